Background: an optimization exercise with open tools, aiming at a short achievable clock period and few clock cycles. Do not read the settings as production practice. At most, simulation tests tie the RTL to the original design; equivalence was not proved. Order is by start time. A run may have started before the one above it ended, and the first run may already hold edits. The series may have gaps, and a smaller design here may also do less where the tests do not look. Function not checked in runs 3 and 4: the RTL went through the layout flow alone. The clock port is modelled as an ideal driver, which makes a skipped or thinned clock tree look cheaper than it is; a real chip needs a root buffer or a tree. Power figures rest on the tool's default switching activity, not on a simulated workload.

$ cat run.sh
#!/bin/bash
# synth_recipe.tcl (not shown) runs the flow's synth.tcl, then flattens the netlist and writes it again
# the make line also repeats each setting of config.mk as NAME=value (left out here)
make -C /OpenROAD-flow-scripts/flow DESIGN_CONFIG=/design/flow/config.mk WORK_HOME=/design/flow/orfs CLKGATE_MAP_FILE= SYNTH_SCRIPT=/design/flow/synth_recipe.tcl finish
$ cat config.mk
export PLATFORM = sky130hd
export DESIGN_NAME = ssq_chunkenc
export DESIGN_NICKNAME = ssq_chunkenc
export VERILOG_FILES = /design/flow/design.v
export SDC_FILE = /design/flow/constraint.sdc
export NUM_CORES = 4
export LEC_CHECK = 0
export CAP_MARGIN = 20
export CORE_MARGIN = 2
export CORE_UTILIZATION = 40
export SLEW_MARGIN = 20
$ cat constraint.sdc
create_clock -name core_clock -period 6.5 [get_ports {clk}]
set_input_delay 1.3000 -clock core_clock [delete_from_list [all_inputs] [get_ports {clk}]]
set_output_delay 1.3000 -clock core_clock [all_outputs]
set_load 0.01 [all_outputs]
$ cat design.v
module ssq_chunkenc (
    input  wire        clk,
    input  wire        rst,
    input  wire        in_valid,
    output wire        in_ready,
    input  wire [7:0]  in_data,
    input  wire        in_last,
    output reg         out_valid,
    input  wire        out_ready,
    output reg  [7:0]  out_data,
    output reg         out_last,
    output reg  [15:0] out_sym_len,
    output reg  [2:0]  out_chunk_pad,
    output reg  [15:0] out_total,
    output reg  [15:0] out_conv
);
    localparam ST_RUN   = 2'd0;   
    localparam ST_FLUSH = 2'd1;   
    localparam ST_END   = 2'd2;   
    reg [1:0]  state;
    reg [11:0] bbuf;
    reg [3:0]  bcnt;
    reg        seen_last;
    reg [4:0]  sbits;
    reg [2:0]  scnt;
    reg [7:0]  acc;
    reg [3:0]  acc_cnt;
    reg [15:0] sym_len;
    reg [15:0] total;
    reg [15:0] conv;
    reg [2:0]  chunk_pad;
    function [7:0] norm;
        input [7:0] b;
        begin
            if (b >= 8'd32 && b <= 8'd126)
                norm = b;
            else if (b >= 8'd128)
                norm = 8'd48 + ((b - 8'd128) % 8'd75);
            else if ((b >= 8'd16 && b <= 8'd26) || (b >= 8'd28 && b <= 8'd31))
                norm = b + 8'd64;                   
            else begin
                case (b)                            
                    8'd0:   norm = 8'd48;   
                    8'd1:   norm = 8'd49;   
                    8'd2:   norm = 8'd50;   
                    8'd3:   norm = 8'd51;   
                    8'd4:   norm = 8'd52;   
                    8'd5:   norm = 8'd53;   
                    8'd6:   norm = 8'd54;   
                    8'd7:   norm = 8'd55;   
                    8'd8:   norm = 8'd56;   
                    8'd9:   norm = 8'd57;   
                    8'd10:  norm = 8'd32;   
                    8'd11:  norm = 8'd118;  
                    8'd12:  norm = 8'd102;  
                    8'd13:  norm = 8'd114;  
                    8'd14:  norm = 8'd83;   
                    8'd15:  norm = 8'd73;   
                    8'd27:  norm = 8'd69;   
                    default: norm = 8'd68;  
                endcase
            end
        end
    endfunction
    wire       in_conv = (in_data < 8'd32) || (in_data > 8'd126);
    wire [7:0] in_norm = norm(in_data);
    reg  [4:0] chunk;
    reg  [4:0] tab_bits;
    reg  [2:0] tab_len;
    always @(*) begin
        chunk = bbuf[11:7];
        case (chunk)
            5'b00000: begin tab_bits = 5'b00000; tab_len = 3'd0; end  
            5'b00001: begin tab_bits = 5'b10000; tab_len = 3'd1; end  
            5'b00010: begin tab_bits = 5'b10000; tab_len = 3'd1; end  
            5'b00011: begin tab_bits = 5'b11000; tab_len = 3'd2; end  
            5'b00100: begin tab_bits = 5'b10000; tab_len = 3'd1; end  
            5'b00101: begin tab_bits = 5'b10100; tab_len = 3'd3; end  
            5'b00110: begin tab_bits = 5'b11000; tab_len = 3'd2; end  
            5'b00111: begin tab_bits = 5'b11100; tab_len = 3'd3; end  
            5'b01000: begin tab_bits = 5'b10000; tab_len = 3'd1; end  
            5'b01001: begin tab_bits = 5'b10100; tab_len = 3'd3; end  
            5'b01010: begin tab_bits = 5'b10100; tab_len = 3'd3; end  
            5'b01011: begin tab_bits = 5'b10110; tab_len = 3'd4; end  
            5'b01100: begin tab_bits = 5'b11000; tab_len = 3'd2; end  
            5'b01101: begin tab_bits = 5'b11010; tab_len = 3'd4; end  
            5'b01110: begin tab_bits = 5'b11100; tab_len = 3'd3; end  
            5'b01111: begin tab_bits = 5'b11110; tab_len = 3'd4; end  
            5'b10000: begin tab_bits = 5'b10000; tab_len = 3'd1; end  
            5'b10001: begin tab_bits = 5'b10100; tab_len = 3'd3; end  
            5'b10010: begin tab_bits = 5'b10100; tab_len = 3'd3; end  
            5'b10011: begin tab_bits = 5'b10110; tab_len = 3'd4; end  
            5'b10100: begin tab_bits = 5'b10100; tab_len = 3'd3; end  
            5'b10101: begin tab_bits = 5'b10101; tab_len = 3'd5; end  
            5'b10110: begin tab_bits = 5'b10110; tab_len = 3'd4; end  
            5'b10111: begin tab_bits = 5'b10111; tab_len = 3'd5; end  
            5'b11000: begin tab_bits = 5'b11000; tab_len = 3'd2; end  
            5'b11001: begin tab_bits = 5'b11010; tab_len = 3'd4; end  
            5'b11010: begin tab_bits = 5'b11010; tab_len = 3'd4; end  
            5'b11011: begin tab_bits = 5'b11011; tab_len = 3'd5; end  
            5'b11100: begin tab_bits = 5'b11100; tab_len = 3'd3; end  
            5'b11101: begin tab_bits = 5'b11101; tab_len = 3'd5; end  
            5'b11110: begin tab_bits = 5'b11110; tab_len = 3'd4; end  
            5'b11111: begin tab_bits = 5'b11111; tab_len = 3'd5; end  
            default: begin tab_bits = 5'b00000; tab_len = 3'd0; end
        endcase
    end
    wire out_free   = !out_valid || out_ready;
    wire chunk_full = (bcnt >= 4'd5);
    wire chunk_tail = seen_last && (bcnt != 4'd0) && (bcnt < 4'd5);
    assign in_ready = (state == ST_RUN) && !seen_last && (bcnt <= 4'd4);
    wire in_fire = in_valid && in_ready;
    always @(posedge clk) begin
        if (rst) begin
            state         <= ST_RUN;
            bbuf          <= 12'd0;
            bcnt          <= 4'd0;
            seen_last     <= 1'b0;
            sbits         <= 5'd0;
            scnt          <= 3'd0;
            acc           <= 8'd0;
            acc_cnt       <= 4'd0;
            sym_len       <= 16'd0;
            total         <= 16'd0;
            conv          <= 16'd0;
            chunk_pad     <= 3'd0;
            out_valid     <= 1'b0;
            out_data      <= 8'd0;
            out_last      <= 1'b0;
            out_sym_len   <= 16'd0;
            out_chunk_pad <= 3'd0;
            out_total     <= 16'd0;
            out_conv      <= 16'd0;
        end else begin
            if (out_valid && out_ready)
                out_valid <= 1'b0;
            case (state)
            ST_RUN: begin
                if (in_fire) begin
                    bbuf  <= bbuf | ({in_norm, 4'd0} >> bcnt);
                    bcnt  <= bcnt + 4'd8;
                    total <= total + 16'd1;
                    if (in_conv)
                        conv <= conv + 16'd1;
                    if (in_last)
                        seen_last <= 1'b1;
                end else if (acc_cnt == 4'd8) begin
                    if (out_free) begin
                        out_valid     <= 1'b1;
                        out_data      <= acc;
                        out_last      <= 1'b0;
                        out_sym_len   <= 16'd0;
                        out_chunk_pad <= 3'd0;
                        out_total     <= 16'd0;
                        out_conv      <= 16'd0;
                        acc           <= 8'd0;
                        acc_cnt       <= 4'd0;
                    end
                end else if (scnt != 3'd0) begin
                    acc      <= acc | ({sbits[4], 7'd0} >> acc_cnt);
                    acc_cnt  <= acc_cnt + 4'd1;
                    sbits    <= sbits << 1;
                    scnt     <= scnt - 3'd1;
                    sym_len  <= sym_len + 16'd1;
                end else if (chunk_full || chunk_tail) begin
                    sbits <= tab_bits;
                    scnt  <= tab_len;
                    bbuf  <= bbuf << 5;
                    if (chunk_full) begin
                        bcnt <= bcnt - 4'd5;
                    end else begin
                        bcnt      <= 4'd0;
                        chunk_pad <= 3'd5 - bcnt[2:0];
                    end
                end else if (seen_last) begin
                    state <= ST_FLUSH;
                end
            end
            ST_FLUSH: begin
                if (acc_cnt == 4'd0) begin
                    state <= ST_END;
                end else if (out_free) begin
                    out_valid     <= 1'b1;
                    out_data      <= acc;
                    out_last      <= 1'b0;
                    out_sym_len   <= 16'd0;
                    out_chunk_pad <= 3'd0;
                    out_total     <= 16'd0;
                    out_conv      <= 16'd0;
                    acc           <= 8'd0;
                    acc_cnt       <= 4'd0;
                    state         <= ST_END;
                end
            end
            default: begin  
                if (out_free) begin
                    out_valid     <= 1'b1;
                    out_data      <= 8'd0;
                    out_last      <= 1'b1;
                    out_sym_len   <= sym_len;
                    out_chunk_pad <= chunk_pad;
                    out_total     <= total;
                    out_conv      <= conv;
                    state         <= ST_RUN;
                    bbuf          <= 12'd0;
                    bcnt          <= 4'd0;
                    seen_last     <= 1'b0;
                    sym_len       <= 16'd0;
                    total         <= 16'd0;
                    conv          <= 16'd0;
                    chunk_pad     <= 3'd0;
                end
            end
            endcase
        end
    end
endmodule
==> summary.txt, run 1 <==
Logic synthesis
  • XOR/XNOR share of the synthesized area: roughly 4.7%
  • Cell count after synthesis: 1034
  • Compound-Gate Fraction of Synth Area: 21.9%
  • Yosys cell types: 83
  • Synth Flop Type: dfxtp_1
  • Post-synthesis sequential area ratio: 37.9%
  • Yosys reg bits: 159
  • Synth area leader: dfxtp_1
  • Syn Nets: about 1100
  • Adder-Cell Fraction of Synth Area: ~4.3%
  • Top cell type's share of synthesized area: 37.9%
  • Post-synthesis mux area share: around 2.8%
  • Ys Warns: 1
  • Top post-synthesis cells by count: nor2_1, dfxtp_1, a21oi_1
  • Mapped cell area: 0.00839 mm²
  • Simple-Gate Fraction of Synth Area: between 20% and 30%
  • Ys async rst share: 0%
  • Top cells by area, synth: dfxtp_1, nor2_1, a22oi_1
  • Most frequent cell after synthesis: nor2_1
  • Largest family of logic cells by synthesized area: simple AND/OR/NAND/NOR gates
  • Syn avg cell area: 8.12 µm²
  • Post-synth EDFFs: 0

Clocking
  • CTS root buf: clkbuf_16
  • Maximum clock path buffer count: 2
  • Setup Buffers After CTS: 0
  • H-tree depth: 4
  • Post-CTS sizing: 0
  • Worst skew pair latency: ~0.42 ns
  • CTS buffer count: 17
  • Worst-path clk slew: 0.07 ns
  • Hold buffer count at CTS: 0
  • Total clock sinks: 159
  • CTS tree: done

Place
  • DP Worst Slack: -0.0611 ns
  • # port buffers: 74
  • Hpwl dp: 14.4 mm
  • Dpl cells: about 1300
  • Placer congestion estimate: 0.922
  • Dpl cell area: approximately 0.0096 mm²

Global route
  • Number of global-route vias before repair: slightly below 7000
  • Gr usage total: roughly a fifth
  • First-pass GRT wire length: around 35 mm
  • Overflow after GRT: 0
  • Maximum number of pins on one net before global-route repair: 77
  • Antenna violations before repair: 0

Timing
  • Unrepaired setup endpoints after global routing: no
  • Clock skew: approximately 0.0090 ns
  • Hold WS: roughly 0.45 ns
  • Worst-Margin Slew: ~1 ns
  • Slew Viols, Final: 0
  • Final Hold Vio Count: 0
  • Final WS setup: 0.367 ns
  • Final setup vio count: 0
  • Highest clock rate: 0.163 GHz
  • Worst relative slew slack: between 30% and 40%
  • Period utilization: around 94%
  • Setup_tns: 0 ns
  • Final worst path period need: a little over 6 ns

Critical path
  • CP required: a little under 7 ns
  • Crit Reg-Reg Startpoint: bcnt[1]
  • CP Class: input pin to flop
  • Slowest-stage cell, CP: clkdlybuf4s50_1
  • WP buf/inv: 4
  • Worst-path maximum fanout: 7
  • Slowest stage delay, CP: about 0.43 ns
  • CP arrival: between 6 and 7 ns
  • Critical Path Most Common Cell: inv_1
  • CP startpoint kind: input pin
  • Reg2reg path depth: 13
  • Critical path's top delay family: simple AND/OR/NAND/NOR gates
  • Critical path origin: in_data[7]
  • Critical path depth: 29
  • Crit end category: flop

Floorplan
  • Core Rows: 52
  • Die area: about 0.022 mm²
  • Top Ports: 75
  • Core area: 0.0204 mm²
  • Die Span X: 149 µm
  • Die Ht: between 100 and 150 µm
  • Initial core utilization: 41.1%

Finish
  • Area grow syn2layout: 21.6%
  • Final core occ: about half
  • Layout cell share with drive strength beyond 1: roughly a tenth
  • Nets: approximately 1100
  • Filler cells: approximately 2000
  • Post-Layout Cell Count: 1380
  • Ant diodes: 0
  • Finished Cell Area: 0.0102 mm²

Worst hold path
  • Worst hold-check path type: flop to flop
  • Hold_sp: bbuf[0]
  • Cells on Worst Hold Path: 2

Routing
  • DRC: 0
  • Initial DRC count: 406
  • Total wire length: roughly 21 mm
  • Drt first pass iters: 5
  • Average wire per standard cell: approximately 15 µm
  • Vias after detailed routing: approximately 7500
  • Routed Antenna Nets: 0
  • Vias per inst: between 5 and 6

Power and ir drop
  • Pwr Total: 2.98 mW
  • Maximum VDD drop: between 0.00015 and 0.0002 V
  • Cell area power density: just under 300 mW/mm²
  • Leak pwr: 3.71 nW

Status
  • Status: complete, no violations

Flow run
  • Max_cap viols: 0
report_power, final:
| part | switching, mW | leakage (nW) | internal (mW) | total (mW) |
|---|---|---|---|---|
| clock | 0.419 | 0.293 | 0.614 | 1.03 |
| sequential | 0.0712 | 1.29 | 1.05 | 1.12 |
| combinational | 0.503 | 2.13 | 0.319 | 0.822 |
final timing paths:
check | to | slack [ns]
hold reg to reg | bbuf[0] | 0.45
setup / recovery | tab_len[0] | 0.37
setup reg to reg | conv[13] | 1.54
hold / removal | bbuf[0] | 0.45
placed cells by master, fill, tap and decap left out, types with 15 or more instances in the layout:
master and count:
dfxtp_1 159, nand2_1 66, nor3_1 17, a31oi_1 15, ha_1 27, clkbuf_16 17
xor2_1 33, nand3_1 34, a21oi_1 78, a22oi_1 56, nand2b_1 15, buf_4 38
clkdlybuf4s50_1 73, inv_1 27, nor2_1 175, nand4_1 17, o21ai_0 38
logic make-up (layout without fill, tap and decap cells):
| group | after synthesis | count (layout) |
|---|---|---|
| mux | 20 | 20 |
| simple gates | 411 | 411 |
| xor+xnor | 45 | 45 |
| compound gates | 273 | 273 |
| flops | 159 | 159 |
| fa+ha+maj | 29 | 29 |
| buf+inv | 97 | 173 |
flip-flops by register name (all words and copies together) (netlist names), 5 cells and up:
signal,cells
acc,8
out_total,16
tab_bits,5
out_sym_len,16
sym_len,16
conv,16
total,16
sbits,5
out_data,8
out_conv,16
bbuf,12
cell type report:
| class | instances | area [µm²] | area share, % |
|---|---|---|---|
| Sequential cell | 159 | 3180 | 31.2 |
| Timing Repair Buffer | 111 | 1020 | 9.96 |
| Tap cell | 270 | 338 | 3.31 |
| Clock buffer | 19 | 433 | 4.24 |
| Multi-Input combinational cell | 778 | 4940 | 48.4 |
| Inverter | 30 | 115 | 1.13 |
| Clock inverter | 13 | 176 | 1.73 |
per-layer routing:
layer / track usage [%] / up-vias / part of all wire (%)
met2: 28.7 / 169 / 43
met4: 7.14 / 0 / 2.1
met3: 3.67 / 30 / 4.1
met5: 0 / - / 0
li1: - / 3836 / -
met1: 27.9 / 3460 / 51
tightest hold or removal path, delay by kind of cell (launching register included):
family | cells | cell delay [ns]
DFF | 1 | 0.31
and+or+nand+nor | 1 | 0.05
AOI/OAI and AO/OA | 1 | 0.05
Testbench counts, summed over its fixed seeds: cycles 455,462.
==> run 2: changes to the inputs <==
==> design.v (replaced) <==
module ssq_chunkenc (
    input  wire        clk,
    input  wire        rst,
    input  wire        in_valid,
    output reg         in_ready,
    input  wire [7:0]  in_data,
    input  wire        in_last,
    output reg         out_valid,
    input  wire        out_ready,
    output reg  [7:0]  out_data,
    output reg         out_last,
    output reg  [15:0] out_sym_len,
    output reg  [2:0]  out_chunk_pad,
    output reg  [15:0] out_total,
    output reg  [15:0] out_conv
);
    localparam DDEPTH = 32;         
    localparam EDEPTH = 8;          
    localparam DTH    = 12;         
    localparam MTH    = EDEPTH - 2; 
    integer i, j;
    function [7:0] norm;
        input [7:0] b;
        begin
            if (b >= 8'd32 && b <= 8'd126)
                norm = b;
            else if (b >= 8'd128)
                norm = 8'd48 + ((b - 8'd128) % 8'd75);
            else if ((b >= 8'd16 && b <= 8'd26) || (b >= 8'd28 && b <= 8'd31))
                norm = b + 8'd64;                   
            else begin
                case (b)                            
                    8'd0:   norm = 8'd48;   
                    8'd1:   norm = 8'd49;   
                    8'd2:   norm = 8'd50;   
                    8'd3:   norm = 8'd51;   
                    8'd4:   norm = 8'd52;   
                    8'd5:   norm = 8'd53;   
                    8'd6:   norm = 8'd54;   
                    8'd7:   norm = 8'd55;   
                    8'd8:   norm = 8'd56;   
                    8'd9:   norm = 8'd57;   
                    8'd10:  norm = 8'd32;   
                    8'd11:  norm = 8'd118;  
                    8'd12:  norm = 8'd102;  
                    8'd13:  norm = 8'd114;  
                    8'd14:  norm = 8'd83;   
                    8'd15:  norm = 8'd73;   
                    8'd27:  norm = 8'd69;   
                    default: norm = 8'd68;  
                endcase
            end
        end
    endfunction
    reg        v1, l1;
    reg [7:0]  d1;
    wire       in_fire = in_valid && in_ready;
    always @(posedge clk) begin
        v1 <= !rst && in_fire;
        d1 <= in_data;
        l1 <= in_last;
    end
    reg        v2, l2, c2, f2;
    reg [7:0]  n2;
    reg [2:0]  ph2;
    reg [2:0]  ph_s;      
    reg        first_s;   
    always @(posedge clk) begin
        n2  <= norm(d1);
        c2  <= (d1 < 8'd32) || (d1 > 8'd126);
        l2  <= l1;
        ph2 <= ph_s;
        f2  <= first_s;
        if (rst) begin
            v2      <= 1'b0;
            ph_s    <= 3'd0;
            first_s <= 1'b1;
        end else begin
            v2 <= v1;
            if (v1) begin
                first_s <= l1;
                if (l1)
                    ph_s <= 3'd0;
                else
                    case (ph_s)             
                        3'd0: ph_s <= 3'd3;
                        3'd1: ph_s <= 3'd4;
                        3'd2: ph_s <= 3'd0;
                        3'd3: ph_s <= 3'd1;
                        default: ph_s <= 3'd2;
                    endcase
            end
        end
    end
    reg [7:0]  prevn;     
    reg        v3, l3, c3, f3;
    reg [7:0]  b3;
    reg [8:0]  keep3;
    reg [2:0]  pad3;
    reg [11:0] w;         
    reg [8:0]  sp;        
    reg [8:0]  keep_c;
    integer    cp, s, any;
    always @(*) begin
        w = {prevn[3:0], n2};
        for (j = 0; j < 8; j = j + 1) begin
            cp  = (ph2 + j) % 5;      
            s   = j - cp;             
            any = 0;
            for (i = -4; i < 7; i = i + 1)
                if (i >= s && i <= j - 2 && w[7 - i])
                    any = 1;
            sp[j] = w[7 - j] && (cp >= 2) && !w[8 - j] && (any != 0);
        end
        sp[8] = 1'b0;
        for (j = 0; j < 8; j = j + 1)
            keep_c[7 - j] = w[7 - j] || sp[j + 1];
        keep_c[8] = sp[0];
    end
    always @(posedge clk) begin
        if (v2)
            prevn <= n2;
        b3    <= n2;
        keep3 <= keep_c;
        l3    <= l2;
        c3    <= c2;
        f3    <= f2;
        case (ph2)                  
            3'd0: pad3 <= 3'd2;
            3'd1: pad3 <= 3'd1;
            3'd2: pad3 <= 3'd0;
            3'd3: pad3 <= 3'd4;
            default: pad3 <= 3'd3;
        endcase
        v3 <= !rst && v2;
    end
    reg        v4, l4, c4, f4;
    reg [7:0]  b4;
    reg [31:0] rank4;     
    reg [3:0]  t4;
    reg [2:0]  pad4;
    reg [3:0]  r_c [0:8];
    reg [31:0] rank_c;
    always @(*) begin
        r_c[0] = {3'd0, keep3[8]};
        for (j = 0; j < 8; j = j + 1)
            r_c[j + 1] = r_c[j] + {3'd0, keep3[7 - j]};
        for (j = 0; j < 8; j = j + 1)
            rank_c[4*j +: 4] = r_c[j];
    end
    always @(posedge clk) begin
        b4    <= b3;
        rank4 <= rank_c;
        t4    <= r_c[8];
        l4    <= l3;
        c4    <= c3;
        f4    <= f3;
        pad4  <= pad3;
        v4    <= !rst && v3;
    end
    reg        v5, l5, c5, f5;
    reg [8:0]  sym5;
    reg [3:0]  t5;
    reg [2:0]  pad5;
    reg [8:0]  sym_c;
    always @(*) begin
        sym_c = 9'd0;
        for (i = 0; i < 9; i = i + 1)
            for (j = 0; j < 8; j = j + 1)
                if (b4[7 - j] && rank4[4*j +: 4] == i)
                    sym_c[8 - i] = 1'b1;
    end
    always @(posedge clk) begin
        sym5 <= sym_c;
        t5   <= t4;
        l5   <= l4;
        c5   <= c4;
        f5   <= f4;
        pad5 <= pad4;
        v5   <= !rst && v4;
    end
    reg        v6, l6, c6, f6;
    reg [8:0]  sym6;
    reg [3:0]  t6;
    reg [2:0]  pad6;
    reg [2:0]  pos6;
    reg        ge8_6, eq16_6, gt8_6;
    reg [2:0]  pos_s;
    wire [4:0] q5 = {2'd0, pos_s} + {1'b0, t5};
    always @(posedge clk) begin
        sym6   <= sym5;
        t6     <= t5;
        l6     <= l5;
        c6     <= c5;
        f6     <= f5;
        pad6   <= pad5;
        pos6   <= pos_s;
        ge8_6  <= q5 >= 5'd8;
        gt8_6  <= q5 > 5'd8;
        eq16_6 <= q5 == 5'd16;
        if (rst) begin
            v6    <= 1'b0;
            pos_s <= 3'd0;
        end else begin
            v6 <= v5;
            if (v5)
                pos_s <= l5 ? 3'd0 : q5[2:0];
        end
    end
    reg [7:0]  acc;
    reg        v7, l7, w0_7, w1_7;
    reg [7:0]  d0_7, d1_7;
    reg [2:0]  pad7;
    reg [15:0] symcnt, totcnt, convcnt;
    wire [15:0] win = {acc, 8'd0} | ({sym6, 7'd0} >> pos6);
    always @(posedge clk) begin
        d0_7 <= win[15:8];
        d1_7 <= win[7:0];
        w0_7 <= ge8_6 || l6;
        w1_7 <= eq16_6 || (l6 && gt8_6);
        l7   <= l6;
        pad7 <= pad6;
        if (rst) begin
            v7  <= 1'b0;
            acc <= 8'd0;
        end else begin
            v7 <= v6;
            if (v6)
                acc <= (l6 || eq16_6) ? 8'd0 : (ge8_6 ? win[7:0] : win[15:8]);
        end
        if (v6) begin
            symcnt  <= (f6 ? 16'd0 : symcnt) + {12'd0, t6};
            totcnt  <= (f6 ? 16'd0 : totcnt) + 16'd1;
            convcnt <= (f6 ? 16'd0 : convcnt) + {15'd0, c6};
        end
    end
    reg [8:0]        dmem [0:DDEPTH-1];   
    reg [DDEPTH-1:0] wp;                  
    reg [DDEPTH-1:0] rp;                  
    reg [5:0]        dcnt;
    reg [50:0]       emem [0:EDEPTH-1];   
    reg [EDEPTH-1:0] ewp, erp;
    reg [3:0]        mcnt;                
    wire dw0 = v7 && w0_7;
    wire dw1 = v7 && w1_7;
    reg  [8:0]  dhead;
    reg  [50:0] ehead;
    always @(*) begin
        dhead = 9'd0;
        for (i = 0; i < DDEPTH; i = i + 1)
            dhead = dhead | (dmem[i] & {9{rp[i]}});
        ehead = 51'd0;
        for (i = 0; i < EDEPTH; i = i + 1)
            ehead = ehead | (emem[i] & {51{erp[i]}});
    end
    reg  out_tag;
    wire dne      = (dcnt != 6'd0);
    wire next_end = out_valid && !out_last && out_tag;
    wire load     = !out_valid || out_ready;
    wire pop      = load && !next_end && dne;
    wire end_done = out_valid && out_last && out_ready;
    always @(posedge clk) begin
        for (i = 0; i < DDEPTH; i = i + 1) begin
            if (dw0 && wp[i])
                dmem[i] <= {l7 && !w1_7, d0_7};
            else if (dw1 && wp[(i + DDEPTH - 1) % DDEPTH])
                dmem[i] <= {l7, d1_7};
        end
        for (i = 0; i < EDEPTH; i = i + 1)
            if (v7 && l7 && ewp[i])
                emem[i] <= {symcnt, pad7, totcnt, convcnt};
        if (load) begin
            out_data <= dhead[7:0];
            out_tag  <= dhead[8];
        end
        if (!(out_valid && out_last))
            {out_sym_len, out_chunk_pad, out_total, out_conv} <= ehead;
        if (rst) begin
            wp        <= {{(DDEPTH-1){1'b0}}, 1'b1};
            rp        <= {{(DDEPTH-1){1'b0}}, 1'b1};
            dcnt      <= 6'd0;
            ewp       <= {{(EDEPTH-1){1'b0}}, 1'b1};
            erp       <= {{(EDEPTH-1){1'b0}}, 1'b1};
            mcnt      <= 4'd0;
            out_valid <= 1'b0;
            out_last  <= 1'b0;
            in_ready  <= 1'b1;
        end else begin
            if (dw1)
                wp <= {wp[DDEPTH-3:0], wp[DDEPTH-1:DDEPTH-2]};
            else if (dw0)
                wp <= {wp[DDEPTH-2:0], wp[DDEPTH-1]};
            if (pop)
                rp <= {rp[DDEPTH-2:0], rp[DDEPTH-1]};
            dcnt <= dcnt + {5'd0, dw0} + {5'd0, dw1} - {5'd0, pop};
            if (v7 && l7)
                ewp <= {ewp[EDEPTH-2:0], ewp[EDEPTH-1]};
            if (end_done)
                erp <= {erp[EDEPTH-2:0], erp[EDEPTH-1]};
            mcnt <= mcnt + {3'd0, in_fire && in_last} - {3'd0, end_done};
            if (load) begin
                out_valid <= next_end || dne;
                out_last  <= next_end;
            end
            in_ready <= (dcnt <= DTH) && (mcnt <= MTH);
        end
    end
endmodule
==> run 2 against run 1 <==
  * Still clean on timing, DRC and antenna
  * Clock power rose to 6.3 times the previous value
  * Routed wire length increased to 6.7 times the previous value
  * Setup slack better by 0.43 ns
  * Synthesized cell count grew to 3.9 times the previous value
  * Hold slack got worse by 0.13 ns
  * Power grew to 5.8 times the previous value
  * Combinational power grew to 3.3 times the previous value
  * Critical endpoint is now keep3[1]
==> summary.txt, run 2 <==
Finish
  • Largest register FFs: around 410
  • Largest registers: emem x408, dmem x288
  • Most flops, register: emem
  • Post-Layout Cell Count: 5688
  • Most common cell after layout, fill and taps aside: edfxtp_1
  • Area grow syn2layout: 12.2%
  • Layout cell share with drive strength beyond 1: 14.6%
  • Most frequent cells in the layout: edfxtp_1, nand2_1, a22oi_1, mux2_2, dfxtp_1
  • Filler cells: around 11000
  • Nets: slightly above 4000

Worst hold path
  • Hold_sp: b3[3]
  • Cells on Worst Hold Path: 0
  • Worst hold-check path type: flop to flop
  • Hold Path End: b4[3]

Critical path
  • Reg2reg path depth: 18
  • Crit end category: flop
  • Crit Reg-Reg Startpoint: ph2[1]
  • CP cell instances: buf_4 -> inv_1 -> ha_1 -> nor2b_1 -> inv_1 -> ha_1 -> or2_2 -> o221ai_2 -> o311ai_2 -> o2111ai_2 -> ha_1 -> inv_1 -> a31o_2 -> a311oi_1 -> o22ai_1 -> o221ai_1 -> nand3_1 -> a41oi_1
  • CP startpoint kind: flop
  • CP required: around 7.1 ns
  • FF-to-FF setup slack: about 0.79 ns
  • Worst-path maximum fanout: 21
  • Reg-to-Reg End: keep3[1]
  • Slowest stage delay, CP: ~0.62 ns
  • CP arrival: 6.31 ns
  • Slowest-stage cell, CP: ha_1
  • CP Class: flop to flop

Place
  • Hpwl dp: roughly 85 mm
  • Dpl cells: between 5000 and 6000
  • Placer congestion estimate: 0.897
  • # port buffers: 74

Logic synthesis
  • Yosys cell types: ~110
  • Yosys reg bits: ~1100
  • Most frequent cell after synthesis: edfxtp_1
  • Syn Nets: between 4000 and 5000
  • Simple-Gate Fraction of Synth Area: 10.5%
  • Post-synthesis mux area share: 6.66%
  • Cell count after synthesis: about 4000
  • Mapped cell area: between 0.04 and 0.05 mm²
  • Top cell type's share of synthesized area: between 40% and 50%
  • Top post-synthesis cells by count: edfxtp_1, nand2_1, a22oi_1
  • Compound-Gate Fraction of Synth Area: 14.3%
  • Post-synth EDFFs: ~800
  • Synth Flop Type: edfxtp_1
  • Ys async rst share: 0%
  • Synth area leader: edfxtp_1
  • Adder-Cell Fraction of Synth Area: between 3 and 4%
  • Post-synthesis sequential area ratio: 60.7%
  • Ys Warns: 4
  • Top cells by area, synth: edfxtp_1, dfxtp_1, mux2_2
  • Syn avg cell area: ~12 µm²
  • XOR/XNOR share of the synthesized area: 1.56%
  • Largest family of logic cells by synthesized area: compound AO/OA/AOI/OAI gates

Floorplan
  • Die Ht: about 350 µm
  • Die Span X: about 350 µm
  • Core area: around 0.12 mm²
  • Die area: roughly 0.13 mm²
  • Core Rows: ~130
  • Top Ports: 75
  • Initial core utilization: between 40% and 50%

Routing
  • Met3 WL post-DR: between 10 and 15 mm
  • Vias after detailed routing: 33500
  • Routed Antenna Nets: 0
  • Total wire length: roughly 140 mm
  • Met2 Wirelength: ~65 mm
  • Drt first pass iters: 5
  • Vias per inst: slightly below 6
  • Average wire per standard cell: around 25 µm
  • DRC: 0
  • Initial DRC count: ~3700
  • Max Used Layer: met5
  • Met1 Routed Length: ~60 mm

Flow run
  • Max_cap viols: 0

Power and ir drop
  • Pwr Total: 17.4 mW
  • Leak pwr: ~19 nW
  • Cell area power density: ~320 mW/mm²
  • Maximum VDD drop: 0.000238 V

Timing
  • Setup_tns: 0 ns
  • Worst-Margin Slew: between 1 and 1.5 ns
  • Unrepaired setup endpoints after global routing: no
  • Highest clock rate: 0.175 GHz
  • Final setup vio count: 0
  • Clock skew: about 0.072 ns
  • Final worst path period need: 5.71 ns
  • Final Hold Vio Count: 0
  • Worst relative slew slack: between 20 and 30%
  • Slew Viols, Final: 0
  • Period utilization: between 80 and 90%

Global route
  • First-pass GRT wire length: roughly 210 mm
  • Gr usage total: around 22%
  • Overflow after GRT: 0
  • Maximum number of pins on one net before global-route repair: 85
  • Number of global-route vias before repair: between 30000 and 40000
  • Antenna violations before repair: 5

Clocking
  • CTS buffer count: 109
  • Setup Buffers After CTS: 0
  • H-tree depth: 3
  • Maximum clock path buffer count: 3
  • Worst-path clk slew: 0.06 ns
  • Total clock sinks: 1085
  • CTS tree: done
  • Hold buffer count at CTS: 0
  • CTS root buf: clkbuf_16
  • Post-CTS sizing: 0
  • Worst skew pair latency: ~0.7 ns

Status
  • Status: complete, no violations
run 2: cell count changes after synthesis, moves of 76 or more:
cell,before,now
a22oi_1,56,320
ha_1,29,123
clkbuf_1,50,209
mux2_2,6,266
a21oi_1,79,160
dfxtp_1,159,277
nand4_1,17,93
nand2_1,66,331
edfxtp_1,0,808
run 2: layout make-up:
cell class,instances,area [µm²],area share (%)
diodes,1,2.50,0.00454
clock buffers,151,3140,5.69
clock inverters,57,653,1.19
repair buffers,119,1080,1.95
flip-flops and latches,1085,29800,54.1
well taps,1625,2030,3.69
inverters,106,398,0.722
multi-input cells,2544,18000,32.6
run 2: where the power goes:
| part | total, mW | internal (mW) | switching, mW | leakage [nW] |
|---|---|---|---|---|
| clock network | 6.52 | 3.79 | 2.73 | 1.86 |
| registers | 8.16 | 7.73 | 0.433 | 9.70 |
| logic | 2.71 | 1.04 | 1.67 | 7.76 |
run 2: metrics by stage:
stage	hold WS, ns	instance area, µm²	util, %	setup slack, ns
2_1_floorplan	0.310	49100	-	0.833
3_3_place_gp	0.310	51300	42.1	0.921
3_5_place_dp	0.312	51300	42.1	0.897
4_1_cts	0.325	55100	45.2	0.855
5_1_grt	0.326	55100	45.2	0.314
6_report	0.321	55100	45.2	0.794
run 2: how the worst max path moves through the flow:
stage               cells past startpoint  startpoint       end  slack [ns]
global placement                       18      ph2[1]  keep3[1]        0.92
floorplan                              24      ph2[0]  keep3[5]        0.83
CTS                                    18      ph2[1]  keep3[1]        0.85
detailed placement                     18      ph2[1]  keep3[1]        0.90
global route                           18      ph2[1]  keep3[1]        0.31
finish                                 18      ph2[1]  keep3[1]        0.79
run 2: critical path: cells and delay by family (launching register included):
| family | cells | cell delay, ns |
|---|---|---|
| fa+ha+maj | 3 | 1.36 |
| simple gates | 3 | 1.01 |
| buf+inv | 4 | 0.94 |
| flops | 1 | 0.30 |
| compound gates | 8 | 1.98 |
run 2: cell families after synthesis:
group	count (synthesis)
flops	1085
simple gates	1047
compound gates	987
buf+inv	352
mux	293
fa+ha+maj	131
xor+xnor	86
run 2: routing by layer:
layer  vias to the layer above  global-route usage (%)
met5                         -                       0
met4                         4                    6.81
met3                       230                    3.44
met2                      1364                    35.0
met1                     16800                    30.6
li1                      15200                       -
Testbench counts for the RTL of run 2, summed over its fixed seeds: cycles 57,805.
==> run 3: changes to the inputs <==
--- a/design.v
+++ b/design.v
@@ -16,5 +16,5 @@
 );
-    localparam DDEPTH = 32;         
-    localparam EDEPTH = 8;          
-    localparam DTH    = 12;         
+    localparam DDEPTH = 20;         
+    localparam EDEPTH = 4;          
+    localparam DTH    = 2;          
     localparam MTH    = EDEPTH - 2; 
@@ -64,4 +64,4 @@
     reg [7:0]  n2;
-    reg [2:0]  ph2;
-    reg [2:0]  ph_s;      
+    reg [4:0]  ph2;       
+    reg [4:0]  ph_s;      
     reg        first_s;   
@@ -75,3 +75,3 @@
             v2      <= 1'b0;
-            ph_s    <= 3'd0;
+            ph_s    <= 5'b00001;
             first_s <= 1'b1;
@@ -82,11 +82,5 @@
                 if (l1)
-                    ph_s <= 3'd0;
-                else
-                    case (ph_s)             
-                        3'd0: ph_s <= 3'd3;
-                        3'd1: ph_s <= 3'd4;
-                        3'd2: ph_s <= 3'd0;
-                        3'd3: ph_s <= 3'd1;
-                        default: ph_s <= 3'd2;
-                    endcase
+                    ph_s <= 5'b00001;
+                else                        
+                    ph_s <= {ph_s[1:0], ph_s[4:2]};
             end
@@ -99,22 +93,30 @@
     reg [2:0]  pad3;
-    reg [11:0] w;         
-    reg [8:0]  sp;        
-    reg [8:0]  keep_c;
-    integer    cp, s, any;
-    always @(*) begin
-        w = {prevn[3:0], n2};
-        for (j = 0; j < 8; j = j + 1) begin
-            cp  = (ph2 + j) % 5;      
-            s   = j - cp;             
-            any = 0;
-            for (i = -4; i < 7; i = i + 1)
-                if (i >= s && i <= j - 2 && w[7 - i])
-                    any = 1;
-            sp[j] = w[7 - j] && (cp >= 2) && !w[8 - j] && (any != 0);
+    wire [11:0] w = {prevn[3:0], n2};    
+    wire [8:0]  keep_ph [0:4];
+    genvar gp, gj, gi;
+    generate
+        for (gp = 0; gp < 5; gp = gp + 1) begin : g_ph
+            wire [8:0] sp;               
+            for (gj = 0; gj < 8; gj = gj + 1) begin : g_bit
+                localparam integer CP = (gp + gj) % 5;    
+                wire [11:0] earlier;
+                for (gi = 0; gi < 12; gi = gi + 1) begin : g_e
+                    assign earlier[gi] = (7 - gi >= gj - CP) && (7 - gi <= gj - 2) ? w[gi] : 1'b0;
+                end
+                if (CP >= 2) begin : g_sp
+                    assign sp[gj] = w[7 - gj] && !w[8 - gj] && (|earlier);
+                end else begin : g_nosp
+                    assign sp[gj] = 1'b0;
+                end
+            end
+            assign sp[8] = 1'b0;
+            for (gj = 0; gj < 8; gj = gj + 1) begin : g_keep
+                assign keep_ph[gp][7 - gj] = w[7 - gj] || sp[gj + 1];
+            end
+            assign keep_ph[gp][8] = sp[0];
         end
-        sp[8] = 1'b0;
-        for (j = 0; j < 8; j = j + 1)
-            keep_c[7 - j] = w[7 - j] || sp[j + 1];
-        keep_c[8] = sp[0];
-    end
+    endgenerate
+    wire [8:0] keep_c = ({9{ph2[0]}} & keep_ph[0]) | ({9{ph2[1]}} & keep_ph[1]) |
+                        ({9{ph2[2]}} & keep_ph[2]) | ({9{ph2[3]}} & keep_ph[3]) |
+                        ({9{ph2[4]}} & keep_ph[4]);
     always @(posedge clk) begin
@@ -127,9 +129,3 @@
         f3    <= f2;
-        case (ph2)                  
-            3'd0: pad3 <= 3'd2;
-            3'd1: pad3 <= 3'd1;
-            3'd2: pad3 <= 3'd0;
-            3'd3: pad3 <= 3'd4;
-            default: pad3 <= 3'd3;
-        endcase
+        pad3 <= {ph2[3], ph2[0] | ph2[4], ph2[1] | ph2[4]};
         v3 <= !rst && v2;
--- a/config.mk
+++ b/config.mk
@@ -7,2 +7,3 @@
 export LEC_CHECK = 0
+export ABC_CLOCK_PERIOD_IN_PS = 2000
 export CAP_MARGIN = 20
@@ -10,2 +11,3 @@
 export CORE_UTILIZATION = 40
+export SETUP_SLACK_MARGIN = 4.0
 export SLEW_MARGIN = 20
==> run 3 against run 2 <==
  * Still clean
  * Combinational power shrank 37%
  * First-iteration DRC count shrank 60%
  * Flip-flop and latch count shrank 339
  * Clock power shrank 32%
  * Critical path depth shrank 6
  * Sequential power shrank 29%
  * Count of clock-buffer cells in the layout shrank 49
  * Largest power group unchanged
==> summary.txt, run 3 <==
Timing
  • Final setup vio count: 0
  • Setup_tns: 0 ns
  • Final Hold Vio Count: 0
  • Unrepaired setup endpoints after global routing: yes
  • Slew Viols, Final: 0
  • Worst relative slew slack: roughly a third
  • Highest clock rate: roughly 0.32 GHz
  • Worst-Margin Slew: between 0.9 and 1 ns
  • Clock skew: between 0.01 and 0.015 ns
  • Final worst path period need: 3.11 ns
  • Period utilization: 47.8%

Place
  • Hpwl dp: approximately 44 mm
  • # port buffers: 74
  • Dpl cells: around 3200
  • Placer congestion estimate: approximately 0.84

Finish
  • Largest registers: emem x204, dmem x180, rank4 x26
  • Most flops, register: emem
  • Nets: 2410
  • Largest register FFs: about 200
  • Most common cell after layout, fill and taps aside: edfxtp_1
  • Most frequent cells in the layout: edfxtp_1, dfxtp_1, mux2_2, nand2_1, nor2_1
  • Layout cell share with drive strength beyond 1: between 20% and 30%
  • Post-Layout Cell Count: 3374
  • Area grow syn2layout: 16.3%

Global route
  • Gr usage total: 18.6%
  • Number of global-route vias before repair: 18900
  • Maximum number of pins on one net before global-route repair: between 80 and 90
  • Antenna violations before repair: 0
  • First-pass GRT wire length: 112 mm
  • Overflow after GRT: 0

Logic synthesis
  • Synth area leader: edfxtp_1
  • Synth Flop Type: edfxtp_1
  • Top cell type's share of synthesized area: 49.2%
  • Post-synth EDFFs: a little under 500
  • Ys Warns: 4
  • Yosys reg bits: around 750
  • Yosys cell types: 80
  • Cell count after synthesis: roughly 2300
  • Top post-synthesis cells by count: edfxtp_1, dfxtp_1, nand2_1
  • Syn Nets: between 2000 and 2500
  • Top cells by area, synth: edfxtp_1, dfxtp_1, mux2_2
  • Syn avg cell area: 13.4 µm²
  • Post-synthesis sequential area ratio: between 60 and 70%
  • Ys async rst share: 0%
  • Most frequent cell after synthesis: edfxtp_1
  • Mapped cell area: ~0.030 mm²

Routing
  • Average wire per standard cell: ~22 µm
  • Vias per inst: between 5 and 6
  • Routed Antenna Nets: 0
  • Drt first pass iters: 5
  • Vias after detailed routing: between 15000 and 20000
  • Initial DRC count: about 1500
  • DRC: 0
  • Total wire length: between 70 and 80 mm

Clocking
  • Maximum clock path buffer count: 3
  • CTS tree: done
  • CTS buffer count: between 70 and 80
  • Worst skew pair latency: 0.63 ns
  • Total clock sinks: between 700 and 800
  • H-tree depth: 3
  • Worst-path clk slew: roughly 0.06 ns
  • CTS root buf: clkbuf_16

Floorplan
  • Top Ports: 75
  • Initial core utilization: approximately two fifths
  • Core Rows: 100
  • Die Span X: 279 µm
  • Core area: ~0.075 mm²
  • Die area: roughly 0.078 mm²
  • Die Ht: between 200 and 300 µm

Critical path
  • CP startpoint kind: flop
  • Critical path's top delay family: adder cells
  • CP cell instances: fa_1 -> ha_4 -> fa_2 -> ha_4 -> xor2_4 -> buf_12 -> xnor2_4 -> xor2_4 -> inv_2 -> and3_4 -> xor2_2 -> xnor2_1
  • Crit end category: flop
  • WP buf/inv: 2
  • Worst-path maximum fanout: 4
  • CP Class: flop to flop
  • Slowest stage delay, CP: 0.59 ns
  • CP arrival: about 3.6 ns
  • Slowest-stage cell, CP: fa_1
  • CP required: 7.01 ns

Power and ir drop
  • Maximum VDD drop: roughly 0.00021 V
  • Switching Fraction: between 20% and 30%
  • Sw Pwr: ~3.1 mW
  • Seq pwr share: roughly half
  • Cell area power density: roughly 340 mW/mm²
  • Clk pwr share: a little under two fifths
  • Leak pwr: around 13 nW
  • Comb pwr share: about 14%
  • Internal power: slightly below 9 mW
  • Pwr Total: 11.9 mW

Status
  • Status: complete, no violations

Flow run
  • Max_cap viols: 0

Worst hold path
  • Worst hold-check path type: flop to flop
run 3: worst register-to-register path, stage by stage, from the launching register on:
cell	delay, ns
dfxtp_2	0.33
fa_1	0.59
ha_4	0.16
fa_2	0.48
ha_4	0.20
xor2_4	0.20
buf_12	0.14
xnor2_4	0.22
xor2_4	0.21
inv_2	0.05
and3_4	0.15
xor2_2	0.15
xnor2_1	0.13
run 3: logic make-up after synthesis:
| group | share of synthesized area (%) |
|---|---|
| buffers and inverters | 2.23 |
| adder cells (fa/ha/maj) | 2.49 |
| XOR/XNOR | 1.74 |
| AO/OA/AOI/OAI | 10.4 |
| AND/OR/NAND/NOR | 9.30 |
| multiplexers | 8.11 |
| flip-flops | 65.7 |
run 3: power by group through the flow:
stage	logic (mW)	clock network, mW	registers (mW)
final	1.71	4.44	5.78
after global routing	1.88	4.72	5.82
after CTS	1.58	4.54	5.77
after detailed placement	1.47	0	5.86
after global placement	1.44	0	5.85
after floorplan	1.20	0	5.61
run 3: stage by stage:
| step | area, µm² | setup WS (ns) | utilization [%] | hold slack, ns |
|---|---|---|---|---|
| 2_1_floorplan | 30600 | 3.24 | - | 0.310 |
| 6_report | 35200 | 3.39 | 47.1 | 0.321 |
| 3_5_place_dp | 32100 | 2.44 | 43.0 | 0.312 |
| 5_1_grt | 35200 | 3.30 | 47.1 | 0.332 |
| 3_3_place_gp | 32100 | 2.46 | 43.0 | 0.312 |
| 4_1_cts | 34800 | 3.40 | 46.6 | 0.325 |
run 3: timing repair:
action                     CTS  global route
pin swaps                   22            23
setup endpoints to repair  439           102
hold buffers                 0             0
setup buffers               26            16
cloned                       1             2
gates resized for setup    312            32
run 3: area by class of cell:
class	instances	area [µm²]
multi-input cells	1337	10300
clock buffers	102	2160
well taps	969	1210
inverters	45	179
clock inverters	42	408
repair buffers	132	1010
flip-flops and latches	746	20000
diodes	1	2.50
fillers	6512	39500
run 3: worst paths after layout:
check | startpoint | endpoint | slack, ns | cells after the start
setup / recovery | keep3[8] | t4[3] | 3.39 | 12
hold / removal | pad6[0] | pad7[0] | 0.32 | 0
setup reg to reg | keep3[8] | t4[3] | 3.39 | 12
hold reg to reg | pad6[0] | pad7[0] | 0.32 | 0
run 3: metal layers:
metal  vias to the layer above  track usage [%]  share of wire (%)
li1                       8654                -                  -
met1                      9411             24.3                 42
met2                       637             31.2                 49
met3                       132             2.99                6.3
met4                         0             6.30                2.6
met5                         -                0                  0
==> run 4: changes to the inputs <==
==> design.v (replaced) <==
module ssq_chunkenc (
    input  wire        clk,
    input  wire        rst,
    input  wire        in_valid,
    output reg         in_ready,
    input  wire [7:0]  in_data,
    input  wire        in_last,
    output reg         out_valid,
    input  wire        out_ready,
    output reg  [7:0]  out_data,
    output reg         out_last,
    output reg  [15:0] out_sym_len,
    output reg  [2:0]  out_chunk_pad,
    output reg  [15:0] out_total,
    output reg  [15:0] out_conv
);
    localparam DDEPTH = 24;         
    localparam EDEPTH = 6;          
    localparam DTH    = 3;          
    localparam MTH    = EDEPTH - 3; 
    integer i, j;
    reg        v1, l1;
    reg [7:0]  d1;
    wire       in_fire = in_valid && in_ready;
    always @(posedge clk) begin
        v1 <= !rst && in_fire;
        d1 <= in_data;
        l1 <= in_last;
    end
    reg        v2, l2, f2;
    reg [7:0]  b2;
    reg        pr2, hi2, lin2, lt75_2;
    reg [7:0]  a48_2, m27_2, ctl2;
    reg [4:0]  ph2;       
    reg [4:0]  ph_s;      
    reg        first_s;   
    reg [7:0]  ctl_c;
    always @(*) begin
        if (d1[6])
            ctl_c = 8'd68;                  
        else
            case (d1[4:0])
                5'd0:   ctl_c = 8'd48;      
                5'd1:   ctl_c = 8'd49;      
                5'd2:   ctl_c = 8'd50;      
                5'd3:   ctl_c = 8'd51;      
                5'd4:   ctl_c = 8'd52;      
                5'd5:   ctl_c = 8'd53;      
                5'd6:   ctl_c = 8'd54;      
                5'd7:   ctl_c = 8'd55;      
                5'd8:   ctl_c = 8'd56;      
                5'd9:   ctl_c = 8'd57;      
                5'd10:  ctl_c = 8'd32;      
                5'd11:  ctl_c = 8'd118;     
                5'd12:  ctl_c = 8'd102;     
                5'd13:  ctl_c = 8'd114;     
                5'd14:  ctl_c = 8'd83;      
                5'd15:  ctl_c = 8'd73;      
                default: ctl_c = 8'd69;     
            endcase
    end
    always @(posedge clk) begin
        b2     <= d1;
        pr2    <= (d1 >= 8'd32) && (d1 <= 8'd126);
        hi2    <= d1[7];
        lin2   <= ((d1 >= 8'd16) && (d1 <= 8'd26)) || ((d1 >= 8'd28) && (d1 <= 8'd31));
        lt75_2 <= d1[6:0] < 7'd75;
        a48_2  <= {1'b0, d1[6:0]} + 8'd48;      
        m27_2  <= {1'b0, d1[6:0]} - 8'd27;      
        ctl2   <= ctl_c;
        l2     <= l1;
        ph2    <= ph_s;
        f2     <= first_s;
        if (rst) begin
            v2      <= 1'b0;
            ph_s    <= 5'b00001;
            first_s <= 1'b1;
        end else begin
            v2 <= v1;
            if (v1) begin
                first_s <= l1;
                if (l1)
                    ph_s <= 5'b00001;
                else                        
                    ph_s <= {ph_s[1:0], ph_s[4:2]};
            end
        end
    end
    reg        v3, l3, c3, f3;
    reg [7:0]  n3;
    reg [4:0]  ph3;
    always @(posedge clk) begin
        if (pr2)
            n3 <= b2;
        else if (hi2)
            n3 <= lt75_2 ? a48_2 : m27_2;
        else if (lin2)
            n3 <= b2 + 8'd64;                   
        else
            n3 <= ctl2;
        c3  <= !pr2;
        l3  <= l2;
        f3  <= f2;
        ph3 <= ph2;
        v3  <= !rst && v2;
    end
    reg [7:0]  prevn;     
    reg        v4, l4, c4, f4;
    reg [7:0]  b4;
    reg [8:0]  keep4;
    reg [2:0]  pad4;
    wire [11:0] w = {prevn[3:0], n3};    
    wire [8:0]  keep_ph [0:4];
    genvar gp, gj, gi;
    generate
        for (gp = 0; gp < 5; gp = gp + 1) begin : g_ph
            wire [8:0] sp;               
            for (gj = 0; gj < 8; gj = gj + 1) begin : g_bit
                localparam integer CP = (gp + gj) % 5;    
                wire [11:0] earlier;
                for (gi = 0; gi < 12; gi = gi + 1) begin : g_e
                    assign earlier[gi] = (7 - gi >= gj - CP) && (7 - gi <= gj - 2) ? w[gi] : 1'b0;
                end
                if (CP >= 2) begin : g_sp
                    assign sp[gj] = w[7 - gj] && !w[8 - gj] && (|earlier);
                end else begin : g_nosp
                    assign sp[gj] = 1'b0;
                end
            end
            assign sp[8] = 1'b0;
            for (gj = 0; gj < 8; gj = gj + 1) begin : g_keep
                assign keep_ph[gp][7 - gj] = w[7 - gj] || sp[gj + 1];
            end
            assign keep_ph[gp][8] = sp[0];
        end
    endgenerate
    wire [8:0] keep_c = ({9{ph3[0]}} & keep_ph[0]) | ({9{ph3[1]}} & keep_ph[1]) |
                        ({9{ph3[2]}} & keep_ph[2]) | ({9{ph3[3]}} & keep_ph[3]) |
                        ({9{ph3[4]}} & keep_ph[4]);
    always @(posedge clk) begin
        if (v3)
            prevn <= n3;
        b4    <= n3;
        keep4 <= keep_c;
        l4    <= l3;
        c4    <= c3;
        f4    <= f3;
        pad4  <= {ph3[3], ph3[0] | ph3[4], ph3[1] | ph3[4]};
        v4    <= !rst && v3;
    end
    reg        v5, l5, c5, f5;
    reg [4:0]  symA5;
    reg [3:0]  symB5;
    reg [2:0]  cntA5, cntB5;
    reg [2:0]  pad5;
    reg [4:0]  symA_c;
    reg [3:0]  symB_c;
    reg [2:0]  ra, rb;
    always @(*) begin
        symA_c = 5'd0;
        ra = {2'd0, keep4[8]};
        for (j = 0; j < 4; j = j + 1) begin
            for (i = 0; i < 5; i = i + 1)
                if (b4[7 - j] && ra == i)
                    symA_c[4 - i] = 1'b1;
            ra = ra + {2'd0, keep4[7 - j]};
        end
        symB_c = 4'd0;
        rb = 3'd0;
        for (j = 4; j < 8; j = j + 1) begin
            for (i = 0; i < 4; i = i + 1)
                if (b4[7 - j] && rb == i)
                    symB_c[3 - i] = 1'b1;
            rb = rb + {2'd0, keep4[7 - j]};
        end
    end
    always @(posedge clk) begin
        symA5 <= symA_c;
        symB5 <= symB_c;
        cntA5 <= ra;
        cntB5 <= rb;
        l5    <= l4;
        c5    <= c4;
        f5    <= f4;
        pad5  <= pad4;
        v5    <= !rst && v4;
    end
    reg        v6, l6, c6, f6;
    reg [8:0]  sym6;
    reg [3:0]  t6;
    reg [2:0]  pad6;
    always @(posedge clk) begin
        sym6 <= {symA5, 4'd0} | ({symB5, 5'd0} >> cntA5);
        t6   <= {1'b0, cntA5} + {1'b0, cntB5};
        l6   <= l5;
        c6   <= c5;
        f6   <= f5;
        pad6 <= pad5;
        v6   <= !rst && v5;
    end
    reg        v7, l7, c7, f7;
    reg [15:0] sh7;       
    reg [3:0]  t7;
    reg [2:0]  pad7;
    reg        ge8_7, eq16_7, gt8_7;
    reg [2:0]  pos_s;
    wire [4:0] q6 = {2'd0, pos_s} + {1'b0, t6};
    always @(posedge clk) begin
        sh7    <= {sym6, 7'd0} >> pos_s;
        t7     <= t6;
        l7     <= l6;
        c7     <= c6;
        f7     <= f6;
        pad7   <= pad6;
        ge8_7  <= q6 >= 5'd8;
        gt8_7  <= q6 > 5'd8;
        eq16_7 <= q6 == 5'd16;
        if (rst) begin
            v7    <= 1'b0;
            pos_s <= 3'd0;
        end else begin
            v7 <= v6;
            if (v6)
                pos_s <= l6 ? 3'd0 : q6[2:0];
        end
    end
    reg [7:0]  acc;
    reg        v8, l8, f8, w0_8, w1_8;
    reg [7:0]  d0_8, d1_8;
    reg [2:0]  pad8;
    reg [7:0]  sym_lo, tot_lo, conv_lo;
    reg        sym_cy8, tot_cy8, conv_cy8;
    wire [15:0] win = {acc, 8'd0} | sh7;
    wire [8:0]  sym_lo_n  = {1'b0, f7 ? 8'd0 : sym_lo}  + {5'd0, t7};
    wire [8:0]  tot_lo_n  = {1'b0, f7 ? 8'd0 : tot_lo}  + 9'd1;
    wire [8:0]  conv_lo_n = {1'b0, f7 ? 8'd0 : conv_lo} + {8'd0, c7};
    always @(posedge clk) begin
        d0_8 <= win[15:8];
        d1_8 <= win[7:0];
        w0_8 <= ge8_7 || l7;
        w1_8 <= eq16_7 || (l7 && gt8_7);
        l8   <= l7;
        f8   <= f7;
        pad8 <= pad7;
        sym_cy8  <= sym_lo_n[8];
        tot_cy8  <= tot_lo_n[8];
        conv_cy8 <= conv_lo_n[8];
        if (rst) begin
            v8  <= 1'b0;
            acc <= 8'd0;
        end else begin
            v8 <= v7;
            if (v7)
                acc <= (l7 || eq16_7) ? 8'd0 : (ge8_7 ? win[7:0] : win[15:8]);
        end
        if (v7) begin
            sym_lo  <= sym_lo_n[7:0];
            tot_lo  <= tot_lo_n[7:0];
            conv_lo <= conv_lo_n[7:0];
        end
    end
    reg        v9, l9;
    reg [2:0]  pad9;
    reg [7:0]  sym_lo9, tot_lo9, conv_lo9;
    reg [7:0]  sym_hi, tot_hi, conv_hi;
    always @(posedge clk) begin
        sym_lo9  <= sym_lo;
        tot_lo9  <= tot_lo;
        conv_lo9 <= conv_lo;
        pad9     <= pad8;
        l9       <= l8;
        v9       <= !rst && v8;
        if (v8) begin
            sym_hi  <= (f8 ? 8'd0 : sym_hi)  + {7'd0, sym_cy8};
            tot_hi  <= (f8 ? 8'd0 : tot_hi)  + {7'd0, tot_cy8};
            conv_hi <= (f8 ? 8'd0 : conv_hi) + {7'd0, conv_cy8};
        end
    end
    reg [8:0]        dmem [0:DDEPTH-1];   
    reg [DDEPTH-1:0] wp;                  
    reg [DDEPTH-1:0] rp;                  
    reg [DDEPTH-1:0] dcnt;                
    reg [50:0]       emem [0:EDEPTH-1];   
    reg [EDEPTH-1:0] ewp, erp;
    reg [EDEPTH-1:0] ewe;                 
    reg [3:0]        mcnt;                
    wire dw0 = v8 && w0_8;
    wire dw1 = v8 && w1_8;
    wire [DDEPTH-1:0] rpm1 = {rp[0], rp[DDEPTH-1:1]};
    reg  [8:0]  dhead, dprev;
    reg  [50:0] ehead;
    always @(*) begin
        dhead = 9'd0;
        dprev = 9'd0;
        for (i = 0; i < DDEPTH; i = i + 1) begin
            dhead = dhead | (dmem[i] & {9{rp[i]}});
            dprev = dprev | (dmem[i] & {9{rpm1[i]}});
        end
        ehead = 51'd0;
        for (i = 0; i < EDEPTH; i = i + 1)
            ehead = ehead | (emem[i] & {51{erp[i]}});
    end
    reg  out_tag;
    wire dne      = |(wp & ~rp);          
    wire next_end = out_valid && !out_last && out_tag;
    wire load     = !out_valid || out_ready;
    wire pop      = load && !next_end && dne;
    wire end_done = out_valid && out_last && out_ready;
    reg        pop_r, end_done_r;
    wire       msg_in = v1 && l1;
    always @(posedge clk) begin
        for (i = 0; i < DDEPTH; i = i + 1) begin
            if (dw0 && wp[i])
                dmem[i] <= {l8 && !w1_8, d0_8};
            else if (dw1 && wp[(i + DDEPTH - 1) % DDEPTH])
                dmem[i] <= {l8, d1_8};
        end
        for (i = 0; i < EDEPTH; i = i + 1)
            if (ewe[i])
                emem[i] <= {sym_hi, sym_lo9, pad9, tot_hi, tot_lo9, conv_hi, conv_lo9};
        {out_tag, out_data} <= load ? dhead : dprev;
        {out_sym_len, out_chunk_pad, out_total, out_conv} <= ehead;
        if (rst) begin
            wp        <= {{(DDEPTH-1){1'b0}}, 1'b1};
            rp        <= {{(DDEPTH-1){1'b0}}, 1'b1};
            dcnt      <= {DDEPTH{1'b0}};
            ewp       <= {{(EDEPTH-1){1'b0}}, 1'b1};
            ewe       <= {EDEPTH{1'b0}};
            erp       <= {{(EDEPTH-1){1'b0}}, 1'b1};
            mcnt      <= 4'd0;
            pop_r     <= 1'b0;
            end_done_r <= 1'b0;
            out_valid <= 1'b0;
            out_last  <= 1'b0;
            in_ready  <= 1'b1;
        end else begin
            if (dw1)
                wp <= {wp[DDEPTH-3:0], wp[DDEPTH-1:DDEPTH-2]};
            else if (dw0)
                wp <= {wp[DDEPTH-2:0], wp[DDEPTH-1]};
            if (pop)
                rp <= {rp[DDEPTH-2:0], rp[DDEPTH-1]};
            pop_r      <= pop;
            end_done_r <= end_done;
            case ({dw1, dw0, pop_r})
                3'b001:         dcnt <= {1'b0, dcnt[DDEPTH-1:1]};
                3'b010, 3'b111: dcnt <= {dcnt[DDEPTH-2:0], 1'b1};
                3'b110:         dcnt <= {dcnt[DDEPTH-3:0], 2'b11};
                default:        dcnt <= dcnt;
            endcase
            ewe <= (v8 && l8) ? ewp : {EDEPTH{1'b0}};
            if (v8 && l8)
                ewp <= {ewp[EDEPTH-2:0], ewp[EDEPTH-1]};
            if (end_done)
                erp <= {erp[EDEPTH-2:0], erp[EDEPTH-1]};
            mcnt <= mcnt + {3'd0, msg_in} - {3'd0, end_done_r};
            out_valid <= (out_valid && !out_ready) || next_end || dne;
            out_last  <= (out_valid && !out_ready && out_last) || (out_ready && next_end);
            in_ready  <= !dcnt[DTH] && (mcnt <= MTH);
        end
    end
endmodule
==> run 4 against run 3 <==
  * First-iteration DRC count up 110%
  * Power up 17%
  * Highest routed layer unchanged
  * Via count up 36%
  * Largest power group unchanged
  * Critical endpoint is now out_data[1]
  * Design area up 23%
  * Clock skew up 0.030 ns
  * Still clean on timing, DRC and antenna
  * Count of clock-buffer cells in the layout up 38
==> summary.txt, run 4 <==
Status
  • Status: complete, no violations

Global route
  • Number of global-route vias before repair: 25100
  • Met1 Use GR: between 20 and 30%
  • Gr usage total: between 20% and 30%
  • Antenna violations before repair: 0
  • Overflow after GRT: 0
  • Global-route met3 utilization: under 10%
  • Maximum number of pins on one net before global-route repair: 77
  • Gr busiest metal: met2
  • First-pass GRT wire length: approximately 160 mm
  • Met2 GRT Util: 35.2%

Finish
  • Largest registers: emem x306, dmem x216
  • Most flops, register: emem
  • Most frequent cells in the layout: edfxtp_1, dfxtp_1, a22oi_1, mux2_2, nor2_1
  • Largest register FFs: a little over 300
  • Nets: approximately 3000
  • Layout cell share with drive strength beyond 1: around a fifth
  • Most common cell after layout, fill and taps aside: edfxtp_1
  • Area grow syn2layout: 14.1%

Timing
  • Final worst path period need: 2.48 ns
  • Final Hold Vio Count: 0
  • Highest clock rate: between 0.4 and 0.5 GHz
  • Period utilization: 38.1%
  • Clock skew: around 0.044 ns
  • Setup_tns: 0 ns
  • Slew Viols, Final: 0
  • Final setup vio count: 0
  • Worst relative slew slack: 19.6%
  • Worst-Margin Slew: roughly 1.2 ns
  • Unrepaired setup endpoints after global routing: yes

Power and ir drop
  • Comb pwr share: around 7.8%
  • Switching Fraction: 24.6%
  • Seq pwr share: 50.4%
  • Internal power: 10.6 mW
  • Maximum VDD drop: 0.000180 V
  • Cell area power density: about 320 mW/mm²
  • Clk pwr share: between 40% and 50%
  • Sw Pwr: roughly 3.4 mW
  • Leak pwr: between 15 and 20 nW
  • Pwr Total: about 14 mW

Routing
  • Routed Antenna Nets: 0
  • Vias per inst: 5.97
  • Initial DRC count: between 3000 and 4000
  • DRC: 0
  • Vias after detailed routing: approximately 26000
  • Average wire per standard cell: around 26 µm
  • Drt first pass iters: 10
  • Total wire length: 111 mm

Logic synthesis
  • Post-synth EDFFs: between 500 and 600
  • Top post-synthesis cells by count: edfxtp_1, dfxtp_1, a22oi_1
  • Top cell type's share of synthesized area: 45.3%
  • Syn avg cell area: ~13 µm²
  • Post-synthesis sequential area ratio: between 60% and 70%
  • Mapped cell area: between 0.03 and 0.04 mm²
  • Yosys cell types: 61
  • Ys Warns: 3
  • Syn Nets: between 2000 and 3000
  • Synth Flop Type: edfxtp_1
  • Yosys reg bits: between 900 and 1000
  • Cell count after synthesis: approximately 2900
  • Top cells by area, synth: edfxtp_1, dfxtp_1, a22oi_1
  • Ys async rst share: 0%
  • Most frequent cell after synthesis: edfxtp_1
  • Synth area leader: edfxtp_1

Critical path
  • Crit end category: output pin
  • Reg-to-Reg End: dmem[20][8]
  • Worst-path maximum fanout: 1
  • Crit Reg-Reg Startpoint: w0_8
  • WP buf/inv: 1
  • Critical path's top delay family: flip-flops
  • CP required: ~5.2 ns
  • CP arrival: 1.18 ns
  • Reg2reg path depth: 5
  • FF-to-FF setup slack: 4.09 ns
  • CP startpoint kind: flop
  • Slowest-stage cell, CP: dfxtp_4
  • CP Class: flop to output pin
  • Slowest stage delay, CP: 0.39 ns
  • CP cell instances: buf_6

Clocking
  • H-tree depth: 3
  • Worst-path clk slew: about 0.060 ns
  • CTS buffer count: 100
  • Total clock sinks: 972
  • Worst skew pair latency: between 0.6 and 0.7 ns
  • CTS root buf: clkbuf_16
  • CTS tree: done
  • Maximum clock path buffer count: 3
  • Hold buffer count at CTS: 0

Worst hold path
  • Cells on Worst Hold Path: 0
  • Hold_sp: pad6[0]
  • Hold Path End: pad7[0]
  • Worst hold-check path type: flop to flop

Floorplan
  • Core Rows: 113
  • Die area: around 0.1 mm²
  • Initial core utilization: 40.2%
  • Die Span X: 312 µm
  • Core area: 0.0946 mm²
  • Top Ports: 75
  • Die Ht: ~310 µm

Place
  • Placer congestion estimate: roughly 1.0
  • Hpwl dp: 69.3 mm
  • # port buffers: 74

Flow run
  • Max_cap viols: 0
run 4: changes by cell type after synthesis, sizes merged, moves of 19 or more:
cell,change
a21oi,+22
a222oi,+20
a22oi,+183
clkbuf,+44
dfxtp,+148
edfxtp,+78
mux2,+33
nand2,-47
nand3,+76
nand4,+19
o21ai,+36
o22ai,+19
run 4: area by class of cell:
type                    instances  area [µm²]
fillers                      8287       51200
flip-flops and latches        972       25300
multi-input cells            1659       12000
clock buffers                 140        2880
well taps                    1265        1580
repair buffers                128         900
clock inverters                48         532
inverters                      61         233
repair inverters                2        10.0
diodes                          2        5.00
run 4: what timing repair did:
item	4_1_cts	5_1_grt
gates resized for setup	288	21
pin swaps	1	2
setup buffers	2	3
gates cloned	3	1
setup endpoints to repair	502	136
run 4: kinds of logic (layout without fill, tap and decap cells):
| kind of cell | Yosys count | after routing | synth area share, % |
|---|---|---|---|
| XOR/XNOR | 42 | 42 | 0.967 |
| multiplexers | 243 | 243 | 7.06 |
| flip-flops | 972 | 972 | 66.2 |
| AO/OA/AOI/OAI | 690 | 691 | 12.9 |
| other | 0 | 2 | 0 |
| adder cells (fa/ha/maj) | 57 | 57 | 2.03 |
| buffers and inverters | 249 | 379 | 2.53 |
| AND/OR/NAND/NOR | 625 | 626 | 8.23 |
run 4: power groups by stage:
stage                     Clock, mW  Sequential, mW  Combinational, mW
after detailed placement          0            7.17               1.07
after CTS                      5.95            7.05               1.07
after global placement            0            7.17               1.05
after global routing           6.21            7.08               1.20
final                          5.84            7.06               1.09
after floorplan                   0            6.95              0.825
run 4: metal layers:
metal  vias to the layer above  share of wire [%]
li1                      11100                  -
met5                         -                  0
met1                     12700                 41
met4                         0                4.2
met3                       338                9.9
met2                      1437                 45
run 4: how the worst max path moves through the flow:
stage	startpoint	end	slack, ns	cells past startpoint
detailed placement	w0_8	dmem[3][2]	3.02	4
CTS	out_data[1]	out_data[1]	3.99	1
finish	out_data[1]	out_data[1]	4.02	1
global route	w0_8	dmem[20][8]	3.99	5
floorplan	v8	dmem[18][0]	4.22	6
global placement	w1_8	dcnt[11]	2.88	5
run 4: per-stage QoR:
stage	cell area (µm²)	std cells	worst slack, ns	utilization, %	hold WS [ns]
detailed placement	40100	4078	3.02	42.3	0.312
finish	43400	4277	4.02	45.9	0.322
global placement	40000	4077	2.88	42.3	0.310
CTS	43300	4271	3.99	45.8	0.323
global route	43400	4275	3.99	45.9	0.326
floorplan	38100	2878	4.22	-	0.310
==> run 5: changes to the inputs <==
--- a/design.v
+++ b/design.v
@@ -17,3 +17,3 @@
     localparam DDEPTH = 24;         
-    localparam EDEPTH = 6;          
+    localparam EDEPTH = 5;          
     localparam DTH    = 3;          
==> flow/run.sh (new file) <==
#!/bin/bash
# The standard layout, except for the clock tree: CTS builds the leaf
# clusters, and flow/post_cts.tcl replaces the levels above them with root
# buffers that the clock port drives directly (see that file).
set -euo pipefail
here=$(pwd)
export CTS_ARGS="-sink_clustering_enable -repair_clock_nets -sink_clustering_size 24 -sink_clustering_max_diameter 80 -dont_use_dummy_load"
export POST_CTS_TCL="$here/flow/post_cts.tcl"
bash standard.sh > "$here/standard.log" 2>&1
==> flow/post_cts.tcl (new file) <==
# Replace the upper levels of the clock tree that CTS built with a flat one:
# the clock port drives NROOT root buffers, each placed at the centre of
# the leaf buffers of one part of the die and driving them directly. The
# leaf buffers (and everything below them) stay as CTS made them, and every
# register still gets its clock through exactly two buffers.
set nroot 4
set db [ord::get_db]
set block [ord::get_db_block]
set bufm [$db findMaster sky130_fd_sc_hd__clkbuf_16]

proc is_buf {inst} {
  set m [[$inst getMaster] getName]
  return [expr {[string match "*clkbuf*" $m] || [string match "*__buf_*" $m]}]
}
proc out_net {inst} {
  foreach it [$inst getITerms] {
    if {[[$it getMTerm] getIoType] == "OUTPUT"} { return [$it getNet] }
  }
  return "NULL"
}
proc in_iterm {inst} {
  foreach it [$inst getITerms] {
    if {[[$it getMTerm] getIoType] == "INPUT" && [[$it getMTerm] getSigType] != "POWER" && [[$it getMTerm] getSigType] != "GROUND"} { return $it }
  }
  return "NULL"
}
proc loads {net} {
  set r {}
  foreach it [$net getITerms] {
    if {[[$it getMTerm] getIoType] == "INPUT"} { lappend r $it }
  }
  return $r
}

set clknet [$block findNet clk]
# walk the tree
set upper {}
set leaves {}
set todo [list $clknet]
while {[llength $todo] > 0} {
  set net [lindex $todo 0]
  set todo [lrange $todo 1 end]
  foreach it [loads $net] {
    set inst [$it getInst]
    if {![is_buf $inst]} { continue }
    set on [out_net $inst]
    if {$on == "NULL"} { continue }
    set has_reg 0
    foreach l [loads $on] {
      if {![is_buf [$l getInst]]} { set has_reg 1 }
    }
    if {$has_reg} {
      lappend leaves $inst
    } else {
      lappend upper $inst
      lappend todo $on
    }
  }
}
puts "clock tree: [llength $upper] upper buffers, [llength $leaves] leaf buffers"

# group the leaves: split by x, then each half by y
proc centre {inst} {
  set b [$inst getBBox]
  return [list [expr {([$b xMin] + [$b xMax]) / 2}] [expr {([$b yMin] + [$b yMax]) / 2}]]
}
proc split_by {insts axis} {
  set l {}
  foreach i $insts { lappend l [list [lindex [centre $i] $axis] $i] }
  set l [lsort -integer -index 0 $l]
  set n [llength $l]
  set h [expr {$n / 2}]
  set a {}; set b {}
  foreach e [lrange $l 0 [expr {$h - 1}]] { lappend a [lindex $e 1] }
  foreach e [lrange $l $h end] { lappend b [lindex $e 1] }
  return [list $a $b]
}
if {$nroot == 1} {
  set groups [list $leaves]
} elseif {$nroot == 2} {
  set groups [split_by $leaves 0]
} else {
  lassign [split_by $leaves 0] gl gr
  set groups [concat [split_by $gl 1] [split_by $gr 1]]
}

# detach the leaves, remove the upper buffers and their nets
foreach inst $leaves { [in_iterm $inst] disconnect }
foreach inst $upper {
  set on [out_net $inst]
  odb::dbInst_destroy $inst
  if {$on != "NULL" && $on != $clknet} { odb::dbNet_destroy $on }
}

set k 0
foreach g $groups {
  if {[llength $g] == 0} { continue }
  set sx 0; set sy 0
  foreach i $g { lassign [centre $i] x y; set sx [expr {$sx + $x}]; set sy [expr {$sy + $y}] }
  set cx [expr {$sx / [llength $g]}]
  set cy [expr {$sy / [llength $g]}]
  set r [odb::dbInst_create $block $bufm "clkroot_$k"]
  $r setLocation $cx $cy
  $r setPlacementStatus PLACED
  set n [odb::dbNet_create $block "clknet_root_$k"]
  $n setSigType CLOCK
  [$r findITerm A] connect $clknet
  [$r findITerm X] connect $n
  foreach i $g { [in_iterm $i] connect $n }
  puts "root $k at $cx $cy drives [llength $g] leaf buffers"
  incr k
}

global_connect
detailed_placement
check_placement -verbose
estimate_parasitics -placement
report_clock_skew
report_clock_latency
==> standard.sh (new file) <==
#!/bin/bash
# synth_recipe.tcl (not shown) runs the flow's synth.tcl, then flattens the netlist and writes it again
# the make line also repeats each setting of config.mk as NAME=value (left out here)
make -C /OpenROAD-flow-scripts/flow DESIGN_CONFIG=/design/flow/config.mk WORK_HOME=/design/flow/orfs CLKGATE_MAP_FILE= SYNTH_SCRIPT=/design/flow/synth_recipe.tcl "${@:-finish}"
--- a/config.mk
+++ b/config.mk
@@ -11,3 +11,3 @@
 export CORE_UTILIZATION = 40
-export SETUP_SLACK_MARGIN = 4.0
+export SETUP_SLACK_MARGIN = 4.4
 export SLEW_MARGIN = 20
removed: run.sh
==> run 5 against run 4 <==
  * Still clean on timing, DRC and antenna
  * Sequential share of layout area rose by 0.95 points
  * Power fell by 24%
  * Design area fell by 7.6%
  * Via count fell by 6.2%
  * First-iteration DRC count rose by 7.4%
  * Sequential power fell by 5.1%
  * Combinational power fell by 8%
  * Largest cell class unchanged
  * Highest routed layer unchanged
==> summary.txt, run 5 <==
Place
  • Hpwl dp: approximately 65 mm
  • # port buffers: 74
  • DP Worst Slack: about 2.7 ns
  • Placer congestion estimate: between 0.9 and 1

Global route
  • Number of global-route vias before repair: around 23000
  • Gr usage total: between 20% and 30%
  • Maximum number of pins on one net before global-route repair: 76
  • First-pass GRT wire length: roughly 150 mm
  • Overflow after GRT: 0
  • Antenna violations before repair: 1

Critical path
  • Worst-path maximum fanout: 1
  • CP cell instances: buf_6
  • CP startpoint kind: flop
  • Slowest stage delay, CP: slightly below 0.4 ns
  • Critical path's top delay family: flip-flops
  • Slowest-stage cell, CP: dfxtp_4
  • CP Class: flop to output pin
  • WP buf/inv: 1
  • CP required: between 5 and 6 ns
  • CP arrival: 0.93 ns
  • Crit end category: output pin

Logic synthesis
  • Syn avg cell area: around 13 µm²
  • Synth Flop Type: edfxtp_1
  • Post-synth EDFFs: 523
  • Post-synthesis mux area share: between 7 and 8%
  • XOR/XNOR share of the synthesized area: under 10%
  • Ys Warns: 3
  • Mapped cell area: about 0.036 mm²
  • Compound-Gate Fraction of Synth Area: 12.6%
  • Syn Nets: about 2800
  • Most frequent cell after synthesis: edfxtp_1
  • Synth area leader: edfxtp_1
  • Post-synthesis sequential area ratio: between 60% and 70%
  • Simple-Gate Fraction of Synth Area: under 10%
  • Cell count after synthesis: 2765
  • Top cells by area, synth: edfxtp_1, dfxtp_1, mux2_2
  • Top post-synthesis cells by count: edfxtp_1, dfxtp_1, a22oi_1
  • Largest family of logic cells by synthesized area: compound AO/OA/AOI/OAI gates
  • Yosys reg bits: slightly above 900
  • Adder-Cell Fraction of Synth Area: between 2 and 2.5%
  • Yosys cell types: 63
  • Ys async rst share: 0%
  • Top cell type's share of synthesized area: a little over two fifths

Timing
  • Setup_tns: 0 ns
  • Worst relative slew slack: between 40% and 50%
  • Unrepaired setup endpoints after global routing: yes
  • Final WS setup: around 4.3 ns
  • Final worst path period need: approximately 2.2 ns
  • Clock skew: roughly 0.047 ns
  • Final Hold Vio Count: 0
  • Period utilization: between 30 and 40%
  • Final setup vio count: 0
  • Worst-Margin Slew: between 0.8 and 0.9 ns
  • Slew Viols, Final: 0
  • Highest clock rate: 0.448 GHz

Flow run
  • Max_cap viols: 0

Floorplan
  • Die area: 0.0929 mm²
  • Core area: 0.0899 mm²
  • Initial core utilization: 40.3%
  • Die Ht: approximately 300 µm
  • Core Rows: 110
  • Top Ports: 75
  • Die Span X: roughly 300 µm

Finish
  • Layout cell share with drive strength beyond 1: about a fifth
  • Nets: ~2800
  • Area grow syn2layout: 10.8%
  • Most frequent cells in the layout: edfxtp_1, dfxtp_1, a22oi_1, mux2_2, nand2_1
  • Multi-input combinational cell area: approximately 0.012 mm²
  • Filler cells: about 8000
  • Most flops, register: emem
  • Final core occ: approximately 45%
  • Largest registers: emem x255, dmem x216
  • Largest register FFs: ~260
  • Most common cell after layout, fill and taps aside: edfxtp_1
  • Register Area: ~0.024 mm²

Power and ir drop
  • Cell area power density: 265 mW/mm²
  • Leak pwr: 14.3 nW
  • Maximum VDD drop: between 0.00015 and 0.0002 V

Routing
  • DRC: 0
  • Vias per inst: roughly 6
  • Drt first pass iters: 8
  • Vias after detailed routing: ~24000
  • Average wire per standard cell: around 27 µm
  • Initial DRC count: about 3400
  • Total wire length: about 110 mm
  • Routed Antenna Nets: 0

Status
  • Status: complete, no violations

Clocking
  • Total clock sinks: about 920
  • Worst skew pair latency: about 0.44 ns
  • Worst-path clk slew: approximately 0.08 ns

Worst hold path
  • Worst hold-check path type: flop to flop
[run 5: path summary, 6_finish.rpt]
check              startpoint  slack [ns]  cells after the start           to
setup reg to reg     keep4[8]        4.33                      6     symA5[4]
setup / recovery  out_data[5]        4.27                      1  out_data[5]
hold / removal             f6        0.33                      0           f7
hold reg to reg            f6        0.33                      0           f7
[run 5: routing by layer]
metal  GRT usage [%]  wire length (µm)
met3            5.10             10500
met5               0                 0
met1            28.8             40900
met4            10.0              5780
met2            35.1             47900
[run 5: metrics by stage]
stage	cells	power, mW	area (µm²)	hold WS [ns]
2_1_floorplan	2765	7.31	36300	0.310
3_3_place_gp	3873	7.69	38000	0.310
3_5_place_dp	3874	7.72	38100	0.312
5_1_grt	3949	11.0	40100	0.336
6_report	3951	10.6	40100	0.329
[run 5: power breakdown]
| part | switching, mW | leakage (nW) | internal (mW) |
|---|---|---|---|
| Sequential | 0.388 | 8.23 | 6.31 |
| Combinational | 0.545 | 5.54 | 0.460 |
| Clock | 1.68 | 0.555 | 1.24 |
| Total | 2.61 | 14.3 | 8.01 |
[run 5: area by class of cell, clock buffers not listed]
class,count,share of cell area [%]
flip-flops and latches,918,59.2
multi-input cells,1611,30.3
well taps,1176,3.67
repair buffers,141,3.50
inverters,58,0.555
plain buffers,4,0.249
diodes,2,0.0125
[run 5: cells by family after synthesis]
kind of cell    after synthesis
flops                       918
buf+inv                     240
simple gates                631
xor+xnor                     42
compound gates              617
fa+ha+maj                    58
mux                         259
Testbench counts for the RTL of run 5, summed over its fixed seeds: cycles 57,813.
==> run 6: changes to the inputs <==
--- a/design.v
+++ b/design.v
@@ -151,25 +151,31 @@
     reg        v5, l5, c5, f5;
-    reg [4:0]  symA5;
-    reg [3:0]  symB5;
-    reg [2:0]  cntA5, cntB5;
+    reg [4:0]  symA5, thA5;
+    reg [3:0]  symB5, thB5;
     reg [2:0]  pad5;
-    reg [4:0]  symA_c;
-    reg [3:0]  symB_c;
-    reg [2:0]  ra, rb;
+    reg [4:0]  symA_c, thA;
+    reg [3:0]  symB_c, thB;
+    reg [4:0]  kA, bA;
+    reg [3:0]  kB, bB;
     always @(*) begin
+        kA = {keep4[8], keep4[7:4]};       
+        bA = {1'b0, b4[7:4]};
         symA_c = 5'd0;
-        ra = {2'd0, keep4[8]};
-        for (j = 0; j < 4; j = j + 1) begin
+        thA = 5'd0;
+        for (j = 0; j < 5; j = j + 1) begin
             for (i = 0; i < 5; i = i + 1)
-                if (b4[7 - j] && ra == i)
+                if (bA[4 - j] && (i == 0 || thA[i - 1]) && !thA[i])
                     symA_c[4 - i] = 1'b1;
-            ra = ra + {2'd0, keep4[7 - j]};
+            if (kA[4 - j])
+                thA = {thA[3:0], 1'b1};
         end
+        kB = keep4[3:0];
+        bB = b4[3:0];
         symB_c = 4'd0;
-        rb = 3'd0;
-        for (j = 4; j < 8; j = j + 1) begin
+        thB = 4'd0;
+        for (j = 0; j < 4; j = j + 1) begin
             for (i = 0; i < 4; i = i + 1)
-                if (b4[7 - j] && rb == i)
+                if (bB[3 - j] && (i == 0 || thB[i - 1]) && !thB[i])
                     symB_c[3 - i] = 1'b1;
-            rb = rb + {2'd0, keep4[7 - j]};
+            if (kB[3 - j])
+                thB = {thB[2:0], 1'b1};
         end
@@ -179,4 +185,4 @@
         symB5 <= symB_c;
-        cntA5 <= ra;
-        cntB5 <= rb;
+        thA5  <= thA;
+        thB5  <= thB;
         l5    <= l4;
@@ -189,7 +195,22 @@
     reg [8:0]  sym6;
-    reg [3:0]  t6;
+    reg [9:0]  t6;        
     reg [2:0]  pad6;
+    wire [5:0] ohA = {thA5, 1'b1} & ~{1'b0, thA5};
+    wire [4:0] ohB = {thB5, 1'b1} & ~{1'b0, thB5};
+    reg  [8:0] sym_c;
+    reg  [9:0] t_c;
+    always @(*) begin
+        sym_c = {symA5, 4'd0};
+        for (i = 0; i < 6; i = i + 1)
+            if (ohA[i])
+                sym_c = sym_c | ({symB5, 5'd0} >> i);
+        t_c = 10'd0;
+        for (i = 0; i < 6; i = i + 1)
+            for (j = 0; j < 5; j = j + 1)
+                if (ohA[i] && ohB[j])
+                    t_c[i + j] = 1'b1;
+    end
     always @(posedge clk) begin
-        sym6 <= {symA5, 4'd0} | ({symB5, 5'd0} >> cntA5);
-        t6   <= {1'b0, cntA5} + {1'b0, cntB5};
+        sym6 <= sym_c;
+        t6   <= t_c;
         l6   <= l5;
@@ -202,10 +223,28 @@
     reg [15:0] sh7;       
-    reg [3:0]  t7;
+    reg [3:0]  t7;        
     reg [2:0]  pad7;
     reg        ge8_7, eq16_7, gt8_7;
-    reg [2:0]  pos_s;
-    wire [4:0] q6 = {2'd0, pos_s} + {1'b0, t6};
+    reg [7:0]  pos_s;     
+    reg [16:0] q_c;       
+    reg [7:0]  posn_c;
+    reg [15:0] sh_c;
+    always @(*) begin
+        q_c = 17'd0;
+        for (i = 0; i < 8; i = i + 1)
+            for (j = 1; j < 10; j = j + 1)
+                if (pos_s[i] && t6[j])
+                    q_c[i + j] = 1'b1;
+        for (i = 0; i < 8; i = i + 1)
+            posn_c[i] = q_c[i] || q_c[i + 8] || (i == 0 && q_c[16]);
+        sh_c = 16'd0;
+        for (i = 0; i < 8; i = i + 1)
+            if (pos_s[i])
+                sh_c = sh_c | ({sym6, 7'd0} >> i);
+    end
     always @(posedge clk) begin
-        sh7    <= {sym6, 7'd0} >> pos_s;
-        t7     <= t6;
+        sh7    <= sh_c;
+        t7     <= {t6[8] | t6[9],
+                   t6[4] | t6[5] | t6[6] | t6[7],
+                   t6[2] | t6[3] | t6[6] | t6[7],
+                   t6[1] | t6[3] | t6[5] | t6[7] | t6[9]};
         l7     <= l6;
@@ -214,8 +253,8 @@
         pad7   <= pad6;
-        ge8_7  <= q6 >= 5'd8;
-        gt8_7  <= q6 > 5'd8;
-        eq16_7 <= q6 == 5'd16;
+        ge8_7  <= |q_c[16:8];
+        gt8_7  <= |q_c[16:9];
+        eq16_7 <= q_c[16];
         if (rst) begin
             v7    <= 1'b0;
-            pos_s <= 3'd0;
+            pos_s <= 8'd1;
         end else begin
@@ -223,3 +262,3 @@
             if (v6)
-                pos_s <= l6 ? 3'd0 : q6[2:0];
+                pos_s <= l6 ? 8'd1 : posn_c;
         end
@@ -230,8 +269,46 @@
     reg [2:0]  pad8;
-    reg [7:0]  sym_lo, tot_lo, conv_lo;
+    reg [3:0]  sym_lo, tot_lo, conv_lo;
     reg        sym_cy8, tot_cy8, conv_cy8;
     wire [15:0] win = {acc, 8'd0} | sh7;
-    wire [8:0]  sym_lo_n  = {1'b0, f7 ? 8'd0 : sym_lo}  + {5'd0, t7};
-    wire [8:0]  tot_lo_n  = {1'b0, f7 ? 8'd0 : tot_lo}  + 9'd1;
-    wire [8:0]  conv_lo_n = {1'b0, f7 ? 8'd0 : conv_lo} + {8'd0, c7};
+    wire [3:0]  sym_lo0  = f7 ? 4'd0 : sym_lo;
+    wire [3:0]  tot_lo0  = f7 ? 4'd0 : tot_lo;
+    wire [3:0]  conv_lo0 = f7 ? 4'd0 : conv_lo;
+    wire [4:0]  sym_lo_n  = add4(sym_lo0, t7);
+    wire [4:0]  tot_lo_n  = inc4(tot_lo0, 1'b1);
+    wire [4:0]  conv_lo_n = inc4(conv_lo0, c7);
+    function [4:0] add4;
+        input [3:0] a, b;
+        reg   [3:0] g, p;
+        reg   [4:0] c;
+        begin
+            g = a & b;
+            p = a ^ b;
+            c[0] = 1'b0;
+            c[1] = g[0];
+            c[2] = g[1] | (p[1] & g[0]);
+            c[3] = g[2] | (p[2] & g[1]) | (p[2] & p[1] & g[0]);
+            c[4] = g[3] | (p[3] & g[2]) | (p[3] & p[2] & g[1]) | (p[3] & p[2] & p[1] & g[0]);
+            add4 = {c[4], p ^ c[3:0]};
+        end
+    endfunction
+    function [4:0] inc4;
+        input [3:0] a;
+        input       ci;
+        begin
+            inc4 = {ci & (&a[3:0]),
+                    a[3] ^ (ci & (&a[2:0])),
+                    a[2] ^ (ci & (&a[1:0])),
+                    a[1] ^ (ci & a[0]),
+                    a[0] ^ ci};
+        end
+    endfunction
+    function [11:0] inc12;
+        input [11:0] a;
+        input        ci;
+        integer      k;
+        begin
+            for (k = 0; k < 12; k = k + 1)
+                inc12[k] = a[k] ^ (ci & ((a & ((12'd1 << k) - 12'd1)) == ((12'd1 << k) - 12'd1)));
+        end
+    endfunction
     always @(posedge clk) begin
@@ -244,5 +321,5 @@
         pad8 <= pad7;
-        sym_cy8  <= sym_lo_n[8];
-        tot_cy8  <= tot_lo_n[8];
-        conv_cy8 <= conv_lo_n[8];
+        sym_cy8  <= sym_lo_n[4];
+        tot_cy8  <= tot_lo_n[4];
+        conv_cy8 <= conv_lo_n[4];
         if (rst) begin
@@ -256,5 +333,5 @@
         if (v7) begin
-            sym_lo  <= sym_lo_n[7:0];
-            tot_lo  <= tot_lo_n[7:0];
-            conv_lo <= conv_lo_n[7:0];
+            sym_lo  <= sym_lo_n[3:0];
+            tot_lo  <= tot_lo_n[3:0];
+            conv_lo <= conv_lo_n[3:0];
         end
@@ -263,4 +340,4 @@
     reg [2:0]  pad9;
-    reg [7:0]  sym_lo9, tot_lo9, conv_lo9;
-    reg [7:0]  sym_hi, tot_hi, conv_hi;
+    reg [3:0]  sym_lo9, tot_lo9, conv_lo9;
+    reg [11:0] sym_hi, tot_hi, conv_hi;
     always @(posedge clk) begin
@@ -273,5 +350,5 @@
         if (v8) begin
-            sym_hi  <= (f8 ? 8'd0 : sym_hi)  + {7'd0, sym_cy8};
-            tot_hi  <= (f8 ? 8'd0 : tot_hi)  + {7'd0, tot_cy8};
-            conv_hi <= (f8 ? 8'd0 : conv_hi) + {7'd0, conv_cy8};
+            sym_hi  <= inc12(f8 ? 12'd0 : sym_hi,  sym_cy8);
+            tot_hi  <= inc12(f8 ? 12'd0 : tot_hi,  tot_cy8);
+            conv_hi <= inc12(f8 ? 12'd0 : conv_hi, conv_cy8);
         end
@@ -279,3 +356,5 @@
     reg [8:0]        dmem [0:DDEPTH-1];   
+    reg [DDEPTH-1:0] wpa;                 
     reg [DDEPTH-1:0] wp;                  
+    reg [DDEPTH-1:0] we0, we1;            
     reg [DDEPTH-1:0] rp;                  
@@ -288,2 +367,4 @@
     wire dw1 = v8 && w1_8;
+    wire w0_7 = v7 && (ge8_7 || l7);
+    wire w1_7 = v7 && (eq16_7 || (l7 && gt8_7));
     wire [DDEPTH-1:0] rpm1 = {rp[0], rp[DDEPTH-1:1]};
@@ -312,5 +393,5 @@
         for (i = 0; i < DDEPTH; i = i + 1) begin
-            if (dw0 && wp[i])
+            if (we0[i])
                 dmem[i] <= {l8 && !w1_8, d0_8};
-            else if (dw1 && wp[(i + DDEPTH - 1) % DDEPTH])
+            else if (we1[i])
                 dmem[i] <= {l8, d1_8};
@@ -324,2 +405,5 @@
             wp        <= {{(DDEPTH-1){1'b0}}, 1'b1};
+            wpa       <= {{(DDEPTH-1){1'b0}}, 1'b1};
+            we0       <= {DDEPTH{1'b0}};
+            we1       <= {DDEPTH{1'b0}};
             rp        <= {{(DDEPTH-1){1'b0}}, 1'b1};
@@ -336,6 +420,9 @@
         end else begin
-            if (dw1)
-                wp <= {wp[DDEPTH-3:0], wp[DDEPTH-1:DDEPTH-2]};
-            else if (dw0)
-                wp <= {wp[DDEPTH-2:0], wp[DDEPTH-1]};
+            we0 <= w0_7 ? wpa : {DDEPTH{1'b0}};
+            we1 <= w1_7 ? {wpa[DDEPTH-2:0], wpa[DDEPTH-1]} : {DDEPTH{1'b0}};
+            if (w1_7)
+                wpa <= {wpa[DDEPTH-3:0], wpa[DDEPTH-1:DDEPTH-2]};
+            else if (w0_7)
+                wpa <= {wpa[DDEPTH-2:0], wpa[DDEPTH-1]};
+            wp <= wpa;
             if (pop)
==> run 6 against run 5 <==
  * Flip-flop and latch count up 73
  * Clock power up 7.2%
  * Final cell count up 4.5%
  * Largest power group unchanged
==> summary.txt, run 6 <==
Routing
  • Routed Antenna Nets: 0
  • DRC: 0
  • Vias after detailed routing: ~25000
  • Drt first pass iters: 10
  • Total wire length: 103 mm
  • Initial DRC count: roughly 3300
  • Average wire per standard cell: ~25 µm
  • Vias per inst: roughly 6.0

Finish
  • Nets: roughly 2900
  • Largest register FFs: roughly 260
  • Most frequent cells in the layout: edfxtp_1, dfxtp_1, a22oi_1, mux2_2, nor2_1
  • Most flops, register: emem
  • Layout cell share with drive strength beyond 1: ~17%
  • Most common cell after layout, fill and taps aside: edfxtp_1
  • Area grow syn2layout: 8.54%
  • Largest registers: emem x255, dmem x216
  • Final core occ: between 40 and 50%

Floorplan
  • Core area: 0.0947 mm²
  • Top Ports: 75
  • Core Rows: ~110
  • Die Span X: 313 µm
  • Die area: ~0.1 mm²
  • Initial core utilization: 40.2%
  • Die Ht: 313 µm

Timing
  • Unrepaired setup endpoints after global routing: yes
  • Hold WS: around 0.32 ns
  • Slew Viols, Final: 0
  • Clock skew: ~0.050 ns
  • Worst relative slew slack: slightly below 30%
  • Period utilization: between 30% and 40%
  • Final worst path period need: roughly 2.3 ns
  • Setup_tns: 0 ns
  • Worst-Margin Slew: between 1 and 1.5 ns
  • Final setup vio count: 0
  • Highest clock rate: around 0.44 GHz
  • Final Hold Vio Count: 0

Place
  • Hpwl dp: 59.8 mm
  • Placer congestion estimate: 0.921
  • # port buffers: 74

Global route
  • Number of global-route vias before repair: 24300
  • Gr usage total: 20.2%
  • Maximum number of pins on one net before global-route repair: 66
  • Antenna violations before repair: 1
  • First-pass GRT wire length: roughly 150 mm
  • Overflow after GRT: 0

Logic synthesis
  • Top cells by area, synth: edfxtp_1, dfxtp_1, mux2_2
  • Ys Warns: 12
  • Syn avg cell area: ~13 µm²
  • Post-synth EDFFs: roughly 520
  • Top cell type's share of synthesized area: around two fifths
  • Yosys cell types: between 60 and 70
  • Synth area leader: edfxtp_1
  • Synth Flop Type: edfxtp_1
  • Post-synthesis sequential area ratio: 65.8%
  • Most frequent cell after synthesis: edfxtp_1
  • Top post-synthesis cells by count: edfxtp_1, dfxtp_1, a22oi_1
  • Syn Nets: ~3000
  • Yosys reg bits: 991
  • Ys async rst share: 0%
  • Mapped cell area: 0.0381 mm²
  • Cell count after synthesis: roughly 3000

Clocking
  • Worst-path clk slew: around 0.1 ns
  • Worst skew pair latency: roughly 0.45 ns
  • Total clock sinks: just under 1000

Power and ir drop
  • Leak pwr: around 14 nW
  • Cell area power density: 266 mW/mm²
  • Pwr Total: roughly 11 mW
  • Maximum VDD drop: roughly 0.00017 V

Critical path
  • Critical path's top delay family: flip-flops
  • Worst-path maximum fanout: 2
  • CP required: 5.20 ns
  • CP startpoint kind: flop
  • Slowest stage delay, CP: a little over 0.4 ns
  • CP cell instances: buf_6
  • CP arrival: between 0.9 and 1 ns
  • Slowest-stage cell, CP: dfxtp_4
  • CP Class: flop to output pin
  • WP buf/inv: 1
  • Crit end category: output pin

Status
  • Status: complete, no violations

Worst hold path
  • Worst hold-check path type: flop to flop

Flow run
  • Max_cap viols: 0
-- run 6: cell count changes in the layout (fill, tap and decap cells not counted), moves of 26 or more --
cell / previous run / this run
and2_1: 15 / 42
a22oi_1: 205 / 257
mux2i_1: 57 / 29
a222oi_1: 70 / 105
dfxtp_1: 314 / 414
or2_2: 14 / 40
-- run 6: cell families after synthesis --
group                    share of synthesized area, %
AO/OA/AOI/OAI                                    13.4
XOR/XNOR                                         1.20
adder cells (fa/ha/maj)                          1.04
buffers and inverters                            3.08
flip-flops                                       65.8
multiplexers                                     6.61
AND/OR/NAND/NOR                                  8.88
-- run 6: worst register-to-register path, stage by stage (launching register included) --
cell and delay (ns):
dfxtp_1 0.32, buf_4 0.36, nand2b_1 0.17, o2111ai_1 0.18, nor4_4 0.37, buf_12 0.17
a21oi_4 0.07, buf_12 0.16, mux2i_1 0.12
-- run 6: area by class of cell, clock buffers not listed --
cell class / count / area (µm²)
plain buffers: 4 / 100
well taps: 1265 / 1580
repair buffers: 128 / 1220
flip-flops and latches: 991 / 25200
multi-input cells: 1634 / 12000
inverters: 60 / 228
diodes: 1 / 2.50
fillers: 8560 / 53400
-- run 6: routing by layer --
metal	track usage (%)	vias up	routed length [µm]
met2	33.1	1224	47700
met3	3.57	263	8570
met4	7.87	0	4270
met5	0	-	0
met1	26.8	12300	42000
li1	-	10900	-
-- run 6: worst paths after layout --
path | from | to | slack [ns] | cells past startpoint
worst max-delay path | out_last | out_last | 4.23 | 1
worst max register to register | rp[4] | rp[12] | 4.46 | 8
worst min-delay path | f2 | f3 | 0.32 | 0
worst min register to register | f2 | f3 | 0.32 | 0
-- run 6: stage by stage --
| stage | cells | area [µm²] | worst slack [ns] |
|---|---|---|---|
| 6_report | 4127 | 41300 | 4.23 |
| 2_1_floorplan | 2926 | 38100 | 4.38 |
| 3_3_place_gp | 4064 | 39800 | 3.15 |
| 3_5_place_dp | 4064 | 39800 | 3.10 |
| 5_1_grt | 4126 | 41300 | 4.21 |
-- run 6: report_power, final --
| group | switching [mW] | leakage (nW) | internal (mW) | total [mW] |
|---|---|---|---|---|
| sequential | 0.357 | 8.53 | 6.75 | 7.10 |
| clock | 1.82 | 0.592 | 1.32 | 3.13 |
| combinational | 0.399 | 5.05 | 0.365 | 0.764 |
Testbench counts for the RTL of run 6, summed over its fixed seeds: cycles 57,813.
==> run 7: changes to the inputs <==
--- a/config.mk
+++ b/config.mk
@@ -10,4 +10,5 @@
 export CORE_MARGIN = 2
-export CORE_UTILIZATION = 40
-export SETUP_SLACK_MARGIN = 4.4
+export CORE_UTILIZATION = 60
+export PLACE_DENSITY = 0.75
+export SETUP_SLACK_MARGIN = 4.5
 export SLEW_MARGIN = 20
==> run 7 against run 6 <==
  * Sequential share of layout area rose by 0.71 points
  * Critical path type unchanged
  * Routed wire length fell by 4.3%
  * Final cell count fell by 10%
  * Sequential power barely moved
  * Core utilization rose by 21 points
  * Register-to-register slack got worse by 0.06 ns
  * Clock skew fell by 0.012 ns
  * Critical path depth did not move
  * Highest routed layer unchanged
  * Synthesized cell count did not move
  * Area after synthesis did not move
  * Design area fell by 1.1%
==> summary.txt, run 7 <==
Status
  • Status: complete, no violations

Power and ir drop
  • Cell area power density: 267 mW/mm²
  • Seq pwr share: around 65%
  • Pwr Total: approximately 11 mW
  • Leak pwr: 14.1 nW
  • Switching Fraction: 23.1%
  • Internal power: 8.39 mW
  • Clk pwr share: 28.2%
  • Comb pwr share: 6.9%
  • Maximum VDD drop: 0.000190 V
  • Sw Pwr: 2.52 mW

Global route
  • Antenna violations before repair: 0
  • Overflow after GRT: 0
  • First-pass GRT wire length: 148 mm
  • Number of global-route vias before repair: roughly 24000
  • Gr usage total: between 20% and 30%
  • Maximum number of pins on one net before global-route repair: 71

Logic synthesis
  • Yosys reg bits: 991
  • Ys Warns: 12
  • Cell count after synthesis: roughly 3000
  • Ys async rst share: 0%
  • Mapped cell area: roughly 0.038 mm²
  • Most frequent cell after synthesis: edfxtp_1
  • Post-synthesis sequential area ratio: between 60% and 70%
  • Top cells by area, synth: edfxtp_1, dfxtp_1, mux2_2
  • Top cell type's share of synthesized area: around 41%
  • Syn avg cell area: about 13 µm²
  • Post-synth EDFFs: 523
  • Synth area leader: edfxtp_1
  • Top post-synthesis cells by count: edfxtp_1, dfxtp_1, a22oi_1
  • Syn Nets: ~3000
  • Synth Flop Type: edfxtp_1
  • Yosys cell types: between 60 and 70

Critical path
  • Critical path depth: 1
  • Critical path origin: out_data[1]
  • CP arrival: 0.96 ns
  • Slowest stage delay, CP: around 0.4 ns
  • CP required: 5.20 ns
  • WP buf/inv: 1
  • Critical path's top delay family: flip-flops
  • CP startpoint kind: flop
  • Crit path to: out_data[1]
  • CP cell instances: buf_6
  • Slowest-stage cell, CP: dfxtp_4
  • FF-to-FF setup slack: about 4.4 ns
  • Reg-to-Reg End: dmem[0][0]
  • Reg2reg path depth: 1
  • Worst-path maximum fanout: 1
  • Crit Reg-Reg Startpoint: we0[0]
  • Crit end category: output pin
  • CP Class: flop to output pin

Floorplan
  • Top Ports: 75
  • Initial core utilization: between 60% and 70%
  • Die Ht: 256 µm
  • Die area: roughly 0.066 mm²
  • Die Span X: 256 µm
  • Core area: 0.0630 mm²
  • Core Rows: between 90 and 100

Finish
  • Multi-input combinational cell area: about 0.012 mm²
  • Area grow syn2layout: 7.31%
  • Layout cell share with drive strength beyond 1: between 10% and 20%
  • Largest register FFs: 255
  • Nets: between 2000 and 3000
  • Ant diodes: 0
  • Register Area: ~0.025 mm²
  • Largest registers: emem x255, dmem x216
  • Most common cell after layout, fill and taps aside: edfxtp_1
  • Filler cells: ~4600
  • Most frequent cells in the layout: edfxtp_1, dfxtp_1, a22oi_1, mux2_2, nor2_1
  • Most flops, register: emem
  • Finished Cell Area: 0.0409 mm²

Routing
  • Routed Antenna Nets: 0
  • Total wire length: approximately 98 mm
  • Vias per inst: about 6.7
  • Average wire per standard cell: 26.5 µm
  • Drt first pass iters: 9
  • DRC: 0
  • Initial DRC count: approximately 3900
  • Vias after detailed routing: 24700

Worst hold path
  • Worst hold-check path type: flop to flop
  • Hold_sp: l5

Place
  • DP Worst Slack: 3.10 ns
  • # port buffers: 74
  • Hpwl dp: just under 60 mm
  • Dpl cell area: about 0.039 mm²
  • Placer congestion estimate: approximately 0.95

Timing
  • Slew Viols, Final: 0
  • Highest clock rate: 0.442 GHz
  • Final WS setup: approximately 4.2 ns
  • Unrepaired setup endpoints after global routing: yes
  • Clock skew: ~0.039 ns
  • Period utilization: a little over a third
  • Worst relative slew slack: around a quarter
  • Worst-Margin Slew: approximately 1.1 ns
  • Setup_tns: 0 ns
  • Final Hold Vio Count: 0
  • Final setup vio count: 0
  • Final worst path period need: around 2.3 ns

Flow run
  • Max_cap viols: 0

Clocking
  • Worst-path clk slew: roughly 0.10 ns
  • Worst skew pair latency: between 0.4 and 0.5 ns
  • Total clock sinks: around 990
[run 7: cell counts after synthesis]
No cell type changed its count.
[run 7: power groups by stage]
stage | Sequential [mW] | Clock [mW] | Combinational, mW
2_1_floorplan | 6.98 | 0 | 0.654
3_3_place_gp | 7.19 | 0 | 0.681
3_5_place_dp | 7.21 | 0 | 0.705
5_1_grt | 7.12 | 3.33 | 0.818
6_report | 7.08 | 3.08 | 0.753
[run 7: area by class of cell, clock buffers not listed]
cell class | instances | area share [%]
Buffer | 4 | 0.245
Inverter | 60 | 0.569
Multi-Input combinational cell | 1634 | 29.5
Sequential cell | 991 | 61.6
Tap cell | 846 | 2.59
Timing Repair Buffer | 125 | 2.96
[run 7: per-layer routing]
metal / vias up / GRT usage (%) / share of wire (%)
met5: - / 0 / 0
met4: 0 / 10.3 / 4.4
met3: 290 / 6.36 / 11
met2: 1407 / 46.9 / 46
met1: 12200 / 40.1 / 38
li1: 10900 / - / -
[run 7: how the worst min path moves through the flow]
stage          depth (start not counted)  slack [ns]      end
3_3_place_gp                           0        0.31  pad9[1]
6_report                               0        0.31       l6
3_5_place_dp                           0        0.31       l6
5_1_grt                                0        0.34   ph3[3]
2_1_floorplan                          0        0.31       c4
[run 7: cells by family (layout without fill, tap and decap cells)]
logic type,after synthesis,count (layout),synth area share (%)
xor gates and xnor gates,52,52,1.20
DFF,991,991,65.8
muxes,227,227,6.61
adders and majority gates,31,31,1.04
AOI/OAI and AO/OA,665,666,13.4
and+or+nand+nor,657,658,8.88
buffers and inverters,303,232,3.08
[run 7: through the flow]
step	cells	hold WS, ns	util [%]
after floorplan	2926	0.310	-
after global placement	3644	0.310	62.5
after detailed placement	3644	0.312	62.5
after global routing	3703	0.337	64.9
final	3703	0.307	64.9
==> run 8: changes to the inputs <==
--- a/flow/run.sh
+++ b/flow/run.sh
@@ -6,3 +6,3 @@
 here=$(pwd)
-export CTS_ARGS="-sink_clustering_enable -repair_clock_nets -sink_clustering_size 24 -sink_clustering_max_diameter 80 -dont_use_dummy_load"
+export CTS_ARGS="-sink_clustering_enable -repair_clock_nets -sink_clustering_size 28 -sink_clustering_max_diameter 100 -dont_use_dummy_load"
 export POST_CTS_TCL="$here/flow/post_cts.tcl"
--- a/config.mk
+++ b/config.mk
@@ -10,5 +10,4 @@
 export CORE_MARGIN = 2
-export CORE_UTILIZATION = 60
-export PLACE_DENSITY = 0.75
-export SETUP_SLACK_MARGIN = 4.5
+export CORE_UTILIZATION = 40
+export SETUP_SLACK_MARGIN = 4.4
 export SLEW_MARGIN = 20
==> run 8 against run 7 <==
  * Still clean on timing, DRC and antenna
  * Clock power is 6% lower
  * Area after synthesis stayed put
  * Core utilization is 21 points lower
  * Sequential share of layout area is 0.51 points lower
  * Critical path type unchanged
  * Largest cell class unchanged
==> summary.txt, run 8 <==
Flow run
  • Max_cap viols: 0

Finish
  • Final core occ: between 40% and 50%
  • Largest registers: emem x255, dmem x216
  • Most common cell after layout, fill and taps aside: edfxtp_1
  • Largest register FFs: 255
  • Layout cell share with drive strength beyond 1: around 17%
  • Most flops, register: emem
  • Most frequent cells in the layout: edfxtp_1, dfxtp_1, a22oi_1, mux2_2, nor2_1
  • Area grow syn2layout: 8.18%
  • Nets: 2900

Critical path
  • CP startpoint kind: flop
  • Slowest stage delay, CP: 0.41 ns
  • Crit end category: output pin
  • Critical path depth: 1
  • Critical path origin: out_last
  • CP Class: flop to output pin
  • WP buf/inv: 1
  • Crit Reg-Reg Startpoint: we0[17]
  • Crit path to: out_last
  • Slowest-stage cell, CP: dfxtp_4
  • CP cell instances: buf_6
  • Worst-path maximum fanout: 2
  • FF-to-FF setup slack: between 4 and 5 ns
  • Reg-to-Reg End: dmem[17][5]
  • Critical path's top delay family: flip-flops
  • Reg2reg path depth: 1
  • CP arrival: 0.96 ns
  • CP required: roughly 5.2 ns

Logic synthesis
  • Top cell type's share of synthesized area: 41.2%
  • Synth Flop Type: edfxtp_1
  • Syn avg cell area: around 13 µm²
  • Post-synth EDFFs: ~520
  • Mapped cell area: approximately 0.038 mm²
  • Ys Warns: 12
  • Synth area leader: edfxtp_1
  • Ys async rst share: 0%
  • Cell count after synthesis: between 2000 and 3000
  • Yosys reg bits: just under 1000
  • Top post-synthesis cells by count: edfxtp_1, dfxtp_1, a22oi_1
  • Most frequent cell after synthesis: edfxtp_1
  • Yosys cell types: 69
  • Post-synthesis sequential area ratio: 65.8%
  • Syn Nets: 2968
  • Top cells by area, synth: edfxtp_1, dfxtp_1, mux2_2

Routing
  • Initial DRC count: roughly 3300
  • Average wire per standard cell: approximately 25 µm
  • Drt first pass iters: 8
  • Vias after detailed routing: between 20000 and 25000
  • Routed Antenna Nets: 0
  • Total wire length: 103 mm
  • DRC: 0
  • Vias per inst: approximately 6

Power and ir drop
  • Pwr Total: roughly 11 mW
  • Sw Pwr: 2.52 mW
  • Cell area power density: approximately 260 mW/mm²
  • Comb pwr share: 7.1%
  • Leak pwr: roughly 14 nW
  • Switching Fraction: 23.4%
  • Clk pwr share: between 20% and 30%
  • Internal power: roughly 8.3 mW
  • Maximum VDD drop: roughly 0.00016 V
  • Seq pwr share: about two thirds

Global route
  • Overflow after GRT: 0
  • Number of global-route vias before repair: between 20000 and 25000
  • Maximum number of pins on one net before global-route repair: 66
  • Antenna violations before repair: 1
  • First-pass GRT wire length: approximately 150 mm
  • Gr usage total: 20.2%

Status
  • Status: complete, no violations

Timing
  • Clock skew: 0.0593 ns
  • Period utilization: 34.7%
  • Slew Viols, Final: 0
  • Final WS setup: 4.24 ns
  • Unrepaired setup endpoints after global routing: yes
  • Worst relative slew slack: a little over a quarter
  • Final worst path period need: between 2 and 2.5 ns
  • Final Hold Vio Count: 0
  • Setup_tns: 0 ns
  • Hold WS: between 0.3 and 0.4 ns
  • Highest clock rate: about 0.44 GHz
  • Worst-Margin Slew: around 1.1 ns
  • Final setup vio count: 0

Floorplan
  • Die Ht: between 300 and 400 µm
  • Die area: between 0.09 and 0.1 mm²
  • Core area: between 0.09 and 0.1 mm²
  • Die Span X: about 310 µm
  • Top Ports: 75
  • Core Rows: roughly 110
  • Initial core utilization: between 40% and 50%

Worst hold path
  • Worst hold-check path type: flop to flop
  • Hold_sp: ph2[2]
  • Cells on Worst Hold Path: 0

Clocking
  • Worst-path clk slew: about 0.11 ns
  • Total clock sinks: between 900 and 1000
  • Worst skew pair latency: roughly 0.44 ns

Place
  • Placer congestion estimate: roughly 0.92
  • Hpwl dp: 59.8 mm
  • DP Worst Slack: between 3 and 4 ns
  • # port buffers: 74
run 8: cell counts after synthesis:
Identical to the previous run, type by type.
run 8: layout make-up, clock buffers not listed:
type	instances	area [µm²]
Inverter	60	228
Timing Repair Buffer	130	1240
Buffer	4	100
Antenna cell	1	2.50
Tap cell	1265	1580
Sequential cell	991	25200
Multi-Input combinational cell	1634	12000
Fill cell	8549	53500
run 8: how the worst min path moves through the flow:
| stage | to | slack (ns) |
|---|---|---|
| floorplan | c4 | 0.31 |
| detailed placement | c7 | 0.31 |
| global route | d1_8[6] | 0.33 |
| global placement | ph3[3] | 0.31 |
| finish | ph3[2] | 0.33 |
run 8: through the flow:
| stage | instance area (µm²) | std cells |
|---|---|---|
| 2_1_floorplan | 38100 | 2926 |
| 3_3_place_gp | 39800 | 4064 |
| 3_5_place_dp | 39800 | 4064 |
| 5_1_grt | 41200 | 4121 |
| 6_report | 41200 | 4122 |
run 8: power by group through the flow:
stage	Combinational [mW]	Sequential [mW]	Clock (mW)
2_1_floorplan	0.642	6.98	0
3_3_place_gp	0.678	7.21	0
3_5_place_dp	0.699	7.22	0
5_1_grt	0.836	7.14	3.19
6_report	0.764	7.11	2.91
run 8: cell families (layout without fill, tap and decap cells):
kind of cell             after synthesis  in the layout  share of synthesized area [%]
AO/OA/AOI/OAI                        665            666                           13.4
other                                  0              1                              0
flip-flops                           991            991                           65.8
XOR/XNOR                              52             52                           1.20
adder cells (fa/ha/maj)               31             31                           1.04
AND/OR/NAND/NOR                      657            658                           8.88
multiplexers                         227            227                           6.61
buffers and inverters                303            231                           3.08
run 8: layer usage:
metal	wire length, µm	up-vias	global-route usage, %	part of all wire, %
met5	0	-	0	0
met4	4580	0	7.95	4.5
met3	8450	279	3.38	8.2
met2	47700	1249	33.2	47
met1	41700	12200	26.7	41
li1	-	10900	-	-
==> run 9: changes to the inputs <==
==> run.sh (new file) <==
#!/bin/bash
# synth_recipe.tcl (not shown) runs the flow's synth.tcl, then flattens the netlist and writes it again
# the make line also repeats each setting of config.mk as NAME=value (left out here)
make -C /OpenROAD-flow-scripts/flow DESIGN_CONFIG=/design/flow/config.mk WORK_HOME=/design/flow/orfs CLKGATE_MAP_FILE= SYNTH_SCRIPT=/design/flow/synth_recipe.tcl finish
removed: flow/run.sh
removed: flow/post_cts.tcl
removed: standard.sh
==> run 9 against run 8 <==
  * Still clean on timing, DRC and antenna
  * Via count increased by 2.0%
  * Die area unchanged
  * Synthesized cell count is the same
  * Critical endpoint unchanged
  * Largest power group unchanged
==> summary.txt, run 9 <==
Status
  • Status: complete, no violations

Floorplan
  • Initial core utilization: between 40% and 50%
  • Top Ports: 75
  • Die Span X: 313 µm
  • Die area: 0.0977 mm²
  • Core Rows: 113
  • Core area: ~0.095 mm²
  • Die Ht: between 300 and 400 µm

Logic synthesis
  • Most frequent cell after synthesis: edfxtp_1
  • Cell count after synthesis: between 2000 and 3000
  • Simple-Gate Fraction of Synth Area: 8.88%
  • Top cell type's share of synthesized area: 41.2%
  • Adder-Cell Fraction of Synth Area: 1.04%
  • Synth Flop Type: edfxtp_1
  • Synth area leader: edfxtp_1
  • Yosys reg bits: 991
  • Top cells by area, synth: edfxtp_1, dfxtp_1, mux2_2
  • Post-synth EDFFs: approximately 520
  • Yosys cell types: 69
  • Ys async rst share: 0%
  • Syn Nets: approximately 3000
  • Ys Warns: 12
  • Syn avg cell area: around 13 µm²
  • Post-synthesis mux area share: under 10%
  • Mapped cell area: around 0.038 mm²
  • Top post-synthesis cells by count: edfxtp_1, dfxtp_1, a22oi_1
  • Compound-Gate Fraction of Synth Area: 13.4%
  • Largest family of logic cells by synthesized area: compound AO/OA/AOI/OAI gates
  • XOR/XNOR share of the synthesized area: under 10%
  • Post-synthesis sequential area ratio: about two thirds

Timing
  • Final Hold Vio Count: 0
  • Slew Viols, Final: 0
  • Clock skew: ~0.050 ns
  • Setup_tns: 0 ns
  • Final setup vio count: 0
  • Final worst path period need: roughly 2.5 ns
  • Unrepaired setup endpoints after global routing: yes
  • Period utilization: approximately two fifths
  • Worst-Margin Slew: around 1.1 ns
  • Highest clock rate: 0.402 GHz
  • Final WS setup: ~4 ns
  • Worst relative slew slack: roughly 28%

Critical path
  • CP Class: flop to output pin
  • Worst-path maximum fanout: 2
  • Critical path's top delay family: flip-flops
  • Slowest stage delay, CP: around 0.40 ns
  • Crit end category: output pin
  • Reg-to-Reg End: rp[23]
  • WP buf/inv: 1
  • CP arrival: ~1.2 ns
  • CP cell instances: buf_6
  • Slowest-stage cell, CP: dfxtp_4
  • CP required: between 5 and 6 ns
  • CP startpoint kind: flop
  • Crit Reg-Reg Startpoint: rp[4]
  • FF-to-FF setup slack: 4.47 ns
  • Reg2reg path depth: 7

Global route
  • Overflow after GRT: 0
  • Maximum number of pins on one net before global-route repair: 66
  • Number of global-route vias before repair: ~25000
  • Met2 GRT Util: 33.5%
  • First-pass GRT wire length: between 150 and 200 mm
  • Global-route met3 utilization: under 10%
  • Gr usage total: about a fifth
  • Met1 Use GR: between 20% and 30%
  • Gr busiest metal: met2
  • Antenna violations before repair: 1

Finish
  • Post-Layout Cell Count: 4264
  • Area grow syn2layout: 14.5%
  • Ant diodes: 0
  • Final core occ: around 46%
  • Largest register FFs: ~260
  • Most common cell after layout, fill and taps aside: edfxtp_1
  • Most flops, register: emem
  • Most frequent cells in the layout: edfxtp_1, dfxtp_1, a22oi_1, mux2_2, nor2_1
  • Nets: 2955
  • Largest registers: emem x255, dmem x216
  • Layout cell share with drive strength beyond 1: between 10% and 20%

Routing
  • Drt first pass iters: 10
  • Routed Antenna Nets: 0
  • DRC: 0
  • Initial DRC count: 3190
  • Total wire length: ~100 mm
  • Vias per inst: between 5 and 6
  • Vias after detailed routing: 25100
  • Average wire per standard cell: between 20 and 25 µm

Place
  • DP Worst Slack: a little over 3 ns
  • Placer congestion estimate: a little over 0.9
  • # port buffers: 74
  • Dpl cells: between 4000 and 5000
  • Hpwl dp: ~60 mm

Clocking
  • CTS root buf: clkbuf_16
  • Worst-path clk slew: 0.07 ns
  • CTS buffer count: slightly above 100
  • CTS tree: done
  • H-tree depth: 3
  • Total clock sinks: between 900 and 1000
  • Maximum clock path buffer count: 3
  • Worst skew pair latency: 0.69 ns
  • Hold buffer count at CTS: 0

Flow run
  • Max_cap viols: 0

Worst hold path
  • Cells on Worst Hold Path: 0
  • Worst hold-check path type: flop to flop
  • Hold_sp: pad5[2]
  • Hold Path End: pad6[2]

Power and ir drop
  • Leak pwr: approximately 15 nW
  • Maximum VDD drop: between 0.0002 and 0.00025 V
  • Pwr Total: ~14 mW
  • Cell area power density: between 300 and 400 mW/mm²
==> run 9: worst max path at each step <==
stage | startpoint | end | slack, ns | cells past startpoint
floorplan | out_ready | rp[10] | 4.38 | 5
global placement | out_ready | rp[1] | 3.15 | 5
detailed placement | out_ready | rp[12] | 3.10 | 5
CTS | out_last | out_last | 3.98 | 1
global route | out_last | out_last | 3.99 | 1
finish | out_last | out_last | 4.02 | 1
==> run 9: cell type report <==
cell class,instances,area (µm²)
Clock buffer,138,2920
Clock inverter,52,658
Fill cell,8354,51100
Inverter,60,228
Multi-Input combinational cell,1634,12000
Sequential cell,991,25200
Tap cell,1265,1580
Timing Repair Buffer,124,1120
==> run 9: logic make-up after synthesis <==
kind of cell | after synthesis
and+or+nand+nor | 657
muxes | 227
buffers and inverters | 303
xor gates and xnor gates | 52
AOI/OAI and AO/OA | 665
DFF | 991
adders and majority gates | 31
==> run 9: per-stage QoR <==
step	hold slack (ns)	instance area, µm²
3_5_place_dp	0.312	39800
3_3_place_gp	0.314	39800
2_1_floorplan	0.310	38100
4_1_cts	0.325	43500
5_1_grt	0.328	43600
6_report	0.325	43600
==> run 9: per-layer routing <==
layer  vias to the layer above  wire (µm)
li1                      11100          -
met1                     12400      41300
met2                      1282      48000
met3                       315       9360
met4                         2       4630
met5                         -         13
==> run 9: what timing repair did <==
item / in CTS / in global routing
resized for setup: 335 / 34
endpoints found under the setup margin: 185 / 130
gates cloned: 2 / 0
endpoints found under the hold margin: 0 / 0
pin swaps: 1 / 3
setup buffers: 6 / 2
==> run 9: where the power goes <==
group | switching [mW] | total, mW | internal (mW)
sequential | 0.358 | 7.11 | 6.76
clock | 2.48 | 6.05 | 3.57
combinational | 0.394 | 0.752 | 0.358

re-timing with driven ports:
No port has a modelled driver above. Below, the same layouts with a new extraction and two added sets of constraints. Step 1 sets driving cells, clkbuf_16 on the clock port and buf_2 on the other inputs (assumed; they add their load-dependent delay and slew). Step 2 times the ports against the registers' clock, not the clock port: input delays grow and output delays shrink by t, the midpoint of the rising clock arrivals with the driver on. Slacks: ideal / step 1 / step 2; pairs: ideal / step 1.
| run | t (ns) | setup slack, ns | slew at the worst register clock pin (ns) | pins driven straight from the clock port |
|---|---|---|---|---|
| run 1 | 0.463 | 0.367 / 0.390 / -0.073 | 0.07 / 0.07 | 1 |
| run 2 | 0.741 | 0.794 / 0.794 / 0.794 | 0.07 / 0.07 | 1 |
| run 3 | 0.681 | 3.391 / 3.391 / 3.079 | 0.06 / 0.06 | 1 |
| run 4 | 0.724 | 4.021 / 3.953 / 3.380 | 0.06 / 0.06 | 1 |
| run 5 | 0.566 | 4.270 / 4.124 / 3.966 | 0.10 / 0.10 | 4 |
| run 6 | 0.562 | 4.231 / 4.092 / 3.955 | 0.10 / 0.10 | 4 |
| run 7 | 0.555 | 4.238 / 4.101 / 4.070 | 0.10 / 0.10 | 4 |
| run 8 | 0.543 | 4.241 / 4.105 / 3.926 | 0.12 / 0.12 | 4 |
| run 9 | 0.736 | 4.015 / 3.945 / 3.756 | 0.07 / 0.07 | 1 |
With both steps, setup timing fails in run 1, where it was met with ideal ports. The setup slack of run 4, which loses most, moves by -0.068 ns with the drivers and by -0.641 ns with both steps.
